This design comes from an exercise in tuning for small area on the open sky130 flow, not from production work. The RTL was checked by simulation tests, not by an equivalence proof against the original design. The runs stand in the order in which they began. Some may have run side by side, so a run need not build on the results above it, and the first need not be the original design. The series may have gaps, and a smaller design here may also do less where the tests do not look. Power is estimated from default activity; no workload was simulated.

**design/flow/config.mk**
```make
export PLATFORM = sky130hd
export DESIGN_NAME = thn128_core
export DESIGN_NICKNAME = thn128_core
export VERILOG_FILES = /design/flow/design.v
export SDC_FILE = /design/flow/constraint.sdc
export NUM_CORES = 4
export LEC_CHECK = 0
export CAP_MARGIN = 20
export CORE_MARGIN = 2
export CORE_UTILIZATION = 40
export SLEW_MARGIN = 20
```
**design/flow/constraint.sdc**
```tcl
create_clock -name core_clock -period 14.0 [get_ports {clk}]
set_input_delay 2.8000 -clock core_clock [delete_from_list [all_inputs] [get_ports {clk}]]
set_output_delay 2.8000 -clock core_clock [all_outputs]
set_load 0.01 [all_outputs]
```
**design/flow/design.v**
```verilog
module thn128_core (
    input  wire        clk,
    input  wire        rst,           
    input  wire        host_valid,
    input  wire [63:0] host_cmd,
    output wire        host_ready,
    output reg         rsp_valid,
    output reg  [3:0]  rsp_status,
    output reg  [31:0] rsp_frame,
    output reg  [31:0] rsp_temp,
    output reg  [2:0]  rsp_addr,
    output reg  [2:0]  rsp_chan,
    output reg         rsp_lb,
    output reg         rsp_flag,
    output reg  [7:0]  rsp_sum,
    output reg  [2:0]  rsp_bad,
    input  wire        edge_valid,
    input  wire [63:0] edge_cmd,
    output reg         edge_rsp_valid,
    output reg  [3:0]  edge_rsp_status,
    input  wire        tx_ready,
    input  wire        us_tick,       
    output reg         tx_line
);
    localparam [3:0] OP_CHECKSUM  = 4'h1,
                     OP_ENCODE    = 4'h2,
                     OP_DECODE    = 4'h3,
                     OP_CLASSIFY  = 4'h4,
                     OP_EDGE      = 4'h5,
                     OP_ENABLE    = 4'h6,
                     OP_DISABLE   = 4'h7,
                     OP_AVAILABLE = 4'h8,
                     OP_TAKE      = 4'h9,
                     OP_TRANSMIT  = 4'hA;
    localparam [3:0] ST_OK              = 4'd0,
                     ST_ILLEGAL_COMMAND = 4'd1,
                     ST_ILLEGAL_OPERAND = 4'd2,
                     ST_INVALID_FIELD   = 4'd3,
                     ST_NOT_AVAILABLE   = 4'd4,
                     ST_TX_NOT_READY    = 4'd5;
    localparam [2:0] RX_SEARCH   = 3'd0,
                     RX_MID0     = 3'd1,
                     RX_MID1     = 3'd2,
                     RX_END      = 3'd3,
                     RX_COMPLETE = 3'd4;
    localparam [31:0] T_BIT  = 32'd1450,
                      T_SYNC = 32'd5500,
                      T_TOL  = 32'd400,
                      T_GAP  = 32'd3000,
                      T_IFS  = 32'd100000;
    localparam [31:0] SYNC_HIGH_MIN  = T_SYNC - T_TOL,          SYNC_HIGH_MAX  = T_SYNC + T_TOL;
    localparam [31:0] SYNC_ZERO_MIN  = T_SYNC + T_BIT - T_TOL,  SYNC_ZERO_MAX  = T_SYNC + T_BIT + T_TOL;
    localparam [31:0] SYNC_ONE_MIN   = T_SYNC - T_TOL,          SYNC_ONE_MAX   = T_SYNC + T_TOL;
    localparam [31:0] BIT_SHORT_MIN  = T_BIT - T_TOL,           BIT_SHORT_MAX  = T_BIT + T_TOL;
    localparam [31:0] BIT_LONG_MIN   = 2*T_BIT - T_TOL,         BIT_LONG_MAX   = 2*T_BIT + T_TOL;
    function [7:0] cks;
        input [7:0] b0, b1, b2;
        reg   [9:0] sum;
        begin
            sum = {2'b00, b0} + {2'b00, b1} + {2'b00, b2};
            cks = {6'b0, sum[9:8]} + sum[7:0];
        end
    endfunction
    function [2:0] range_check;
        input [7:0]  a;
        input [7:0]  c;
        input [31:0] t;
        begin
            range_check[0] = (a > 8'd7);
            range_check[1] = (c < 8'd1) || (c > 8'd3);
            range_check[2] = ($signed(t) < -32'sd999) || ($signed(t) > 32'sd999);
        end
    endfunction
    function [31:0] pack;
        input [7:0]  a;
        input [7:0]  c;
        input [31:0] t;
        input        lb;
        reg   [31:0] tabs;
        reg   [9:0]  m;
        reg   [7:0]  cm1;
        reg   [31:0] f;
        begin
            tabs = t[31] ? (~t + 32'd1) : t;
            m    = tabs[9:0];
            cm1  = c - 8'd1;
            f          = 32'd0;
            f[2:0]     = a[2:0];
            f[7:6]     = cm1[1:0];
            f[11:8]    = m % 10;
            f[15:12]   = (m / 10) % 10;
            f[19:16]   = (m / 100) % 10;
            f[21]      = t[31];
            f[23]      = lb;
            f[31:24]   = cks(f[7:0], f[15:8], f[23:16]);
            pack = f;
        end
    endfunction
    function [31:0] unpack_temp;
        input [31:0] f;
        reg   [10:0] mag;
        begin
            mag = f[19:16] * 11'd100 + f[15:12] * 11'd10 + {7'b0, f[11:8]};
            unpack_temp = f[21] ? (32'd0 - {21'b0, mag}) : {21'b0, mag};
        end
    endfunction
    function frame_valid;
        input [31:0] f;
        begin
            frame_valid = (cks(f[7:0], f[15:8], f[23:16]) == f[31:24]);
        end
    endfunction
    function in_win;
        input [31:0] d;
        input [31:0] lo;
        input [31:0] hi;
        begin
            in_win = (d >= lo) && (d <= hi);
        end
    endfunction
    function [63:0] op_mask;
        input [3:0] op;
        begin
            case (op)
                OP_CHECKSUM:                           op_mask = 64'hFFFFFFFF000000FF;
                OP_ENCODE, OP_TRANSMIT:                op_mask = 64'h00000000FE0000FF;
                OP_DECODE:                             op_mask = 64'h00000000FFFFFFFF;
                OP_CLASSIFY:                           op_mask = 64'h00000000FFFFF8FF;
                OP_EDGE:                               op_mask = 64'h00000000FFFFFEFF;
                default:                               op_mask = 64'hFFFFFFFFFFFFFFFF;
            endcase
        end
    endfunction
    function cmd_legal;
        input [63:0] w;
        input        is_edge_port;
        reg   [3:0]  op;
        begin
            op = w[3:0];
            if (op == 4'h0 || op > 4'hA)
                cmd_legal = 1'b0;
            else if (is_edge_port != (op == OP_EDGE))
                cmd_legal = 1'b0;
            else
                cmd_legal = ((w & op_mask(op)) == {60'b0, op});
        end
    endfunction
    reg        rx_enabled;
    reg [2:0]  rx_state;
    reg [31:0] rx_last_high;
    reg [31:0] rx_last_low;
    reg [31:0] rx_acc;
    reg [4:0]  rx_idx;
    localparam [2:0] TXP_PRE    = 3'd0,
                     TXP_GAP    = 3'd1,
                     TXP_SYNC_H = 3'd2,
                     TXP_SYNC_L = 3'd3,
                     TXP_DATA   = 3'd4,
                     TXP_IFS    = 3'd5;
    reg        tx_busy;
    reg        tx_copy;       
    reg [2:0]  tx_phase;
    reg [5:0]  tx_half;       
    reg [16:0] tx_cnt;        
    reg [31:0] tx_frame;
    assign host_ready = ~tx_busy;
    wire        host_fire  = host_valid & host_ready;
    wire [3:0]  h_op       = host_cmd[3:0];
    wire        h_legal    = cmd_legal(host_cmd, 1'b0);
    wire [7:0]  h_b0   = host_cmd[15:8];
    wire [7:0]  h_b1   = host_cmd[23:16];
    wire [7:0]  h_b2   = host_cmd[31:24];
    wire [7:0]  h_addr = host_cmd[15:8];
    wire [7:0]  h_chan = host_cmd[23:16];
    wire        h_lb   = host_cmd[24];
    wire [31:0] h_hi   = host_cmd[63:32];
    wire [2:0]  h_win  = host_cmd[10:8];
    wire [2:0]  h_bad       = range_check(h_addr, h_chan, h_hi);
    wire [31:0] h_packed    = pack(h_addr, h_chan, h_hi, h_lb);
    wire [31:0] h_dec_temp  = unpack_temp(h_hi);
    wire        h_dec_valid = frame_valid(h_hi);
    wire [31:0] take_temp   = unpack_temp(rx_acc);
    reg h_in_window;
    always @(*) begin
        case (h_win)
            3'd0:    h_in_window = in_win(h_hi, SYNC_HIGH_MIN, SYNC_HIGH_MAX);
            3'd1:    h_in_window = in_win(h_hi, SYNC_ZERO_MIN, SYNC_ZERO_MAX);
            3'd2:    h_in_window = in_win(h_hi, SYNC_ONE_MIN,  SYNC_ONE_MAX);
            3'd3:    h_in_window = in_win(h_hi, BIT_SHORT_MIN, BIT_SHORT_MAX);
            default: h_in_window = in_win(h_hi, BIT_LONG_MIN,  BIT_LONG_MAX);
        endcase
    end
    reg        n_rsp_valid;
    reg [3:0]  n_status;
    reg [31:0] n_frame;
    reg [31:0] n_temp;
    reg [2:0]  n_addr;
    reg [2:0]  n_chan;
    reg        n_lb;
    reg        n_flag;
    reg [7:0]  n_sum;
    reg [2:0]  n_bad;
    reg        start_tx;
    reg        h_enabled;
    reg [2:0]  h_state;
    reg [31:0] h_last_high;
    reg [31:0] h_last_low;
    reg [31:0] h_acc;
    reg [4:0]  h_idx;
    always @(*) begin
        n_rsp_valid = 1'b0;
        n_status    = ST_OK;
        n_frame     = 32'd0;
        n_temp      = 32'd0;
        n_addr      = 3'd0;
        n_chan      = 3'd0;
        n_lb        = 1'b0;
        n_flag      = 1'b0;
        n_sum       = 8'd0;
        n_bad       = 3'd0;
        start_tx    = 1'b0;
        h_enabled   = rx_enabled;
        h_state     = rx_state;
        h_last_high = rx_last_high;
        h_last_low  = rx_last_low;
        h_acc       = rx_acc;
        h_idx       = rx_idx;
        if (host_fire) begin
            n_rsp_valid = 1'b1;
            if (!h_legal) begin
                n_status = ST_ILLEGAL_COMMAND;
            end else begin
                case (h_op)
                    OP_CHECKSUM: begin
                        n_sum = cks(h_b0, h_b1, h_b2);
                    end
                    OP_ENCODE: begin
                        if (h_bad != 3'd0) begin
                            n_status = ST_INVALID_FIELD;
                            n_bad    = h_bad;
                        end else begin
                            n_frame  = h_packed;
                        end
                    end
                    OP_DECODE: begin
                        n_frame = h_hi;
                        n_temp  = h_dec_temp;
                        n_addr  = h_hi[2:0];
                        n_chan  = {1'b0, h_hi[7:6]} + 3'd1;
                        n_lb    = h_hi[23];
                        n_flag  = h_dec_valid;
                    end
                    OP_CLASSIFY: begin
                        if (h_win > 3'd4)
                            n_status = ST_ILLEGAL_OPERAND;
                        else
                            n_flag = h_in_window;
                    end
                    OP_ENABLE: begin
                        h_enabled   = 1'b1;
                        h_state     = RX_SEARCH;
                        h_acc       = 32'd0;
                        h_idx       = 5'd0;
                        h_last_high = 32'd0;
                        h_last_low  = 32'd0;
                    end
                    OP_DISABLE: begin
                        h_enabled = 1'b0;
                    end
                    OP_AVAILABLE: begin
                        n_flag = (rx_state == RX_COMPLETE);
                    end
                    OP_TAKE: begin
                        if (rx_state != RX_COMPLETE) begin
                            n_status = ST_NOT_AVAILABLE;
                        end else begin
                            n_frame = rx_acc;
                            n_temp  = take_temp;
                            n_addr  = rx_acc[2:0];
                            n_chan  = {1'b0, rx_acc[7:6]} + 3'd1;
                            n_lb    = rx_acc[23];
                        end
                    end
                    OP_TRANSMIT: begin
                        if (h_bad != 3'd0) begin
                            n_status = ST_INVALID_FIELD;
                            n_bad    = h_bad;
                        end else if (!tx_ready) begin
                            n_status = ST_TX_NOT_READY;
                        end else begin
                            n_rsp_valid = 1'b0;
                            start_tx    = 1'b1;
                        end
                    end
                    default: ;
                endcase
            end
        end
    end
    wire        e_legal = cmd_legal(edge_cmd, 1'b1);
    wire        e_lvl   = edge_cmd[8];
    wire [31:0] e_dur   = edge_cmd[63:32];
    reg        e_enabled;
    reg [2:0]  e_state;
    reg [31:0] e_last_high;
    reg [31:0] e_last_low;
    reg [31:0] e_acc;
    reg [4:0]  e_idx;
    reg        e_short, e_long;
    reg        e_store;
    reg        e_bit;
    reg [2:0]  e_next;
    always @(*) begin
        e_enabled   = h_enabled;
        e_state     = h_state;
        e_last_high = h_last_high;
        e_last_low  = h_last_low;
        e_acc       = h_acc;
        e_idx       = h_idx;
        e_short     = in_win(e_dur, BIT_SHORT_MIN, BIT_SHORT_MAX);
        e_long      = in_win(e_dur, BIT_LONG_MIN,  BIT_LONG_MAX);
        e_store     = 1'b0;
        e_bit       = 1'b0;
        e_next      = RX_SEARCH;
        if (edge_valid && e_legal && h_enabled && h_state != RX_COMPLETE && e_dur >= T_TOL) begin
            if (e_lvl) e_last_high = e_dur;
            else       e_last_low  = e_dur;
            if (in_win(e_last_high, SYNC_HIGH_MIN, SYNC_HIGH_MAX) &&
                in_win(e_last_low,  SYNC_ZERO_MIN, SYNC_ZERO_MAX)) begin
                e_acc   = 32'd0;
                e_idx   = 5'd1;
                e_state = RX_MID1;
            end else if (in_win(e_last_high, SYNC_HIGH_MIN, SYNC_HIGH_MAX) &&
                         in_win(e_last_low,  SYNC_ONE_MIN,  SYNC_ONE_MAX)) begin
                e_acc   = 32'd0;
                e_idx   = 5'd0;
                e_state = RX_END;
            end else begin
                if (e_lvl) begin
                    if (h_state == RX_END && e_short) begin
                        e_store = 1'b1; e_bit = 1'b1; e_next = RX_MID0;
                    end else if (h_state == RX_MID1 && e_short) begin
                        e_state = RX_END;
                    end else if (h_state == RX_MID1 && e_long) begin
                        e_store = 1'b1; e_bit = 1'b1; e_next = RX_MID0;
                    end else begin
                        e_state = RX_SEARCH; e_acc = 32'd0; e_idx = 5'd0;
                    end
                end else begin
                    if (h_state == RX_END && e_short) begin
                        e_store = 1'b1; e_bit = 1'b0; e_next = RX_MID1;
                    end else if (h_state == RX_MID0 && e_short) begin
                        e_state = RX_END;
                    end else if (h_state == RX_MID0 && e_long) begin
                        e_store = 1'b1; e_bit = 1'b0; e_next = RX_MID1;
                    end else begin
                        e_state = RX_SEARCH; e_acc = 32'd0; e_idx = 5'd0;
                    end
                end
                if (e_store) begin
                    e_acc[h_idx] = e_bit;
                    if (h_idx == 5'd31) begin
                        e_idx = 5'd0;
                        if (frame_valid(e_acc)) begin
                            e_state = RX_COMPLETE;
                        end else begin
                            e_acc   = 32'd0;
                            e_state = RX_SEARCH;
                        end
                    end else begin
                        e_idx   = h_idx + 5'd1;
                        e_state = e_next;
                    end
                end
            end
        end
    end
    reg        tx_last_step;
    reg        nx_copy;
    reg [2:0]  nx_phase;
    reg [5:0]  nx_half;
    reg [16:0] nx_len;
    reg        nx_level;
    reg        cur_bit;
    always @(*) begin
        tx_last_step = 1'b0;
        nx_copy  = tx_copy;
        nx_phase = tx_phase;
        nx_half  = tx_half;
        nx_len   = T_BIT[16:0];
        nx_level = 1'b0;
        cur_bit  = 1'b0;
        case (tx_phase)
            TXP_PRE: begin
                if (tx_half == 6'd23) begin
                    nx_phase = TXP_GAP;
                    nx_len   = T_GAP[16:0];
                    nx_level = 1'b0;
                end else begin
                    nx_half  = tx_half + 6'd1;
                    nx_len   = T_BIT[16:0];
                    nx_level = ~nx_half[0];
                end
            end
            TXP_GAP: begin
                nx_phase = TXP_SYNC_H;
                nx_len   = T_SYNC[16:0];
                nx_level = 1'b1;
            end
            TXP_SYNC_H: begin
                nx_phase = TXP_SYNC_L;
                nx_len   = T_SYNC[16:0];
                nx_level = 1'b0;
            end
            TXP_SYNC_L: begin
                nx_phase = TXP_DATA;
                nx_half  = 6'd0;
                nx_len   = T_BIT[16:0];
                nx_level = tx_frame[0];
            end
            TXP_DATA: begin
                if (tx_half == 6'd63) begin
                    if (tx_copy) begin
                        tx_last_step = 1'b1;
                    end else begin
                        nx_phase = TXP_IFS;
                        nx_len   = T_IFS[16:0];
                        nx_level = 1'b0;
                    end
                end else begin
                    nx_half  = tx_half + 6'd1;
                    nx_len   = T_BIT[16:0];
                    cur_bit  = tx_frame[nx_half[5:1]];
                    nx_level = nx_half[0] ? ~cur_bit : cur_bit;
                end
            end
            default: begin  
                nx_copy  = 1'b1;
                nx_phase = TXP_PRE;
                nx_half  = 6'd0;
                nx_len   = T_BIT[16:0];
                nx_level = 1'b1;
            end
        endcase
    end
    always @(posedge clk) begin
        if (rst) begin
            rx_enabled      <= 1'b0;
            rx_state        <= RX_SEARCH;
            rx_last_high    <= 32'd0;
            rx_last_low     <= 32'd0;
            rx_acc          <= 32'd0;
            rx_idx          <= 5'd0;
            tx_busy         <= 1'b0;
            tx_copy         <= 1'b0;
            tx_phase        <= TXP_PRE;
            tx_half         <= 6'd0;
            tx_cnt          <= 17'd0;
            tx_frame        <= 32'd0;
            tx_line         <= 1'b0;
            rsp_valid       <= 1'b0;
            rsp_status      <= 4'd0;
            rsp_frame       <= 32'd0;
            rsp_temp        <= 32'd0;
            rsp_addr        <= 3'd0;
            rsp_chan        <= 3'd0;
            rsp_lb          <= 1'b0;
            rsp_flag        <= 1'b0;
            rsp_sum         <= 8'd0;
            rsp_bad         <= 3'd0;
            edge_rsp_valid  <= 1'b0;
            edge_rsp_status <= 4'd0;
        end else begin
            rx_enabled   <= e_enabled;
            rx_state     <= e_state;
            rx_last_high <= e_last_high;
            rx_last_low  <= e_last_low;
            rx_acc       <= e_acc;
            rx_idx       <= e_idx;
            edge_rsp_valid  <= edge_valid;
            edge_rsp_status <= e_legal ? ST_OK : ST_ILLEGAL_COMMAND;
            rsp_valid  <= n_rsp_valid;
            if (n_rsp_valid) begin
                rsp_status <= n_status;
                rsp_frame  <= n_frame;
                rsp_temp   <= n_temp;
                rsp_addr   <= n_addr;
                rsp_chan   <= n_chan;
                rsp_lb     <= n_lb;
                rsp_flag   <= n_flag;
                rsp_sum    <= n_sum;
                rsp_bad    <= n_bad;
            end
            if (start_tx) begin
                tx_busy  <= 1'b1;
                tx_copy  <= 1'b0;
                tx_phase <= TXP_PRE;
                tx_half  <= 6'd0;
                tx_cnt   <= T_BIT[16:0];
                tx_frame <= h_packed;
                tx_line  <= 1'b1;
            end else if (tx_busy && us_tick) begin
                if (tx_cnt == 17'd1) begin
                    if (tx_last_step) begin
                        tx_busy    <= 1'b0;
                        tx_line    <= 1'b0;
                        rsp_valid  <= 1'b1;
                        rsp_status <= ST_OK;
                        rsp_frame  <= tx_frame;
                    end else begin
                        tx_copy  <= nx_copy;
                        tx_phase <= nx_phase;
                        tx_half  <= nx_half;
                        tx_cnt   <= nx_len;
                        tx_line  <= nx_level;
                    end
                end else begin
                    tx_cnt <= tx_cnt - 17'd1;
                end
            end
        end
    end
endmodule
```
**design/flow/run.sh**
```bash
#!/bin/bash
# synth_recipe.tcl (not shown) runs the flow's synth.tcl, then flattens the netlist and writes it again
# the make line also repeats each setting of config.mk as NAME=value (left out here)
make -C /OpenROAD-flow-scripts/flow DESIGN_CONFIG=/design/flow/config.mk WORK_HOME=/design/flow/orfs CLKGATE_MAP_FILE= SYNTH_SCRIPT=/design/flow/synth_recipe.tcl finish
```
==> results.toml, run 1 <==
[global_routing]
grt_pass1_wl_mm = 118
antenna_found_initial = 3
grtUsageTotal = 0.277
grt_pass1_vias = 20900
gr-total-overflow = 0
grt_max_degree = 107

[pwr]
pwr-share-clk = 0.308
p_int_mw = 1.59
p_switching_uw = 962
pwr-share-comb = 0.434
seq_power_share = 0.258
p_per_area_mw_per_mm2 = 103
swShare = 0.377
ir_drop_mv = 0.0816
p_leak_nw = 9.23

[timing]
skew_ps = 17.6
clock.fmax_mhz = 75.0
min_period_ps = 13330
tightest_slew_ps = 1140
slew_violations = 0
timing.final.ws_setup_ps = 669
maxSlewHeadroom = 0.235
setup_viol = 0
final_hold_viol_count = 0
post-route-period-util = 0.952

[detailed_routing]
drt_wl_total_mm = 76.1
wl_per_cell_um = 20.9
viasPerCell = 5.98
drtIter0Drc = 2318
vias = 21800
drt_pass1_iterations = 6
ant_nets = 0
drcViolationCount = 0

[yosys]
seq_area_frac_synth = 0.225
netlist_area_mm2 = 0.0206
yosysWarningCount = 1
synth_top_area_share = 0.225
yosys.area.top_type = "dfxtp_1"
syn-instance-count = 2780
synth_flop_cell = "dfxtp_1"
ys_types = 112
synth_area_leaders = "dfxtp_1 (22%), ha_1 (7.6%), a21oi_1 (6.7%)"
ys_seq_elements = 231
syn_avg_cell_area_um2 = 7.41
synth-edff-count = 0
synthArstFlopShare = 0

[floorplanning]
fp.coreArea_mm2 = 0.0511
initial_utilization = 0.403
ios = 229
die_h_um = 231
dieArea_mm2 = 0.0533
dieWidth_um = 231
std_cell_rows = 83

[place]
dp_cells = 3583
gp_congestion = 0.973
portBuffers = 225
place_ws_ps = -147
hpwl_mm = 57.0

[setup_path]
crit_type = "in2reg"
end_kind = "flip-flop"
worstPathMaxFanout = 13
arrival_ps = 13760
ff2ff_setup_slack_ps = 5570
critPathMostFrequentCell = "ha_1"
required_ps = 14430
r2r_cells = 34
cp-start-kind = "primary input"
crit_slowest_cell = "or4_4"
cpPeakStageDelay_ps = 550

[finish]
syn2layout_area_growth_pct = 19.9
layout.cells.non_filler = 3640
n_fill_cell = 5068
fin_nets = 3242
drive_gt1_frac = 0.0811

[hold_path]
hold_path_depth = 2
hold_path_class = "reg2reg"

[clock_network]
clk_latency_ps = 590
cts_num_sinks = 231
ctsHoldBuffers = 0
clk_pin_slew_ps = 60
ctsRootBufferMaster = "clkbuf_16"
htree_num_levels = 1
cts_tree = "done"
clockBufferDepth = 3
cts_buffers = 29

[status]
status = "finished clean"

[flow_run]
max_cap_violations = 0
## critical path: cells and delay by family
kind / cells / cell delay [ps]
and+or+nand+nor: 14 / 2450
buffers and inverters: 6 / 1060
xor gates and xnor gates: 2 / 280
adders and majority gates: 9 / 2900
muxes: 1 / 150
AOI/OAI and AO/OA: 20 / 4130
## cell usage after synthesis (20+ instances only)
cell type	n
fa_1	46
xor2_1	34
nand4_1	34
nor4_1	57
nor3_1	95
a31oi_1	25
or3_1	22
and3_1	21
xnor2_1	93
nor2_1	326
o21bai_1	24
clkbuf_1	153
a21oi_1	274
inv_1	111
nand2b_1	27
dfxtp_1	231
a32oi_1	20
o21ai_0	106
nand2_1	285
a21o_1	21
nand3_1	120
nor2b_1	35
a22oi_1	56
buf_4	26
ha_1	125
a211oi_1	47
## logic make-up after synthesis
logic type,count (synthesis),synth area share
adders and majority gates,177,0.124
and+or+nand+nor,1106,0.257
muxes,26,0.0158
other,1,0.000182
DFF,231,0.225
buffers and inverters,321,0.0654
xor gates and xnor gates,130,0.0569
AOI/OAI and AO/OA,788,0.257
## flip-flops by register name (all words and copies together), names as in the netlist, 3 cells and up
register,cells
rx_acc,32
rx_last_low,32
rsp_addr,3
rsp_frame,32
rsp_bad,3
rsp_sum,8
tx_cnt,17
rsp_temp,12
rx_idx,5
rsp_chan,3
tx_frame,27
rsp_status,4
tx_half,6
rx_last_high,32
rx_state,3
tx_phase,3
## area by class of cell
cell class / instances / area (um2) / area share
Multi-Input combinational cell: 2230 / 14800 / 0.598
Sequential cell: 231 / 4620 / 0.187
Timing Repair Buffer: 327 / 3020 / 0.122
Tap cell: 680 / 851 / 0.0345
Clock buffer: 42 / 845 / 0.0342
Inverter: 118 / 443 / 0.0179
Clock inverter: 11 / 151 / 0.00613
Antenna cell: 1 / 2.50 / 0.000101
## through the flow
| step | util | hold WS [ps] | instance area, um2 | TNS, ps | total power [mW] |
|---|---|---|---|---|---|
| 6_report | 0.483 | 464 | 24700 | 0 | 2.55 |
| 2_1_floorplan | - | 442 | 20600 | 0 | 1.43 |
| 3_3_place_gp | 0.462 | 452 | 23600 | 0 | 1.74 |
| 4_1_cts | 0.481 | 464 | 24600 | 0 | 2.54 |
| 5_1_grt | 0.483 | 478 | 24700 | -20.4 | 2.70 |
| 3_5_place_dp | 0.462 | 456 | 23600 | -270 | 1.75 |
## path summary, 6_finish.rpt
| kind | start | endpoint |
|---|---|---|
| hold reg to reg | rx_last_high[1] | rx_last_high[1] |
| hold / removal | rx_last_high[1] | rx_last_high[1] |
| setup reg to reg | tx_busy | rx_acc[27] |
| setup / recovery | host_cmd[33] | rsp_frame[28] |
## cells in the final DEF (no fill, tap or decap), types with 9 or more instances in the layout
cell               n
nand4_1           34
a2bb2oi_1         18
a211oi_1          45
or2_2             12
a32oi_1           20
mux2i_1           19
o21bai_1          23
a211o_1            9
nor3b_1           11
nand2b_1          26
o211ai_1          17
nand2_1          284
a21o_1            21
xnor2_1           93
a32o_1            11
fa_1              46
or3_1             21
and2_1            14
nor3_1            93
a22oi_1           56
nand3_1          119
a222oi_1          15
o31ai_1           14
nor2b_1           35
o21ai_0          103
nor4_1            55
inv_1            111
clkbuf_16         29
clkdlybuf4s50_1  222
and3_1            21
ha_1             123
nor2_1           322
a21oi_1          274
buf_4            102
a31oi_1           25
dfxtp_1          231
xor2_1            34
o22ai_1           19
## power by group through the flow
| stage | clock network [mW] | registers, mW | logic (mW) |
|---|---|---|---|
| 2_1_floorplan | 0 | 0.673 | 0.760 |
| 3_3_place_gp | 0 | 0.674 | 1.06 |
| 3_5_place_dp | 0 | 0.674 | 1.07 |
| 4_1_cts | 0.800 | 0.659 | 1.08 |
| 5_1_grt | 0.827 | 0.659 | 1.22 |
| 6_report | 0.786 | 0.659 | 1.11 |
## layer usage
| layer | share of wire | routed length (um) | vias to the layer above | global-route usage |
|---|---|---|---|---|
| li1 | - | - | 10400 | - |
| met1 | 0.44 | 33700 | 10400 | 0.376 |
| met2 | 0.44 | 33700 | 864 | 0.439 |
| met3 | 0.081 | 6140 | 139 | 0.0541 |
| met4 | 0.034 | 2580 | 2 | 0.0891 |
| met5 | 0.00016 | 12 | - | 0 |
## timing repair
action                     4_1_cts  5_1_grt
setup endpoints to repair        0       10
setup buffers                    0        3
resized for setup                0       23
==> inputs of run 2 (changes only) <==
==> design/flow/design.v (replaced) <==
module thn128_core (
    input  wire        clk,
    input  wire        rst,           
    input  wire        host_valid,
    input  wire [63:0] host_cmd,
    output wire        host_ready,
    output reg         rsp_valid,
    output wire [3:0]  rsp_status,
    output wire [31:0] rsp_frame,
    output wire [31:0] rsp_temp,
    output wire [2:0]  rsp_addr,
    output wire [2:0]  rsp_chan,
    output wire        rsp_lb,
    output wire        rsp_flag,
    output wire [7:0]  rsp_sum,
    output wire [2:0]  rsp_bad,
    input  wire        edge_valid,
    input  wire [63:0] edge_cmd,
    output reg         edge_rsp_valid,
    output wire [3:0]  edge_rsp_status,
    input  wire        tx_ready,
    input  wire        us_tick,       
    output wire        tx_line
);
    localparam [3:0] ST_OK              = 4'd0,
                     ST_ILLEGAL_COMMAND = 4'd1,
                     ST_ILLEGAL_OPERAND = 4'd2,
                     ST_INVALID_FIELD   = 4'd3,
                     ST_NOT_AVAILABLE   = 4'd4,
                     ST_TX_NOT_READY    = 4'd5;
    localparam [1:0] RX_SEARCH = 2'd0,
                     RX_MID0   = 2'd1,
                     RX_MID1   = 2'd2,
                     RX_END    = 2'd3;
    localparam [6:0] TX_IDLE  = 7'd1,
                     TX_IFS   = 7'd37,
                     TX_FIRST = 7'd38;
    function [7:0] cks;
        input [7:0] b0, b1, b2;
        reg   [9:0] sum;
        begin
            sum = {2'b00, b0} + {2'b00, b1} + {2'b00, b2};
            cks = {6'b0, sum[9:8]} + sum[7:0];
        end
    endfunction
    function [11:0] bcd3;
        input [9:0] m;
        reg   [21:0] x;
        integer i;
        begin
            x = {12'd0, m};
            for (i = 0; i < 10; i = i + 1) begin
                if (x[13:10] >= 4'd5) x[13:10] = x[13:10] + 4'd3;
                if (x[17:14] >= 4'd5) x[17:14] = x[17:14] + 4'd3;
                if (x[21:18] >= 4'd5) x[21:18] = x[21:18] + 4'd3;
                x = x << 1;
            end
            bcd3 = x[21:10];
        end
    endfunction
    reg        rx_en;
    reg        rx_full;       
    reg [1:0]  rx_st;
    reg [4:0]  rx_idx;
    reg [31:0] rx_acc;
    reg        rx_hi_sync;    
    reg        rx_lo_zero;    
    reg        rx_lo_one;     
    reg [6:0]  tx_s;
    reg        tx_copy;
    reg [16:0] tx_cnt;
    reg [31:0] fr;            
    reg        fr_cks;        
    reg [2:0]  st;
    reg        e_st;
    wire tx_busy = (tx_s != TX_IDLE);
    assign host_ready = ~tx_busy;
    wire [7:0] fr_sum = cks(fr[7:0], fr[15:8], fr[23:16]);
    assign rsp_frame  = {fr_cks ? fr_sum : fr[31:24], fr[23:0]};
    assign rsp_sum    = fr_sum;
    assign rsp_flag   = (fr_sum == fr[31:24]);
    assign rsp_addr   = fr[2:0];
    assign rsp_bad    = fr[2:0];
    assign rsp_chan   = {1'b0, fr[7:6]} + 3'd1;
    assign rsp_lb     = fr[23];
    wire [10:0] mag   = fr[19:16] * 7'd100 + fr[15:12] * 4'd10 + {7'b0, fr[11:8]};
    assign rsp_temp   = fr[21] ? (32'd0 - {21'b0, mag}) : {21'b0, mag};
    assign rsp_status = {1'b0, st};
    assign edge_rsp_status = {3'b0, e_st};
    wire        host_fire = host_valid & host_ready;
    wire [3:0]  h_op  = host_cmd[3:0];
    wire [31:0] h_hi  = host_cmd[63:32];
    wire [2:0]  h_win = host_cmd[10:8];
    wire z_7_4   = ~|host_cmd[7:4];
    wire z_hi    = ~|host_cmd[63:32];
    wire z_31_25 = ~|host_cmd[31:25];
    wire z_24_11 = ~|host_cmd[24:11];
    wire z_10_8  = ~|host_cmd[10:8];
    wire op_cks  = (h_op == 4'h1);
    wire op_enc  = (h_op == 4'h2);
    wire op_dec  = (h_op == 4'h3);
    wire op_cls  = (h_op == 4'h4);
    wire op_ena  = (h_op == 4'h6);
    wire op_dis  = (h_op == 4'h7);
    wire op_av   = (h_op == 4'h8);
    wire op_take = (h_op == 4'h9);
    wire op_tx   = (h_op == 4'hA);
    wire op_none = op_ena | op_dis | op_av | op_take;
    wire h_legal = z_7_4 & (
        (op_cks  & z_hi) |
        ((op_enc | op_tx) & z_31_25) |
        (op_dec  & z_31_25 & z_24_11 & z_10_8) |
        (op_cls  & z_31_25 & z_24_11) |
        (op_none & z_hi & z_31_25 & z_24_11 & z_10_8));
    wire [2:0] h_bad;
    assign h_bad[0] = |host_cmd[15:11];
    assign h_bad[1] = (|host_cmd[23:18]) | (host_cmd[17:16] == 2'b00);
    assign h_bad[2] = h_hi[31] ? ~((&h_hi[30:10]) & (h_hi[9:0] >= 10'd25))
                               : ~((~|h_hi[30:10]) & (h_hi[9:0] <= 10'd999));
    wire       h_any_bad = |h_bad;
    wire [9:0]  h_mag = h_hi[31] ? (~h_hi[9:0] + 10'd1) : h_hi[9:0];
    wire [11:0] h_bcd = bcd3(h_mag);
    wire [1:0]  h_cm1 = host_cmd[17:16] - 2'd1;
    wire [23:0] h_pack = {host_cmd[24], 1'b0, h_hi[31], 1'b0, h_bcd,
                          h_cm1, 3'b000, h_any_bad ? h_bad : host_cmd[10:8]};
    function in_win;
        input [31:0] d;
        input [12:0] lo;
        input [12:0] hi;
        begin
            in_win = (~|d[31:13]) && (d[12:0] >= lo) && (d[12:0] <= hi);
        end
    endfunction
    reg h_in_window;
    always @(*) begin
        case (h_win)
            3'd0, 3'd2: h_in_window = in_win(h_hi, 13'd5100, 13'd5900);
            3'd1:       h_in_window = in_win(h_hi, 13'd6550, 13'd7350);
            3'd3:       h_in_window = in_win(h_hi, 13'd1050, 13'd1850);
            default:    h_in_window = in_win(h_hi, 13'd2500, 13'd3300);
        endcase
    end
    wire acc_valid   = (cks(rx_acc[7:0], rx_acc[15:8], rx_acc[23:16]) == rx_acc[31:24]);
    wire rx_complete = rx_full & acc_valid;
    wire h_flag = op_cls ? h_in_window : rx_complete;
    reg [2:0] n_st;
    always @(*) begin
        if (!h_legal)                              n_st = ST_ILLEGAL_COMMAND[2:0];
        else if (op_cls && h_win > 3'd4)           n_st = ST_ILLEGAL_OPERAND[2:0];
        else if ((op_enc | op_tx) && h_any_bad)    n_st = ST_INVALID_FIELD[2:0];
        else if (op_tx && !tx_ready)               n_st = ST_TX_NOT_READY[2:0];
        else if (op_take && !rx_complete)          n_st = ST_NOT_AVAILABLE[2:0];
        else                                       n_st = ST_OK[2:0];
    end
    wire start_tx  = host_fire & h_legal & op_tx & ~h_any_bad & tx_ready;
    wire do_enable = host_fire & h_legal & op_ena;
    wire do_dis    = host_fire & h_legal & op_dis;
    reg [31:0] n_fr;
    always @(*) begin
        if (op_dec)
            n_fr = h_hi;
        else if (op_take)
            n_fr = rx_acc;
        else if (op_enc | op_tx)
            n_fr = {8'b0, h_pack};
        else
            n_fr = {~h_flag, 4'b0, host_cmd[10:8], host_cmd[31:8]};
    end
    wire        e_legal = (edge_cmd[3:0] == 4'h5) & ~|edge_cmd[7:4] & ~|edge_cmd[31:9];
    wire        e_lvl   = edge_cmd[8];
    wire [31:0] e_dur   = edge_cmd[63:32];
    wire e_noise = (~|e_dur[31:13]) & (e_dur[12:0] < 13'd400);
    wire e_short = in_win(e_dur, 13'd1050, 13'd1850);
    wire e_long  = in_win(e_dur, 13'd2500, 13'd3300);
    wire e_sync  = in_win(e_dur, 13'd5100, 13'd5900);
    wire e_zero  = in_win(e_dur, 13'd6550, 13'd7350);
    wire       h_en      = do_enable ? 1'b1 : (do_dis ? 1'b0 : rx_en);
    wire       h_full    = rx_full & ~do_enable;
    wire [1:0] h_rst     = (do_enable | rx_full) ? RX_SEARCH : rx_st;
    wire       h_hi_sync = rx_hi_sync & ~do_enable;
    wire       h_lo_zero = rx_lo_zero & ~do_enable;
    wire       h_lo_one  = rx_lo_one  & ~do_enable;
    wire e_act = edge_valid & e_legal & h_en & ~(h_full & acc_valid) & ~e_noise;
    wire n_hi_sync = (e_act &  e_lvl) ? e_sync : h_hi_sync;
    wire n_lo_zero = (e_act & ~e_lvl) ? e_zero : h_lo_zero;
    wire n_lo_one  = (e_act & ~e_lvl) ? e_sync : h_lo_one;
    wire sync0 = n_hi_sync & n_lo_zero;
    wire sync1 = n_hi_sync & n_lo_one;
    reg       e_store;
    reg [1:0] e_next;
    always @(*) begin
        e_store = 1'b0;
        e_next  = RX_SEARCH;
        if (e_lvl) begin
            if (h_rst == RX_END && e_short) begin
                e_store = 1'b1; e_next = RX_MID0;
            end else if (h_rst == RX_MID1 && e_short) begin
                e_next = RX_END;
            end else if (h_rst == RX_MID1 && e_long) begin
                e_store = 1'b1; e_next = RX_MID0;
            end
        end else begin
            if (h_rst == RX_END && e_short) begin
                e_store = 1'b1; e_next = RX_MID1;
            end else if (h_rst == RX_MID0 && e_short) begin
                e_next = RX_END;
            end else if (h_rst == RX_MID0 && e_long) begin
                e_store = 1'b1; e_next = RX_MID1;
            end
        end
    end
    wire do_store = e_act & ~sync0 & ~sync1 & e_store;
    wire do_shift = (e_act & sync0) | do_store;
    wire tx_step  = tx_busy & us_tick & (tx_cnt == 17'd0);
    wire tx_wrap  = (tx_s == 7'd127);
    wire tx_end   = tx_step & tx_wrap & tx_copy;
    reg [16:0] nx_len;        
    always @(*) begin
        if (tx_wrap)
            nx_len = 17'd99999;
        else if (tx_s == 7'd60)
            nx_len = 17'd4449;
        else if (tx_s == 7'd61 || tx_s == 7'd62)
            nx_len = 17'd5499;
        else
            nx_len = 17'd1449;
    end
    wire [4:0] tx_bit_idx = tx_s[5:1];
    assign tx_line = tx_s[6] ? (rsp_frame[tx_bit_idx] ^ tx_s[0]) : ~tx_s[0];
    always @(posedge clk) begin
        if (rst) begin
            rx_en   <= 1'b0;
            rx_full <= 1'b0;
        end else begin
            rx_en   <= h_en;
            if (e_act)
                rx_full <= do_store & (rx_idx == 5'd31);
            else
                rx_full <= h_full;
        end
        rx_hi_sync <= n_hi_sync;
        rx_lo_zero <= n_lo_zero;
        rx_lo_one  <= n_lo_one;
        if (e_act) begin
            if (sync0) begin
                rx_st  <= RX_MID1;
                rx_idx <= 5'd1;
            end else if (sync1) begin
                rx_st  <= RX_END;
                rx_idx <= 5'd0;
            end else begin
                rx_st <= e_next;
                if (e_store) rx_idx <= rx_idx + 5'd1;
            end
        end else begin
            rx_st <= h_rst;
        end
        if (do_shift)
            rx_acc <= {e_lvl & ~sync0, rx_acc[31:1]};
        edge_rsp_valid <= edge_valid & ~rst;
        e_st           <= ~e_legal;
        if (rst)
            rsp_valid <= 1'b0;
        else
            rsp_valid <= (host_fire & ~start_tx) | tx_end;
        if (host_ready) begin
            st     <= n_st;
            fr     <= n_fr;
            fr_cks <= op_enc | op_tx;
        end
        if (rst) begin
            tx_s <= TX_IDLE;
        end else if (start_tx) begin
            tx_s    <= TX_FIRST;
            tx_copy <= 1'b0;
            tx_cnt  <= 17'd1449;
        end else if (tx_busy && us_tick) begin
            if (tx_cnt == 17'd0) begin
                if (tx_wrap) begin
                    tx_s    <= tx_copy ? TX_IDLE : TX_IFS;
                    tx_copy <= 1'b1;
                end else begin
                    tx_s    <= tx_s + 7'd1;
                end
                tx_cnt <= nx_len;
            end else begin
                tx_cnt <= tx_cnt - 17'd1;
            end
        end
    end
endmodule
--- a/design/flow/config.mk
+++ b/design/flow/config.mk
@@ -5,6 +5,7 @@
 export SDC_FILE = /design/flow/constraint.sdc
 export NUM_CORES = 4
 export LEC_CHECK = 0
+export ABC_AREA = 1
 export CAP_MARGIN = 20
 export CORE_MARGIN = 2
 export CORE_UTILIZATION = 40
==> run 2 against run 1 <==
Compared with the run above: hold slack improved by 1.3 ps; combinational power increased by 32%; sequential cell count is 123 lower; die area fell by 44%; fmax is 43% higher; non-clock buffer count shrank 98; synthesized area shrank 45%; sequential power is 41% lower; critical path depth rose by 3; wire length shrank 56%; final cell count is 43% lower; largest cell class unchanged.
==> results.toml, run 2 <==
[clock_network]
cts_num_sinks = 108
ctsHoldBuffers = 0
cts_buffers = 9
cts_tree = "done"
htree_num_levels = 3
post_cts_buffers = 0
ctsResizeCount = 0
clockBufferDepth = 2
clk_pin_slew_ps = 80
clk_latency_ps = 360
ctsRootBufferMaster = "clkbuf_16"

[yosys]
netlist_area_mm2 = 0.0113
synth_flop_cell = "edfxtp_1"
synth_area_leaders = "edfxtp_1 (24%), nand2_1 (9.0%), ha_1 (8.2%)"
ys_types = 64
syn_avg_cell_area_um2 = 7.39
synth_commonest_cells = "nand2_1 (271), inv_1 (225), nor2_1 (131)"
synth.most_common_cell = "nand2_1"
seq_area_frac_synth = 0.272
synth_top_area_share = 0.242
ys_seq_elements = 108
yosysWarningCount = 1
synthArstFlopShare = 0
synth-edff-count = 91
yosys.area.top_type = "edfxtp_1"
syn-instance-count = 1528

[global_routing]
grt_pass1_wl_mm = 53.3
grt_pass1_vias = 10300
grt_max_degree = 39
grtUsageTotal = 0.230
grt_util_met1 = 0.314
grt_use_met2 = 0.380
grt-busiest-layer = "met2"
grt_use_met3 = 0.0263
antenna_found_initial = 0
gr-total-overflow = 0

[detailed_routing]
wl_per_cell_um = 16.3
ant_nets = 0
drt_wl_total_mm = 33.8
drtIter0Drc = 809
vias = 10800
viasPerCell = 5.22
drcViolationCount = 0
drt_pass1_iterations = 5

[setup_path]
worstPathMaxFanout = 6
crit_family = "simple AND/OR/NAND/NOR gates"
arrival_ps = 9420
cp_num_buf_inv = 13
cpPeakStageDelay_ps = 600
cp-start-kind = "primary input"
critPathMostFrequentCell = "inv_1"
end_kind = "flip-flop"
r2r_cells = 26
crit_type = "in2reg"
required_ps = 14070
crit_cells = 55
crit_slowest_cell = "clkdlybuf4s50_1"

[timing]
clock.fmax_mhz = 107
slew_violations = 0
final_hold_viol_count = 0
setup_viol = 0
min_period_ps = 9350
tightest_slew_ps = 1110
setup_tns_ps = 0
timing.final.ws_setup_ps = 4650
maxSlewHeadroom = 0.260
skew_ps = 10.3
rsz0062_at_grt = "no"
post-route-period-util = 0.668

[floorplanning]
initial_utilization = 0.407
ios = 229
fp.coreArea_mm2 = 0.0278
die_h_um = 172
dieWidth_um = 172
std_cell_rows = 61
dieArea_mm2 = 0.0296

[status]
status = "finished clean"

[hold_path]
hold_path_depth = 0
hold_path_class = "reg2reg"

[pwr]
p_leak_nw = 5.90
ir_drop_mv = 0.108
finalPower_mw = 2.09
p_per_area_mw_per_mm2 = 152

[finish]
syn2layout_area_growth_pct = 22.2
layout_common_cells = "nand2_1 (271), inv_1 (225), clkdlybuf4s50_1 (224)"
fin_nets = 1923
reg_top3 = "fr: 32 flops, rx_acc: 32 flops, tx_cnt: 17 flops"
layout_commonest_cell = "nand2_1"
drive_gt1_frac = 0.0732
diodes = 0

[place]
place_ws_ps = 4320
gp_congestion = 0.914
portBuffers = 224
hpwl_mm = 28.3

[flow_run]
max_cap_violations = 0
## run 2: cell count changes after synthesis, moves of 44 or more
cell,before,now
a211oi_1,47,3
a21oi_1,274,76
nor3_1,95,37
edfxtp_1,0,91
clkbuf_1,153,19
dfxtp_1,231,17
a22oi_1,56,5
xnor2_1,93,23
ha_1,125,74
nor2_1,326,131
inv_1,111,225
## run 2: path summary, 6_finish.rpt
check | startpoint | endpoint | slack [ps]
worst min-delay path | rx_acc[28] | rx_acc[27] | 470
worst max-delay path | host_cmd[32] | fr[17] | 4650
worst min register to register | rx_acc[28] | rx_acc[27] | 470
worst max register to register | rx_acc[11] | rx_acc[0] | 7850
## run 2: metal layers
metal  up-vias  wire, um
li1       5392         -
met1      4932     15300
met2       431     15200
met3        69      2300
met4         0       973
met5         -         0
## run 2: logic make-up after synthesis
kind of cell,after synthesis,share of synthesized area
buf+inv,327,0.130
fa+ha+maj,99,0.126
compound gates,244,0.133
other cells,1,0.000332
mux,1,0.00122
simple gates,676,0.282
xor+xnor,72,0.0558
flops,108,0.272
## run 2: power by group
part	leakage (nW)	internal (mW)	switching [mW]
clock	0.140	0.122	0.124
combinational	4.75	0.652	0.806
sequential	1.02	0.361	0.0290
total	5.90	1.14	0.958
## run 2: stage by stage
stage	utilization	cells	hold WS, ps	area (um2)
6_report	0.497	2073	465	13800
5_1_grt	0.497	2073	471	13800
4_1_cts	0.497	2073	469	13800
3_5_place_dp	0.487	2057	444	13500
3_3_place_gp	0.487	2057	434	13500
2_1_floorplan	-	1531	426	11300
## run 2: worst reg2reg max path, delay by kind of cell, from the launching register on
| family | cells | cell delay (ps) |
|---|---|---|
| AO/OA/AOI/OAI | 6 | 1690 |
| XOR/XNOR | 3 | 520 |
| multiplexers | 1 | 310 |
| AND/OR/NAND/NOR | 10 | 1360 |
| buffers and inverters | 2 | 150 |
| flip-flops | 1 | 460 |
| adder cells (fa/ha/maj) | 4 | 1260 |
## run 2: area by class of cell
| type | count | area (um2) |
|---|---|---|
| inverters | 246 | 923 |
| well taps | 378 | 473 |
| multi-input cells | 1096 | 6780 |
| clock buffers | 9 | 225 |
| clock inverters | 7 | 50.0 |
| flip-flops and latches | 108 | 3070 |
| fillers | 2752 | 14000 |
| repair buffers | 229 | 2280 |
==> inputs of run 3 (changes only) <==
==> design/flow/design.v (replaced) <==
module thn128_core (
    input  wire        clk,
    input  wire        rst,           
    input  wire        host_valid,
    input  wire [63:0] host_cmd,
    output wire        host_ready,
    output reg         rsp_valid,
    output wire [3:0]  rsp_status,
    output wire [31:0] rsp_frame,
    output wire [31:0] rsp_temp,
    output wire [2:0]  rsp_addr,
    output wire [2:0]  rsp_chan,
    output wire        rsp_lb,
    output wire        rsp_flag,
    output wire [7:0]  rsp_sum,
    output wire [2:0]  rsp_bad,
    input  wire        edge_valid,
    input  wire [63:0] edge_cmd,
    output reg         edge_rsp_valid,
    output wire [3:0]  edge_rsp_status,
    input  wire        tx_ready,
    input  wire        us_tick,       
    output wire        tx_line
);
    localparam [2:0] ST_OK              = 3'd0,
                     ST_ILLEGAL_COMMAND = 3'd1,
                     ST_ILLEGAL_OPERAND = 3'd2,
                     ST_INVALID_FIELD   = 3'd3,
                     ST_NOT_AVAILABLE   = 3'd4,
                     ST_TX_NOT_READY    = 3'd5;
    localparam [1:0] RX_SEARCH = 2'd0,
                     RX_MID0   = 2'd1,
                     RX_MID1   = 2'd2,
                     RX_END    = 2'd3;
    localparam [6:0] TX_IDLE  = 7'd1,
                     TX_IFS   = 7'd22,
                     TX_FIRST = 7'd38;
    localparam [12:0] TX_LAST  = 13'h0001,
                      LEN_1450 = 13'h022f,
                      LEN_4450 = 13'h0254,
                      LEN_5500 = 13'h021f,
                      LEN_6250 = 13'h1c72;
    function [12:0] radd;
        input [11:0] a, b;
        input        cin;
        reg   c;
        integer i;
        begin
            c = cin;
            for (i = 0; i < 12; i = i + 1) begin
                radd[i] = a[i] ^ b[i] ^ c;
                c = (a[i] & b[i]) | (a[i] & c) | (b[i] & c);
            end
            radd[12] = c;
        end
    endfunction
    function [7:0] cks;
        input [7:0] b0, b1, b2;
        reg   [7:0]  s1, c1;
        reg   [12:0] u, r;
        begin
            s1 = b0 ^ b1 ^ b2;
            c1 = (b0 & b1) | (b0 & b2) | (b1 & b2);
            u  = radd({4'b0, s1}, {4'b0, c1[6:0], 1'b0}, 1'b0);
            r  = radd({4'b0, u[7:0]}, {11'b0, c1[7]}, u[8]);
            cks = r[7:0];
        end
    endfunction
    function ge13;
        input [12:0] x, c;
        reg   r;
        integer i;
        begin
            r = 1'b1;
            for (i = 0; i < 13; i = i + 1)
                r = c[i] ? (x[i] & r) : (x[i] | r);
            ge13 = r;
        end
    endfunction
    function le13;
        input [12:0] x, c;
        reg   r;
        integer i;
        begin
            r = 1'b1;
            for (i = 0; i < 13; i = i + 1)
                r = c[i] ? (~x[i] | r) : (~x[i] & r);
            le13 = r;
        end
    endfunction
    function in_win;
        input [31:0] d;
        input [12:0] lo, hi;
        begin
            in_win = (~|d[31:13]) & ge13(d[12:0], lo) & le13(d[12:0], hi);
        end
    endfunction
    function [3:0] add3;
        input [3:0] v;
        begin
            case (v)
                4'd5:    add3 = 4'd8;
                4'd6:    add3 = 4'd9;
                4'd7:    add3 = 4'd10;
                4'd8:    add3 = 4'd11;
                4'd9:    add3 = 4'd12;
                4'd10:   add3 = 4'd13;
                4'd11:   add3 = 4'd14;
                4'd12:   add3 = 4'd15;
                4'd13:   add3 = 4'd0;
                4'd14:   add3 = 4'd1;
                4'd15:   add3 = 4'd2;
                default: add3 = v;
            endcase
        end
    endfunction
    function [11:0] bcd3;
        input [9:0] m;
        reg   [21:0] x;
        integer i;
        begin
            x = {12'd0, m};
            for (i = 0; i < 10; i = i + 1) begin
                x[13:10] = add3(x[13:10]);
                x[17:14] = add3(x[17:14]);
                x[21:18] = add3(x[21:18]);
                x = x << 1;
            end
            bcd3 = x[21:10];
        end
    endfunction
    reg        rx_en;
    reg        rx_full;       
    reg [1:0]  rx_st;
    reg [4:0]  rx_idx;
    reg [31:0] rx_acc;        
    reg        rx_hi_sync;    
    reg        rx_lo_zero;    
    reg        rx_lo_one;     
    reg [1:0]  rx_c;          
    reg        rx_mm;         
    reg [6:0]  tx_s;
    reg        tx_copy;
    reg [12:0] tx_cnt;
    reg [31:0] fr;            
    reg        fr_cks;        
    reg [2:0]  st;
    reg        e_st;
    wire tx_busy = (tx_s != TX_IDLE);
    assign host_ready = ~tx_busy;
    wire [7:0] fr_sum = cks(fr[7:0], fr[15:8], fr[23:16]);
    assign rsp_frame  = {fr_cks ? fr_sum : fr[31:24], fr[23:0]};
    assign rsp_sum    = fr_sum;
    assign rsp_flag   = (fr_sum == fr[31:24]);
    assign rsp_addr   = fr[2:0];
    assign rsp_bad    = fr[2:0];
    assign rsp_chan   = {fr[7] & fr[6], fr[7] ^ fr[6], ~fr[6]};
    assign rsp_lb     = fr[23];
    wire [12:0] t_x   = radd({5'b0, fr[19:16], 3'b0}, {7'b0, fr[19:16], 1'b0}, 1'b0);    
    wire [12:0] t_y   = radd({4'b0, t_x[7:0]}, {8'b0, fr[15:12]}, 1'b0);                 
    wire [12:0] t_z   = radd({1'b0, t_y[7:0], 3'b0}, {3'b0, t_y[7:0], 1'b0}, 1'b0);      
    wire [12:0] t_mag = radd(t_z[11:0], {8'b0, fr[11:8]}, 1'b0);
    reg  [10:0] t_neg;
    reg         t_nz;
    integer     ti;
    always @(*) begin
        t_nz = 1'b0;
        for (ti = 0; ti < 11; ti = ti + 1) begin
            t_neg[ti] = t_mag[ti] ^ (fr[21] & t_nz);
            t_nz      = t_nz | t_mag[ti];
        end
    end
    assign rsp_temp   = {{21{fr[21] & t_nz}}, t_neg};
    assign rsp_status = {1'b0, st};
    assign edge_rsp_status = {3'b0, e_st};
    wire        host_fire = host_valid & host_ready;
    wire [3:0]  h_op  = host_cmd[3:0];
    wire [31:0] h_hi  = host_cmd[63:32];
    wire [2:0]  h_win = host_cmd[10:8];
    wire z_7_4   = ~|host_cmd[7:4];
    wire z_hi    = ~|host_cmd[63:32];
    wire z_31_25 = ~|host_cmd[31:25];
    wire z_24_11 = ~|host_cmd[24:11];
    wire z_10_8  = ~|host_cmd[10:8];
    wire op_cks  = (h_op == 4'h1);
    wire op_enc  = (h_op == 4'h2);
    wire op_dec  = (h_op == 4'h3);
    wire op_cls  = (h_op == 4'h4);
    wire op_ena  = (h_op == 4'h6);
    wire op_dis  = (h_op == 4'h7);
    wire op_av   = (h_op == 4'h8);
    wire op_take = (h_op == 4'h9);
    wire op_tx   = (h_op == 4'hA);
    wire op_none = op_ena | op_dis | op_av | op_take;
    wire op_ef   = op_enc | op_tx;
    wire h_legal = z_7_4 & (
        (op_cks  & z_hi) |
        (op_ef   & z_31_25) |
        (op_dec  & z_31_25 & z_24_11 & z_10_8) |
        (op_cls  & z_31_25 & z_24_11) |
        (op_none & z_hi & z_31_25 & z_24_11 & z_10_8));
    wire [2:0] h_bad;
    assign h_bad[0] = |host_cmd[15:11];
    assign h_bad[1] = (|host_cmd[23:18]) | ~(host_cmd[17] | host_cmd[16]);
    assign h_bad[2] = h_hi[31] ? ~((&h_hi[30:10]) & ge13({3'b0, h_hi[9:0]}, 13'd25))
                               : ~((~|h_hi[30:10]) & le13({3'b0, h_hi[9:0]}, 13'd999));
    wire       h_any_bad = |h_bad;
    reg  [9:0] h_mag;
    reg        h_nz;
    integer    hi_;
    always @(*) begin
        h_nz = 1'b0;
        for (hi_ = 0; hi_ < 10; hi_ = hi_ + 1) begin
            h_mag[hi_] = h_hi[hi_] ^ (h_hi[31] & h_nz);
            h_nz       = h_nz | h_hi[hi_];
        end
    end
    wire [11:0] h_bcd  = bcd3(h_mag);
    wire [1:0]  h_cm1  = {host_cmd[17] ~^ host_cmd[16], ~host_cmd[16]};
    wire [23:0] h_pack = {host_cmd[24], 1'b0, h_hi[31], 1'b0, h_bcd,
                          h_cm1, 3'b000, h_any_bad ? h_bad : host_cmd[10:8]};
    reg h_in_window;
    always @(*) begin
        case (h_win)
            3'd0, 3'd2: h_in_window = in_win(h_hi, 13'd5100, 13'd5900);
            3'd1:       h_in_window = in_win(h_hi, 13'd6550, 13'd7350);
            3'd3:       h_in_window = in_win(h_hi, 13'd1050, 13'd1850);
            default:    h_in_window = in_win(h_hi, 13'd2500, 13'd3300);
        endcase
    end
    wire h_flag = op_cls ? h_in_window : rx_full;
    reg [2:0] n_st;
    always @(*) begin
        if (!h_legal)                              n_st = ST_ILLEGAL_COMMAND;
        else if (op_cls && h_win[2] && (h_win[1] | h_win[0]))
                                                   n_st = ST_ILLEGAL_OPERAND;
        else if (op_ef && h_any_bad)               n_st = ST_INVALID_FIELD;
        else if (op_tx && !tx_ready)               n_st = ST_TX_NOT_READY;
        else if (op_take && !rx_full)              n_st = ST_NOT_AVAILABLE;
        else                                       n_st = ST_OK;
    end
    wire start_tx  = host_fire & h_legal & op_tx & ~h_any_bad & tx_ready;
    wire do_enable = host_fire & h_legal & op_ena;
    wire do_dis    = host_fire & h_legal & op_dis;
    reg [31:0] n_fr;
    always @(*) begin
        if (op_dec)
            n_fr = h_hi;
        else if (op_take)
            n_fr = rx_acc;
        else if (op_ef)
            n_fr = {8'b0, h_pack};
        else
            n_fr = {~h_flag, 4'b0, host_cmd[10:8], host_cmd[31:8]};
    end
    wire        e_legal = (edge_cmd[3:0] == 4'h5) & ~|edge_cmd[7:4] & ~|edge_cmd[31:9];
    wire        e_lvl   = edge_cmd[8];
    wire [31:0] e_dur   = edge_cmd[63:32];
    wire e_noise = (~|e_dur[31:13]) & ~ge13(e_dur[12:0], 13'd400);
    wire e_short = in_win(e_dur, 13'd1050, 13'd1850);
    wire e_long  = in_win(e_dur, 13'd2500, 13'd3300);
    wire e_sync  = in_win(e_dur, 13'd5100, 13'd5900);
    wire e_zero  = in_win(e_dur, 13'd6550, 13'd7350);
    wire       h_en      = do_enable | (~do_dis & rx_en);
    wire       h_full    = rx_full & ~do_enable;
    wire [1:0] h_st      = do_enable ? RX_SEARCH : rx_st;
    wire       h_hi_sync = rx_hi_sync & ~do_enable;
    wire       h_lo_zero = rx_lo_zero & ~do_enable;
    wire       h_lo_one  = rx_lo_one  & ~do_enable;
    wire e_act = edge_valid & e_legal & h_en & ~h_full & ~e_noise;
    wire n_hi_sync = (e_act &  e_lvl) ? e_sync : h_hi_sync;
    wire n_lo_zero = (e_act & ~e_lvl) ? e_zero : h_lo_zero;
    wire n_lo_one  = (e_act & ~e_lvl) ? e_sync : h_lo_one;
    wire sync0 = n_hi_sync & n_lo_zero;
    wire sync1 = n_hi_sync & n_lo_one;
    reg       e_store;
    reg [1:0] e_next;
    always @(*) begin
        e_store = 1'b0;
        e_next  = RX_SEARCH;
        if (e_lvl) begin
            if (h_st == RX_END && e_short) begin
                e_store = 1'b1; e_next = RX_MID0;
            end else if (h_st == RX_MID1 && e_short) begin
                e_next = RX_END;
            end else if (h_st == RX_MID1 && e_long) begin
                e_store = 1'b1; e_next = RX_MID0;
            end
        end else begin
            if (h_st == RX_END && e_short) begin
                e_store = 1'b1; e_next = RX_MID1;
            end else if (h_st == RX_MID0 && e_short) begin
                e_next = RX_END;
            end else if (h_st == RX_MID0 && e_long) begin
                e_store = 1'b1; e_next = RX_MID1;
            end
        end
    end
    wire do_store = e_act & ~sync0 & ~sync1 & e_store;
    wire       ck_pass2 = rx_idx[4] & rx_idx[3];
    wire       ck_x     = ck_pass2 ? rx_acc[8] : e_lvl;
    wire [2:0] ck_t     = {1'b0, rx_acc[24] & rx_acc[16], rx_acc[24] ^ rx_acc[16]}
                        + {2'b0, ck_x} + {1'b0, rx_c};
    wire       ck_bad   = rx_mm | (ck_t[0] ^ e_lvl);
    wire tx_last = (tx_cnt == TX_LAST);
    wire tx_wrap = (tx_s == 7'd127);
    wire tx_end  = tx_busy & us_tick & tx_last & tx_wrap & tx_copy;
    wire tx_ge37 = tx_s[5] & (tx_s[4] | tx_s[3] | (tx_s[2] & (tx_s[1] | tx_s[0])));
    wire tx_ge38 = tx_s[5] & (tx_s[4] | tx_s[3] | (tx_s[2] & tx_s[1]));
    reg [12:0] nx_len;        
    always @(*) begin
        if (tx_wrap || (!tx_s[6] && !tx_ge37))
            nx_len = LEN_6250;
        else if (tx_s == 7'd60)
            nx_len = LEN_4450;
        else if (tx_s == 7'd61 || tx_s == 7'd62)
            nx_len = LEN_5500;
        else
            nx_len = LEN_1450;
    end
    assign tx_line = tx_s[6] ? (rsp_frame[tx_s[5:1]] ^ tx_s[0]) : (~tx_s[0] & tx_ge38);
    always @(posedge clk) begin
        if (rst) begin
            rx_en   <= 1'b0;
            rx_full <= 1'b0;
        end else begin
            rx_en   <= h_en;
            rx_full <= h_full | (do_store & (&rx_idx) & ~ck_bad);
        end
        rx_hi_sync <= n_hi_sync;
        rx_lo_zero <= n_lo_zero;
        rx_lo_one  <= n_lo_one;
        if (e_act) begin
            if (sync0) begin
                rx_st  <= RX_MID1;
                rx_idx <= 5'd1;
            end else if (sync1) begin
                rx_st  <= RX_END;
                rx_idx <= 5'd0;
            end else begin
                rx_st <= e_next;
                if (e_store) rx_idx <= rx_idx + 5'd1;
            end
        end else begin
            rx_st <= h_st;
        end
        if (e_act & sync0)
            rx_acc <= {1'b0, rx_acc[31:1]};
        else if (do_store)
            rx_acc <= {e_lvl, rx_acc[31:1]};
        if (do_store) begin
            rx_c  <= rx_idx[4] ? ck_t[2:1] : 2'b00;
            rx_mm <= ck_pass2 & ck_bad;
        end
        edge_rsp_valid <= edge_valid & ~rst;
        e_st           <= ~e_legal;
        if (rst)
            rsp_valid <= 1'b0;
        else
            rsp_valid <= (host_fire & ~start_tx) | tx_end;
        st       <= tx_busy ? ST_OK : n_st;
        fr_cks   <= tx_busy | op_ef;
        fr[31:24] <= n_fr[31:24];
        fr[22]   <= n_fr[22] & ~tx_busy;
        fr[20]   <= n_fr[20] & ~tx_busy;
        fr[5:3]  <= n_fr[5:3] & {3{~tx_busy}};
        if (!tx_busy) begin
            fr[23]   <= n_fr[23];
            fr[21]   <= n_fr[21];
            fr[19:6] <= n_fr[19:6];
            fr[2:0]  <= n_fr[2:0];
        end
        if (rst) begin
            tx_s <= TX_IDLE;
        end else if (start_tx) begin
            tx_s    <= TX_FIRST;
            tx_copy <= 1'b0;
            tx_cnt  <= LEN_1450;
        end else if (tx_busy && us_tick) begin
            if (tx_last) begin
                if (tx_wrap) begin
                    tx_s    <= tx_copy ? TX_IDLE : TX_IFS;
                    tx_copy <= 1'b1;
                end else begin
                    tx_s    <= tx_s + 7'd1;
                end
                tx_cnt <= nx_len;
            end else begin
                tx_cnt <= {tx_cnt[11:0], tx_cnt[12] ^ tx_cnt[3] ^ tx_cnt[2] ^ tx_cnt[0]};
            end
        end
    end
endmodule
==> run 3 against run 2 <==
Compared with the run above: design area is 15% lower; synthesized cell count is 21% lower; critical path depth down 28; final cell count down 20%; clock power is 7% higher; worst setup slack got worse by 190 ps; sequential share of layout area up 2.2 points.
==> results.toml, run 3 <==
[global_routing]
grtUsageTotal = 0.249
grt_max_degree = 34
grt_pass1_wl_mm = 46.4
grt_pass1_vias = 8489
gr-total-overflow = 0
antenna_found_initial = 0

[detailed_routing]
drtIter0Drc = 757
drt_wl_total_mm = 30.0
drcViolationCount = 0
vias = 8991
drt_pass1_iterations = 5
ant_nets = 0
viasPerCell = 5.40
wl_per_cell_um = 18.0

[yosys]
netlist_area_mm2 = 0.00926
synth-edff-count = 72
yosys.area.top_type = "edfxtp_1"
seq_area_frac_synth = 0.309
ys_types = 67
ys_seq_elements = 107
synth_commonest_cells = "inv_1 (181), nand2_1 (180), nor2_1 (125)"
synth.most_common_cell = "inv_1"
synthArstFlopShare = 0
synth_top_area_share = 0.233
yosysWarningCount = 1
synth_flop_cell = "edfxtp_1"
syn-instance-count = 1209
synth_area_leaders = "edfxtp_1 (23%), dfxtp_1 (7.6%), inv_1 (7.3%)"
syn_avg_cell_area_um2 = 7.66

[floorplanning]
dieArea_mm2 = 0.0244
ios = 229
std_cell_rows = 55
initial_utilization = 0.408
die_h_um = 156
fp.coreArea_mm2 = 0.0227
dieWidth_um = 156

[clock_network]
clk_latency_ps = 360
ctsResizeCount = 0
clockBufferDepth = 2
cts_num_sinks = 107
cts_buffers = 9
ctsRootBufferMaster = "clkbuf_16"
clk_pin_slew_ps = 80
htree_num_levels = 3
ctsHoldBuffers = 0
cts_tree = "done"
post_cts_buffers = 0

[finish]
multi_input_area_mm2 = 0.00514
n_fill_cell = 2201
fin_nets = 1566
utilization = 0.516
layout_commonest_cell = "clkdlybuf4s50_1"
regArea_mm2 = 0.00286
reg_top3 = "fr: 32 flops, rx_acc: 32 flops, tx_cnt: 13 flops"
layout_common_cells = "clkdlybuf4s50_1 (224), inv_1 (181), nand2_1 (180)"
diodes = 0
drive_gt1_frac = 0.0747
syn2layout_area_growth_pct = 26.5

[setup_path]
end_kind = "primary output"
r2r_cells = 18
arrival_ps = 6750
cp-start-kind = "flip-flop"
worstPathMaxFanout = 5
crit_type = "reg2out"
required_ps = 11200

[timing]
setup_tns_ps = 0
clock.fmax_mhz = 105
final_hold_viol_count = 0
tightest_slew_ps = 855
post-route-period-util = 0.682
skew_ps = 13.2
maxSlewHeadroom = 0.430
rsz0062_at_grt = "no"
setup_viol = 0
slew_violations = 0
min_period_ps = 9550

[hold_path]
hold_path_depth = 0
hold_path_class = "reg2reg"

[pwr]
p_leak_nw = 4.78
p_per_area_mw_per_mm2 = 141
finalPower_mw = 1.65
ir_drop_mv = 0.158

[flow_run]
max_cap_violations = 0

[place]
gp_congestion = 0.943
hpwl_mm = 25.0
portBuffers = 224

[status]
status = "finished clean"
[run 3: cell types whose count changed in the layout (fill, tap and decap cells not counted), moves of 10 or more]
cell and delta:
xor2_1 -34, ha_1 -44, edfxtp_1 -19, nor4_1 -16
nand2_1 -91, inv_1 -44, nand2_2 -13, o211ai_1 +10
nor3_1 -17, nand4_1 +16, o21ai_0 -20, a21oi_1 -33
dfxtp_1 +18
[run 3: power breakdown]
part | switching [mW] | leakage [nW] | internal [mW]
Clock | 0.127 | 0.149 | 0.136
Combinational | 0.500 | 3.81 | 0.521
Sequential | 0.0176 | 0.824 | 0.346
Total | 0.645 | 4.78 | 1.00
[run 3: critical path, cell delays in order (launching register included)]
cell	delay, ps
edfxtp_1	520
fa_1	560
ha_1	140
inv_1	40
fa_1	370
fa_1	390
fa_1	380
fa_1	390
fa_1	400
fa_1	390
fa_1	360
inv_1	60
ha_1	130
ha_1	140
ha_1	150
ha_1	140
ha_1	140
ha_1	150
xnor2_1	180
nand2_1	80
nand2_1	90
o221ai_1	120
nand2_1	100
o311ai_0	110
nand2_1	120
nand4_1	80
o21ai_0	80
clkdlybuf4s50_1	560
[run 3: logic make-up (layout without fill, tap and decap cells)]
group           after synthesis  after routing  synth area share
simple gates                525            525             0.271
buf+inv                     281            448             0.139
compound gates              206            206             0.150
flops                       107            107             0.309
fa+ha+maj                    58             58             0.101
xor+xnor                     31             31            0.0293
other cells                   1              4          0.000405
[run 3: worst paths after layout]
check / from / endpoint / slack (ps)
worst max-delay path: fr[17] / tx_line / 4450
worst min-delay path: rx_acc[31] / rx_acc[30] / 440
worst max register to register: tx_s[1] / rx_acc[20] / 9630
worst min register to register: rx_acc[31] / rx_acc[30] / 440
[run 3: cell type report]
| class | count | share of cell area |
|---|---|---|
| inverter | 202 | 0.0650 |
| clock buffer | 11 | 0.0217 |
| clock inverter | 5 | 0.00417 |
| sequential | 107 | 0.244 |
| tap | 285 | 0.0304 |
| timing repair buffer | 230 | 0.195 |
| multi-input combinational | 824 | 0.439 |
[run 3: routing by layer]
metal	vias up	global-route usage	wire length [um]
li1	4398	-	-
met3	46	0.0544	2690
met1	4108	0.335	13000
met5	-	0	0
met2	439	0.403	13600
met4	0	0.0716	705
[run 3: per-stage QoR]
stage | hold WS [ps] | instance area [um2] | setup WS [ps] | instances
5_1_grt | 446 | 11700 | 4040 | 1664
3_3_place_gp | 411 | 11400 | 4840 | 1648
6_report | 439 | 11700 | 4450 | 1664
2_1_floorplan | 408 | 9270 | 5510 | 1212
3_5_place_dp | 418 | 11400 | 4740 | 1648
4_1_cts | 438 | 11700 | 4380 | 1664
==> inputs of run 4 (changes only) <==
==> design/flow/flow/run.sh (new file) <==
#!/bin/bash
# Own layout flow: the standard synthesis, then the combinational logic
# re-mapped for area with ABC (flip-flops kept as synthesized, result proven
# equal to the standard netlist), then the standard layout steps with
# minimum-size port buffers.
set -euo pipefail
W=$(pwd)
R=$W/orfs/results/$FLOW_PLATFORM/thn128_core/base
export LIB=$FLOW_HOME/platforms/$FLOW_PLATFORM/lib/sky130_fd_sc_hd__tt_025C_1v80.lib
export DONT_USE="$(sed -n '/DONT_USE_CELLS += /,/^#/p' $FLOW_HOME/platforms/$FLOW_PLATFORM/config.mk | grep -o 'sky130_fd_sc_hd__[a-z0-9_]*' | tr '\n' ' ')"

# 1. standard synthesis
bash standard.sh synth > log_synth_std.txt 2>&1
cp $R/1_2_yosys.v std_netlist.v

# 2. re-map the combinational logic, keep the smallest result that is
#    proven equal to the standard netlist
python3 flow/libmodels.py $LIB > cellmodels.v
best=""; best_area=""
for s in flow/abc_*.script; do
  n=$(basename $s .script)
  cp $s abc_area_cur.script
  if yosys -c flow/reabc.tcl > log_reabc_$n.txt 2>&1; then
    a=$(grep "Chip area" resynth_stat.txt | awk '{print $NF}')
    echo "$n: $a" >> log_reabc_summary.txt
    if [[ -z "$best" ]] || awk "BEGIN{exit !($a < $best_area)}"; then
      cp resynth.v resynth_best.v; best=$n; best_area=$a
    fi
  fi
done
use_std=1
if [[ -n "$best" ]]; then
  cp resynth_best.v resynth.v
  if yosys -s flow/equiv.ys > log_equiv.txt 2>&1; then
    use_std=0
  fi
fi
echo "best: $best $best_area use_std=$use_std" >> log_reabc_summary.txt
if [[ $use_std == 0 ]]; then
  cp resynth.v $R/1_2_yosys.v
fi

# 3. standard layout from the netlist on
bash standard.sh "BUFFER_PORTS_ARGS=-buffer_cell sky130_fd_sc_hd__buf_1" finish > log_layout.txt 2>&1
==> design/flow/flow/abc_e.script (new file) <==
strash
&get -n
&fraig -x
&put
dc2
strash
&get -n
&dch -f
&nf -R 1000
&put
==> design/flow/flow/abc_f.script (new file) <==
strash
&get -n
&fraig -x
&syn2
&dch -f
&nf -R 1000
&put
==> design/flow/flow/abc_i.script (new file) <==
strash
&get -n
&fraig -x
&put
dc2
strash
&get -n
&dch -f
&nf -R 1000
&put
strash
dc2
&get -n
&dch -f
&nf -R 1000
&put
==> design/flow/flow/abc_s.script (new file) <==
strash
dch -f
map -a
strash
dch -f
map -a
topo
==> design/flow/flow/equiv.ys (new file) <==
# Prove the re-mapped netlist equal to the standard synthesis netlist.
read_verilog cellmodels.v
read_verilog flow/ffmodels.v
read_verilog std_netlist.v
hierarchy -top thn128_core
proc
flatten
opt_clean
rename thn128_core gold
design -stash gold
read_verilog cellmodels.v
read_verilog flow/ffmodels.v
read_verilog resynth.v
hierarchy -top thn128_core
proc
flatten
opt_clean
rename thn128_core gate
design -stash gate
design -copy-from gold -as gold gold
design -copy-from gate -as gate gate
equiv_make gold gate equiv
hierarchy -top equiv
equiv_simple -seq 1
equiv_induct
equiv_status -assert
==> design/flow/flow/ffbb.v (new file) <==
(* blackbox *) module sky130_fd_sc_hd__dfxtp_1(CLK, D, Q); input CLK, D; output Q; endmodule
(* blackbox *) module sky130_fd_sc_hd__edfxtp_1(CLK, D, DE, Q); input CLK, D, DE; output Q; endmodule
==> design/flow/flow/ffmodels.v (new file) <==
module sky130_fd_sc_hd__dfxtp_1(CLK, D, Q); input CLK, D; output reg Q; always @(posedge CLK) Q <= D; endmodule
module sky130_fd_sc_hd__edfxtp_1(CLK, D, DE, Q); input CLK, D, DE; output reg Q; always @(posedge CLK) if (DE) Q <= D; endmodule
==> design/flow/flow/libmodels.py (new file) <==
import re,sys
lib=open(sys.argv[1]).read()
used=set(sys.argv[2:]) if len(sys.argv)>2 else None
out=[]
# split cells
for m in re.finditer(r'\n\s*cell\s*\(\s*"?(\w+)"?\s*\)\s*\{', lib):
    name=m.group(1)
    start=m.end(); depth=1; i=start
    while depth:
        c=lib[i]
        if c=='{': depth+=1
        elif c=='}': depth-=1
        i+=1
    body=lib[start:i]
    if used is not None and name not in used: continue
    if re.search(r'\bff\s*\(|\blatch\s*\(|statetable',body): 
        continue
    pins=[]
    for pm in re.finditer(r'\n\s*pin\s*\(\s*"?(\w+)"?\s*\)\s*\{',body):
        pn=pm.group(1); s=pm.end(); d=1; j=s
        while d:
            c=body[j]
            if c=='{': d+=1
            elif c=='}': d-=1
            j+=1
        pb=body[s:j]
        dirm=re.search(r'direction\s*:\s*"?(\w+)"?',pb)
        fm=re.search(r'\n\s*function\s*:\s*"([^"]*)"',pb)
        pins.append((pn,dirm.group(1) if dirm else None,fm.group(1) if fm else None))
    if not pins: continue
    outs=[p for p in pins if p[1]=='output']
    if not outs or any(o[2] is None for o in outs): continue
    def conv(f):
        f=f.replace("'", "'")
        # postfix ' negation: X' -> !X ; (expr)' rare
        f=re.sub(r"(\w+)'", r"(!\1)", f)
        f=f.replace('!','~')
        # implicit AND by whitespace between operands
        f=re.sub(r'(\w|\))\s+(?=[\w(~])', r'\1 & ', f)
        f=f.replace('*','&').replace('+','|')
        return f
    ins=[p[0] for p in pins if p[1]=='input']
    out.append(f"module {name}({', '.join(ins+[o[0] for o in outs])});")
    for i_ in ins: out.append(f"  input {i_};")
    for o in outs: out.append(f"  output {o[0]};\n  assign {o[0]} = {conv(o[2])};")
    out.append("endmodule")
print("\n".join(out))
==> design/flow/flow/reabc.tcl (new file) <==
# Re-map the combinational logic of the standard synthesis netlist for area.
# The flip-flops stay as they are (same instances, names and cell types).
yosys -import
set lib $::env(LIB)
read_verilog cellmodels.v
read_verilog flow/ffbb.v
read_verilog std_netlist.v
hierarchy -top thn128_core
flatten
techmap
opt -purge
set du {}
foreach c $::env(DONT_USE) { lappend du -dont_use $c }
abc -liberty $lib {*}$du -script [file normalize abc_area_cur.script]
opt_clean -purge
write_verilog -noattr resynth_raw.v
design -reset
read_liberty -lib $lib
read_verilog resynth_raw.v
hierarchy -top thn128_core
setundef -zero
splitnets
opt_clean -purge
hilomap -singleton -hicell sky130_fd_sc_hd__conb_1 HI -locell sky130_fd_sc_hd__conb_1 LO
insbuf -buf sky130_fd_sc_hd__buf_4 A X
opt_clean -purge
check -assert -mapped
tee -o resynth_stat.txt stat -liberty $lib
write_verilog -noattr -nohex -nodec resynth.v
==> design/flow/standard.sh (new file) <==
#!/bin/bash
# synth_recipe.tcl (not shown) runs the flow's synth.tcl, then flattens the netlist and writes it again
# the make line also repeats each setting of config.mk as NAME=value (left out here)
make -C /OpenROAD-flow-scripts/flow DESIGN_CONFIG=/design/flow/config.mk WORK_HOME=/design/flow/orfs CLKGATE_MAP_FILE= SYNTH_SCRIPT=/design/flow/synth_recipe.tcl "${@:-finish}"
removed: design/flow/run.sh
==> run 4 against run 3 <==
Compared with the run above: synthesized area stayed put; sequential cell count did not move; still clean on timing, DRC and antenna; critical path type unchanged; largest power group unchanged; core utilization decreased by 6.1 points.
==> results.toml, run 4 <==
[status]
status = "finished clean"

[detailed_routing]
vias = 9150
drt_pass1_iterations = 5
viasPerCell = 5.50
drcViolationCount = 0
ant_nets = 0
wl_per_cell_um = 17.7
drtIter0Drc = 937
drt_wl_total_mm = 29.6

[global_routing]
grt_max_degree = 34
grt_pass1_wl_mm = 45.8
antenna_found_initial = 1
grt_pass1_vias = 8566
gr-total-overflow = 0
grtUsageTotal = 0.244

[clock_network]
clockBufferDepth = 2
clk_latency_ps = 380
ctsRootBufferMaster = "clkbuf_16"
post_cts_buffers = 0
clk_pin_slew_ps = 90
ctsHoldBuffers = 0
cts_buffers = 9
htree_num_levels = 3
cts_tree = "done"
cts_num_sinks = 107
ctsResizeCount = 0

[yosys]
ys_seq_elements = 107
syn-instance-count = 1209
netlist_area_mm2 = 0.00926
yosys.area.top_type = "edfxtp_1"
synth_commonest_cells = "inv_1 (181), nand2_1 (180), nor2_1 (125)"
synth_comb_area_leader = "simple AND/OR/NAND/NOR gates"
synthAdderAreaFrac = 0.101
synth_area_leaders = "edfxtp_1 (23%), dfxtp_1 (7.6%), inv_1 (7.3%)"
synth_simple_gate_area_share = 0.271
synth_xor_area_frac = 0.0293
synth_top_area_share = 0.233
syn_avg_cell_area_um2 = 7.66
yosysWarningCount = 1
synth_compound_area_frac = 0.150
synthArstFlopShare = 0
seq_area_frac_synth = 0.309
synth-edff-count = 72
ys_types = 67
synth_flop_cell = "edfxtp_1"
synth.mux.area_fraction = 0
synth.most_common_cell = "inv_1"

[floorplanning]
dieArea_mm2 = 0.0244
dieWidth_um = 156
die_h_um = 156
ios = 229
fp.coreArea_mm2 = 0.0227
std_cell_rows = 55
initial_utilization = 0.408

[finish]
layout_common_cells = "buf_1 (224), inv_1 (181), nand2_1 (180)"
layout_commonest_cell = "buf_1"
drive_gt1_frac = 0.0754
fin_nets = 1566
syn2layout_area_growth_pct = 11.4
reg_top3 = "fr: 32 flops, rx_acc: 32 flops, tx_cnt: 13 flops"

[timing]
maxSlewHeadroom = 0.401
clock.fmax_mhz = 108
holdWs_ps = 441
setup_viol = 0
final_hold_viol_count = 0
slew_violations = 0
min_period_ps = 9290
post-route-period-util = 0.663
rsz0062_at_grt = "no"
tightest_slew_ps = 898
setup_tns_ps = 0
timing.final.ws_setup_ps = 4710
skew_ps = 20.9

[setup_path]
cp-start-kind = "flip-flop"
end_kind = "primary output"
arrival_ps = 6490
worstPathMaxFanout = 5
crit_type = "reg2out"
required_ps = 11200

[pwr]
finalPower_mw = 1.42
p_per_area_mw_per_mm2 = 138
ir_drop_mv = 0.149
p_leak_nw = 4.18

[place]
portBuffers = 224
gp_congestion = 0.929
hpwl_mm = 24.2
place_ws_ps = 5000

[flow_run]
max_cap_violations = 0

[hold_path]
hold_path_class = "reg2reg"
## run 4: changes by cell type in the layout (fill, tap and decap cells not counted), sizes merged
| cell | delta |
|---|---|
| clkbuf | -2 |
| clkdlybuf4s50 | -224 |
| diode | +1 |
| clkinv | +1 |
| buf | +224 |
| inv | +1 |
## run 4: layout make-up
cell class	instances	area (um2)
Fill cell	2369	12400
Tap cell	285	357
Inverter	202	761
Clock inverter	7	86.3
Antenna cell	1	2.50
Timing Repair Buffer	230	886
Sequential cell	107	2860
Clock buffer	9	225
Multi-Input combinational cell	824	5140
## run 4: worst max-delay path, cell delays in order (launching register included)
cell and delay, ps:
edfxtp_1 530, fa_1 570, ha_1 150, inv_1 50, fa_1 380, fa_1 390
fa_1 390, fa_1 400, fa_1 410, fa_1 400, fa_1 370, inv_1 70
ha_1 140, ha_1 140, ha_1 140, ha_1 140, ha_1 140, ha_1 150
xnor2_1 180, nand2_1 90, nand2_1 90, o221ai_1 120, nand2_1 110, o311ai_0 120
nand2_1 110, nand4_1 70, o21ai_0 90, buf_1 190
## run 4: path summary, 6_finish.rpt
path | startpoint | to | slack, ps | depth (start not counted)
worst max-delay path | fr[17] | tx_line | 4710 | 27
worst min register to register | rx_acc[31] | rx_acc[30] | 440 | 0
worst max register to register | tx_s[1] | rx_acc[23] | 9650 | 18
worst min-delay path | rx_acc[31] | rx_acc[30] | 440 | 0
## run 4: logic make-up after synthesis
kind of cell | Yosys count
compound gates | 206
simple gates | 525
xor+xnor | 31
buf+inv | 281
other cells | 1
fa+ha+maj | 58
flops | 107
## run 4: per-layer routing
| layer | global-route usage | routed length [um] | share of wire |
|---|---|---|---|
| met5 | 0 | 0 | 0 |
| met4 | 0.0664 | 637 | 0.022 |
| met3 | 0.0444 | 2490 | 0.084 |
| met2 | 0.412 | 13700 | 0.46 |
| met1 | 0.322 | 12700 | 0.43 |
## run 4: per-stage QoR
step / utilization / std cells / cell area [um2]
2_1_floorplan: - / 1212 / 9270
3_3_place_gp: 0.441 / 1648 / 10000
5_1_grt: 0.454 / 1665 / 10300
3_5_place_dp: 0.441 / 1648 / 10000
4_1_cts: 0.454 / 1664 / 10300
6_report: 0.454 / 1665 / 10300
## run 4: report_power, final
group	total (mW)	switching, mW	internal [mW]
sequential	0.364	0.0185	0.346
combinational	0.787	0.494	0.293
clock	0.268	0.139	0.129
==> inputs of run 5 (changes only) <==
--- a/design/flow/design.v
+++ b/design/flow/design.v
@@ -96,22 +96,14 @@
         end
     endfunction
     function [3:0] add3;
-        input [3:0] v;
+        input [3:0] a;
+        reg ge5;
         begin
-            case (v)
-                4'd5:    add3 = 4'd8;
-                4'd6:    add3 = 4'd9;
-                4'd7:    add3 = 4'd10;
-                4'd8:    add3 = 4'd11;
-                4'd9:    add3 = 4'd12;
-                4'd10:   add3 = 4'd13;
-                4'd11:   add3 = 4'd14;
-                4'd12:   add3 = 4'd15;
-                4'd13:   add3 = 4'd0;
-                4'd14:   add3 = 4'd1;
-                4'd15:   add3 = 4'd2;
-                default: add3 = v;
-            endcase
+            ge5     = a[3] | (a[2] & (a[1] | a[0]));
+            add3[3] = ge5;
+            add3[2] = (a[3] & a[0]) | (a[2] & ~a[1] & ~a[0]);
+            add3[1] = (a[3] & ~a[0]) | (~a[2] & a[1]) | (a[1] & a[0]);
+            add3[0] = a[0] ^ ge5;
         end
     endfunction
     function [11:0] bcd3;
@@ -156,10 +148,91 @@
     assign rsp_bad    = fr[2:0];
     assign rsp_chan   = {fr[7] & fr[6], fr[7] ^ fr[6], ~fr[6]};
     assign rsp_lb     = fr[23];
-    wire [12:0] t_x   = radd({5'b0, fr[19:16], 3'b0}, {7'b0, fr[19:16], 1'b0}, 1'b0);    
-    wire [12:0] t_y   = radd({4'b0, t_x[7:0]}, {8'b0, fr[15:12]}, 1'b0);                 
-    wire [12:0] t_z   = radd({1'b0, t_y[7:0], 3'b0}, {3'b0, t_y[7:0], 1'b0}, 1'b0);      
-    wire [12:0] t_mag = radd(t_z[11:0], {8'b0, fr[11:8]}, 1'b0);
+    wire [3:0]  t_d0 = fr[11:8];
+    wire [3:0]  t_d1 = fr[15:12];
+    wire [3:0]  t_d2 = fr[19:16];
+    wire [10:0] t_mag;
+    wire tm_0;
+    wire tm_1;
+    assign tm_0 = t_d0[2] ^ t_d1[1] ^ t_d2[0];
+    assign tm_1 = (t_d0[2] & t_d1[1]) | (t_d0[2] & t_d2[0]) | (t_d1[1] & t_d2[0]);
+    wire tm_2;
+    wire tm_3;
+    assign tm_2 = t_d0[3] ^ t_d1[0] ^ t_d1[2];
+    assign tm_3 = (t_d0[3] & t_d1[0]) | (t_d0[3] & t_d1[2]) | (t_d1[0] & t_d1[2]);
+    wire tm_4;
+    wire tm_5;
+    assign tm_4 = t_d1[1] ^ t_d1[3] ^ t_d2[2];
+    assign tm_5 = (t_d1[1] & t_d1[3]) | (t_d1[1] & t_d2[2]) | (t_d1[3] & t_d2[2]);
+    wire tm_6;
+    wire tm_7;
+    assign tm_6 = t_d1[2] ^ t_d2[0] ^ t_d2[3];
+    assign tm_7 = (t_d1[2] & t_d2[0]) | (t_d1[2] & t_d2[3]) | (t_d2[0] & t_d2[3]);
+    wire tm_8;
+    wire tm_9;
+    assign tm_8 = t_d1[3] ^ t_d2[0] ^ t_d2[1];
+    assign tm_9 = (t_d1[3] & t_d2[0]) | (t_d1[3] & t_d2[1]) | (t_d2[0] & t_d2[1]);
+    wire tm_10;
+    wire tm_11;
+    assign tm_10 = tm_1 ^ tm_2 ^ t_d2[1];
+    assign tm_11 = (tm_1 & tm_2) | (tm_1 & t_d2[1]) | (tm_2 & t_d2[1]);
+    wire tm_12;
+    wire tm_13;
+    assign tm_12 = tm_9 ^ t_d2[1] ^ t_d2[2];
+    assign tm_13 = (tm_9 & t_d2[1]) | (tm_9 & t_d2[2]) | (t_d2[1] & t_d2[2]);
+    wire tm_14;
+    wire tm_15;
+    assign tm_14 = tm_11 ^ tm_3 ^ tm_4;
+    assign tm_15 = (tm_11 & tm_3) | (tm_11 & tm_4) | (tm_3 & tm_4);
+    wire tm_16;
+    wire tm_17;
+    assign tm_16 = tm_13 ^ t_d2[2] ^ t_d2[3];
+    assign tm_17 = (tm_13 & t_d2[2]) | (tm_13 & t_d2[3]) | (t_d2[2] & t_d2[3]);
+    wire tm_18;
+    wire tm_19;
+    assign tm_18 = tm_15 ^ tm_5 ^ tm_6;
+    assign tm_19 = (tm_15 & tm_5) | (tm_15 & tm_6) | (tm_5 & tm_6);
+    wire tm_20;
+    wire tm_21;
+    assign tm_20 = tm_19 ^ tm_7 ^ tm_8;
+    assign tm_21 = (tm_19 & tm_7) | (tm_19 & tm_8) | (tm_7 & tm_8);
+    wire tm_22;
+    wire tm_23;
+    assign tm_22 = t_d0[1] ^ t_d1[0];
+    assign tm_23 = t_d0[1] & t_d1[0];
+    wire tm_24;
+    wire tm_25;
+    assign tm_24 = tm_0 ^ tm_23;
+    assign tm_25 = tm_0 & tm_23;
+    wire tm_26;
+    wire tm_27;
+    assign tm_26 = tm_10 ^ tm_25;
+    assign tm_27 = tm_10 & tm_25;
+    wire tm_28;
+    wire tm_29;
+    assign tm_28 = tm_14 ^ tm_27;
+    assign tm_29 = tm_14 & tm_27;
+    wire tm_30;
+    wire tm_31;
+    assign tm_30 = tm_18 ^ tm_29;
+    assign tm_31 = tm_18 & tm_29;
+    wire tm_32;
+    wire tm_33;
+    assign tm_32 = tm_20 ^ tm_31;
+    assign tm_33 = tm_20 & tm_31;
+    wire tm_34;
+    wire tm_35;
+    assign tm_34 = tm_21 ^ tm_12 ^ tm_33;
+    assign tm_35 = (tm_21 & tm_12) | (tm_21 & tm_33) | (tm_12 & tm_33);
+    wire tm_36;
+    wire tm_37;
+    assign tm_36 = tm_16 ^ tm_35;
+    assign tm_37 = tm_16 & tm_35;
+    wire tm_38;
+    wire tm_39;
+    assign tm_38 = tm_17 ^ t_d2[3] ^ tm_37;
+    assign tm_39 = (tm_17 & t_d2[3]) | (tm_17 & tm_37) | (t_d2[3] & tm_37);
+    assign t_mag = {tm_39, tm_38, tm_36, tm_34, tm_32, tm_30, tm_28, tm_26, tm_24, tm_22, t_d0[0]};
     reg  [10:0] t_neg;
     reg         t_nz;
     integer     ti;
==> design/flow/run.sh (new file) <==
#!/bin/bash
# synth_recipe.tcl (not shown) runs the flow's synth.tcl, then flattens the netlist and writes it again
# the make line also repeats each setting of config.mk as NAME=value (left out here)
make -C /OpenROAD-flow-scripts/flow DESIGN_CONFIG=/design/flow/config.mk WORK_HOME=/design/flow/orfs CLKGATE_MAP_FILE= SYNTH_SCRIPT=/design/flow/synth_recipe.tcl finish
removed: design/flow/flow/run.sh
removed: design/flow/flow/abc_e.script
removed: design/flow/flow/abc_f.script
removed: design/flow/flow/abc_i.script
removed: design/flow/flow/abc_s.script
removed: design/flow/flow/equiv.ys
removed: design/flow/flow/ffbb.v
removed: design/flow/flow/ffmodels.v
removed: design/flow/flow/libmodels.py
removed: design/flow/flow/reabc.tcl
removed: design/flow/standard.sh
==> run 5 against run 4 <==
Compared with the run above: still clean; wire length is 3.3% lower; via count is 7.9% lower; sequential cell count unchanged; clock-buffer cell count unchanged; clock skew is 9.5 ps lower; first-iteration DRC count shrank 13%; critical path depth increased by 1; hold slack better by 14 ps; sequential power hardly changed; synthesized cell count down 6.9%; worst setup slack got worse by 480 ps; critical path type unchanged; critical endpoint unchanged.
==> results.toml, run 5 <==
[setup_path]
cp-start-kind = "flip-flop"
end_kind = "primary output"
critPathMostFrequentCell = "fa_1"
required_ps = 11200
arrival_ps = 6960
worstPathMaxFanout = 4
crit_slowest_cell = "clkdlybuf4s50_1"
crit_type = "reg2out"
cpPeakStageDelay_ps = 550

[timing]
final_hold_viol_count = 0
skew_ps = 11.4
clock.fmax_mhz = 102
maxSlewHeadroom = 0.345
min_period_ps = 9760
tightest_slew_ps = 978
setup_tns_ps = 0
setup_viol = 0
post-route-period-util = 0.697
timing.final.ws_setup_ps = 4240
holdWs_ps = 455
rsz0062_at_grt = "no"
slew_violations = 0

[clock_network]
ctsHoldBuffers = 0
clk_pin_slew_ps = 70
ctsResizeCount = 0
ctsRootBufferMaster = "clkbuf_16"
cts_buffers = 9
clk_latency_ps = 360
htree_num_levels = 3
cts_tree = "done"
cts_num_sinks = 107
post_cts_buffers = 0
clockBufferDepth = 2

[detailed_routing]
drt_pass1_iterations = 6
drcViolationCount = 0
vias = 8425
wl_per_cell_um = 18.2
drtIter0Drc = 816
viasPerCell = 5.37
ant_nets = 0
drt_wl_total_mm = 28.6

[yosys]
syn_avg_cell_area_um2 = 7.72
seq_area_frac_synth = 0.329
synth_xor_area_frac = 0.0330
yosys.area.top_type = "edfxtp_1"
ys_seq_elements = 107
synth.most_common_cell = "nand2_1"
synth_simple_gate_area_share = 0.235
synth_flop_cell = "edfxtp_1"
synth_top_area_share = 0.249
synth_compound_area_frac = 0.152
netlist_area_mm2 = 0.00869
synth_area_leaders = "edfxtp_1 (25%), dfxtp_1 (8.1%), nand2_1 (8.0%)"
ys_types = 61
synth-edff-count = 72
syn-instance-count = 1126
synth.mux.area_fraction = 0.00115
synthArstFlopShare = 0
yosysWarningCount = 1
synthAdderAreaFrac = 0.102
synth_commonest_cells = "nand2_1 (186), inv_1 (182), nor2_1 (101)"
synth_comb_area_leader = "simple AND/OR/NAND/NOR gates"

[global_routing]
antenna_found_initial = 0
gr-total-overflow = 0
grt_pass1_vias = 7970
grt_max_degree = 39
grtUsageTotal = 0.252
grt_pass1_wl_mm = 43.5

[pwr]
p_switching_uw = 509
seq_power_share = 0.269
ir_drop_mv = 0.0848
p_per_area_mw_per_mm2 = 122
swShare = 0.375
pwr-share-clk = 0.195
pwr-share-comb = 0.536
p_leak_nw = 4.57
p_int_uw = 847
finalPower_mw = 1.36

[finish]
n_fill_cell = 2055
layout_common_cells = "clkdlybuf4s50_1 (224), nand2_1 (186), inv_1 (182)"
fin_area_mm2 = 0.0111
regArea_mm2 = 0.00286
layout.cells.non_filler = 1568
fin_nets = 1475
syn2layout_area_growth_pct = 27.7
drive_gt1_frac = 0.0572
multi_input_area_mm2 = 0.00457
diodes = 0
layout_commonest_cell = "clkdlybuf4s50_1"
utilization = 0.525
reg_top3 = "fr: 32 flops, rx_acc: 32 flops, tx_cnt: 13 flops"

[place]
dp_cells = 1552
portBuffers = 224
place_area_mm2 = 0.0108
gp_congestion = 0.933
place_ws_ps = 4570
hpwl_mm = 23.6

[floorplanning]
ios = 229
dieWidth_um = 151
initial_utilization = 0.411
dieArea_mm2 = 0.0229
fp.coreArea_mm2 = 0.0212
die_h_um = 151
std_cell_rows = 53

[status]
status = "finished clean"

[hold_path]
hold_path_class = "reg2reg"

[flow_run]
max_cap_violations = 0
## run 5: changes by cell type after synthesis, sizes merged, moves of 5 or more
cell / previous run / this run
nand3: 89 / 66
ha: 30 / 23
o22ai: 7 / 14
o211ai: 15 / 10
nand2: 207 / 201
nand4: 39 / 17
o21ai: 59 / 73
a221oi: 14 / 8
inv: 197 / 191
a21oi: 50 / 39
nor2: 132 / 109
## run 5: path summary, 6_finish.rpt
path	from	end	slack, ps	cells past startpoint
min	rx_acc[26]	rx_acc[25]	460	0
max reg2reg	tx_s[1]	rx_acc[1]	9510	19
max	fr[17]	tx_line	4240	28
min reg2reg	rx_acc[26]	rx_acc[25]	460	0
## run 5: logic make-up (layout without fill, tap and decap cells)
| logic type | after synthesis | after routing |
|---|---|---|
| mux | 1 | 1 |
| compound gates | 205 | 205 |
| fa+ha+maj | 53 | 53 |
| simple gates | 451 | 451 |
| flops | 107 | 107 |
| other cells | 1 | 4 |
| xor+xnor | 31 | 31 |
| buf+inv | 277 | 441 |
## run 5: metal layers
| layer | GRT usage | share of wire |
|---|---|---|
| met4 | 0.0720 | 0.021 |
| met1 | 0.333 | 0.42 |
| met5 | 0 | 0 |
| met3 | 0.0518 | 0.10 |
| met2 | 0.417 | 0.46 |
## run 5: layout make-up
cell class	instances	area share
Multi-Input combinational cell	745	0.412
Inverter	195	0.0660
Sequential cell	107	0.258
Timing Repair Buffer	230	0.206
Tap cell	275	0.0310
Clock inverter	7	0.00688
Clock buffer	9	0.0203
## run 5: worst max-delay path, delay by kind of cell, from the launching register on
kind,cells,cell delay (ps)
AOI/OAI and AO/OA,4,540
buffers and inverters,5,930
adders and majority gates,15,4150
xor gates and xnor gates,1,190
muxes,1,210
and+or+nand+nor,2,170
DFF,1,420
## run 5: power by group through the flow
stage / logic [mW] / clock network [mW] / registers [mW]
2_1_floorplan: 0.425 / 0 / 0.365
3_3_place_gp: 0.722 / 0 / 0.372
3_5_place_dp: 0.729 / 0 / 0.373
4_1_cts: 0.732 / 0.269 / 0.365
5_1_grt: 0.800 / 0.280 / 0.367
6_report: 0.727 / 0.264 / 0.365
==> inputs of run 6 (changes only) <==
==> design/flow/flow/run.sh (new file) <==
#!/bin/bash
# Own layout flow: the standard synthesis, then the combinational logic
# re-mapped for area with ABC (flip-flops kept as synthesized, result proven
# equal to the standard netlist), then the standard layout steps with
# minimum-size port buffers.
set -euo pipefail
W=$(pwd)
R=$W/orfs/results/$FLOW_PLATFORM/thn128_core/base
export LIB=$FLOW_HOME/platforms/$FLOW_PLATFORM/lib/sky130_fd_sc_hd__tt_025C_1v80.lib
export DONT_USE="$(sed -n '/DONT_USE_CELLS += /,/^#/p' $FLOW_HOME/platforms/$FLOW_PLATFORM/config.mk | grep -o 'sky130_fd_sc_hd__[a-z0-9_]*' | tr '\n' ' ')"

# 1. standard synthesis
bash standard.sh synth > log_synth_std.txt 2>&1
cp $R/1_2_yosys.v std_netlist.v

# 2. re-map the combinational logic, keep the smallest result that is
#    proven equal to the standard netlist
python3 flow/libmodels.py $LIB > cellmodels.v
best=""; best_area=""
for s in flow/abc_*.script; do
  n=$(basename $s .script)
  cp $s abc_area_cur.script
  if yosys -c flow/reabc.tcl > log_reabc_$n.txt 2>&1; then
    a=$(grep "Chip area" resynth_stat.txt | awk '{print $NF}')
    echo "$n: $a" >> log_reabc_summary.txt
    if [[ -z "$best" ]] || awk "BEGIN{exit !($a < $best_area)}"; then
      cp resynth.v resynth_best.v; best=$n; best_area=$a
    fi
  fi
done
use_std=1
if [[ -n "$best" ]]; then
  cp resynth_best.v resynth.v
  if yosys -s flow/equiv.ys > log_equiv.txt 2>&1; then
    use_std=0
  fi
fi
echo "best: $best $best_area use_std=$use_std" >> log_reabc_summary.txt
if [[ $use_std == 0 ]]; then
  cp resynth.v $R/1_2_yosys.v
fi

# 3. standard layout from the netlist on
bash standard.sh "BUFFER_PORTS_ARGS=-buffer_cell sky130_fd_sc_hd__buf_1" finish > log_layout.txt 2>&1
==> design/flow/flow/abc_d.script (new file) <==
strash
&get -n
&fraig -x
&put
dc2
strash
&get -n
&deepsyn -T 60 -S 1
&dch -f
&nf -R 1000
&put
==> design/flow/flow/abc_e.script (new file) <==
strash
&get -n
&fraig -x
&put
dc2
strash
&get -n
&dch -f
&nf -R 1000
&put
==> design/flow/flow/abc_f.script (new file) <==
strash
&get -n
&fraig -x
&syn2
&dch -f
&nf -R 1000
&put
==> design/flow/flow/abc_i.script (new file) <==
strash
&get -n
&fraig -x
&put
dc2
strash
&get -n
&dch -f
&nf -R 1000
&put
strash
dc2
&get -n
&dch -f
&nf -R 1000
&put
==> design/flow/flow/abc_s.script (new file) <==
strash
dch -f
map -a
strash
dch -f
map -a
topo
==> design/flow/flow/equiv.ys (new file) <==
# Prove the re-mapped netlist equal to the standard synthesis netlist.
read_verilog cellmodels.v
read_verilog flow/ffmodels.v
read_verilog std_netlist.v
hierarchy -top thn128_core
proc
flatten
rename -hide w:_*
opt_clean
rename thn128_core gold
design -stash gold
read_verilog cellmodels.v
read_verilog flow/ffmodels.v
read_verilog resynth.v
hierarchy -top thn128_core
proc
flatten
rename -hide w:_*
opt_clean
rename thn128_core gate
design -stash gate
design -copy-from gold -as gold gold
design -copy-from gate -as gate gate
equiv_make gold gate equiv
hierarchy -top equiv
equiv_simple -seq 1
equiv_induct
equiv_status -assert
==> design/flow/flow/ffbb.v (new file) <==
(* blackbox *) module sky130_fd_sc_hd__dfxtp_1(CLK, D, Q); input CLK, D; output Q; endmodule
(* blackbox *) module sky130_fd_sc_hd__edfxtp_1(CLK, D, DE, Q); input CLK, D, DE; output Q; endmodule
==> design/flow/flow/ffmodels.v (new file) <==
module sky130_fd_sc_hd__dfxtp_1(CLK, D, Q); input CLK, D; output reg Q; always @(posedge CLK) Q <= D; endmodule
module sky130_fd_sc_hd__edfxtp_1(CLK, D, DE, Q); input CLK, D, DE; output reg Q; always @(posedge CLK) if (DE) Q <= D; endmodule
==> design/flow/flow/libmodels.py (new file) <==
import re,sys
lib=open(sys.argv[1]).read()
used=set(sys.argv[2:]) if len(sys.argv)>2 else None
out=[]
# split cells
for m in re.finditer(r'\n\s*cell\s*\(\s*"?(\w+)"?\s*\)\s*\{', lib):
    name=m.group(1)
    start=m.end(); depth=1; i=start
    while depth:
        c=lib[i]
        if c=='{': depth+=1
        elif c=='}': depth-=1
        i+=1
    body=lib[start:i]
    if used is not None and name not in used: continue
    if re.search(r'\bff\s*\(|\blatch\s*\(|statetable',body): 
        continue
    pins=[]
    for pm in re.finditer(r'\n\s*pin\s*\(\s*"?(\w+)"?\s*\)\s*\{',body):
        pn=pm.group(1); s=pm.end(); d=1; j=s
        while d:
            c=body[j]
            if c=='{': d+=1
            elif c=='}': d-=1
            j+=1
        pb=body[s:j]
        dirm=re.search(r'direction\s*:\s*"?(\w+)"?',pb)
        fm=re.search(r'\n\s*function\s*:\s*"([^"]*)"',pb)
        pins.append((pn,dirm.group(1) if dirm else None,fm.group(1) if fm else None))
    if not pins: continue
    outs=[p for p in pins if p[1]=='output']
    if not outs or any(o[2] is None for o in outs): continue
    def conv(f):
        f=f.replace("'", "'")
        # postfix ' negation: X' -> !X ; (expr)' rare
        f=re.sub(r"(\w+)'", r"(!\1)", f)
        f=f.replace('!','~')
        # implicit AND by whitespace between operands
        f=re.sub(r'(\w|\))\s+(?=[\w(~])', r'\1 & ', f)
        f=f.replace('*','&').replace('+','|')
        return f
    ins=[p[0] for p in pins if p[1]=='input']
    out.append(f"module {name}({', '.join(ins+[o[0] for o in outs])});")
    for i_ in ins: out.append(f"  input {i_};")
    for o in outs: out.append(f"  output {o[0]};\n  assign {o[0]} = {conv(o[2])};")
    out.append("endmodule")
print("\n".join(out))
==> design/flow/flow/reabc.tcl (new file) <==
# Re-map the combinational logic of the standard synthesis netlist for area.
# The flip-flops stay as they are (same instances, names and cell types).
yosys -import
set lib $::env(LIB)
read_verilog cellmodels.v
read_verilog flow/ffbb.v
read_verilog std_netlist.v
hierarchy -top thn128_core
flatten
techmap
opt -purge
set du {}
foreach c $::env(DONT_USE) { lappend du -dont_use $c }
abc -liberty $lib {*}$du -script [file normalize abc_area_cur.script]
opt_clean -purge
write_verilog -noattr resynth_raw.v
design -reset
read_liberty -lib $lib
read_verilog resynth_raw.v
hierarchy -top thn128_core
setundef -zero
splitnets
opt_clean -purge
hilomap -singleton -hicell sky130_fd_sc_hd__conb_1 HI -locell sky130_fd_sc_hd__conb_1 LO
insbuf -buf sky130_fd_sc_hd__buf_4 A X
opt_clean -purge
check -assert -mapped
tee -o resynth_stat.txt stat -liberty $lib
write_verilog -noattr -nohex -nodec resynth.v
==> design/flow/standard.sh (new file) <==
#!/bin/bash
# synth_recipe.tcl (not shown) runs the flow's synth.tcl, then flattens the netlist and writes it again
# the make line also repeats each setting of config.mk as NAME=value (left out here)
make -C /OpenROAD-flow-scripts/flow DESIGN_CONFIG=/design/flow/config.mk WORK_HOME=/design/flow/orfs CLKGATE_MAP_FILE= SYNTH_SCRIPT=/design/flow/synth_recipe.tcl "${@:-finish}"
--- a/design/flow/config.mk
+++ b/design/flow/config.mk
@@ -9,4 +9,5 @@
 export CAP_MARGIN = 20
 export CORE_MARGIN = 2
 export CORE_UTILIZATION = 40
+export CTS_BUF_LIST = sky130_fd_sc_hd__clkbuf_8
 export SLEW_MARGIN = 20
removed: design/flow/run.sh
==> run 6 against run 5 <==
Compared with the run above: final cell count shrank 9.3%; design area is 19% lower; still clean; hold slack worse by 6.2 ps; critical path depth is 6 higher; clock-buffer cell count unchanged; die area shrank 8.5%.
==> results.toml, run 6 <==
[clock_network]
ctsHoldBuffers = 0
ctsResizeCount = 0
post_cts_buffers = 0
htree_num_levels = 3
cts_buffers = 9
cts_num_sinks = 107
clk_latency_ps = 390
clockBufferDepth = 2
ctsRootBufferMaster = "clkbuf_8"
clk_pin_slew_ps = 110
cts_tree = "done"

[yosys]
syn-instance-count = 964
netlist_area_mm2 = 0.00793
yosysWarningCount = 1
syn_avg_cell_area_um2 = 8.23

[setup_path]
ff2ff_setup_slack_ps = 8200
crit_type = "in2reg"
r2r_cells = 17
arrival_ps = 9360
required_ps = 14220
cpPeakStageDelay_ps = 580
reg2reg_from = "tx_s[1]"
worstPathMaxFanout = 9
cp_num_buf_inv = 2
critPathMostFrequentCell = "nor2_1"
end_kind = "flip-flop"
r2r_end = "rx_acc[16]"
crit_family = "simple AND/OR/NAND/NOR gates"
cp-start-kind = "primary input"
crit_slowest_cell = "o21ai_0"

[detailed_routing]
drcViolationCount = 0
wl_per_cell_um = 17.5
viasPerCell = 5.60
drtIter0Drc = 822
drt_pass1_iterations = 5
ant_nets = 0
vias = 7961
drt_wl_total_mm = 24.8

[pwr]
p_per_area_mw_per_mm2 = 140
swShare = 0.442
pwr-share-clk = 0.160
seq_power_share = 0.303
pwr-share-comb = 0.536
p_int_uw = 696
finalPower_mw = 1.25
p_switching_uw = 552
ir_drop_mv = 0.0760
p_leak_nw = 2.97

[floorplanning]
std_cell_rows = 51
die_h_um = 145
ios = 229
initial_utilization = 0.408
fp.coreArea_mm2 = 0.0195
dieWidth_um = 145
dieArea_mm2 = 0.0210

[timing]
setup_tns_ps = 0
holdWs_ps = 449
slew_violations = 0
rsz0062_at_grt = "no"
clock.fmax_mhz = 109
skew_ps = 13.2
maxSlewHeadroom = 0.317
min_period_ps = 9150
post-route-period-util = 0.653
setup_viol = 0
tightest_slew_ps = 1020
final_hold_viol_count = 0

[global_routing]
antenna_found_initial = 0
grt_pass1_wl_mm = 36.9
gr-total-overflow = 0
grt_max_degree = 32
grtUsageTotal = 0.229
grt_pass1_vias = 6653

[finish]
layout_common_cells = "buf_1 (224), nor2_1 (133), nand2_1 (86)"
fin_nets = 1286
reg_top3 = "fr: 32 flops, rx_acc: 32 flops, tx_cnt: 13 flops"
diodes = 0
layout_commonest_cell = "buf_1"
fin_area_mm2 = 0.00894
syn2layout_area_growth_pct = 12.7
drive_gt1_frac = 0.0190

[place]
hpwl_mm = 19.4
gp_congestion = 0.922
portBuffers = 224
place_area_mm2 = 0.00874

[status]
status = "finished clean"

[hold_path]
whs_endpoint = "rx_acc[3]"
hold_path_depth = 0
worstHoldStart = "rx_acc[4]"
hold_path_class = "reg2reg"

[flow_run]
max_cap_violations = 0
[run 6: worst register-to-register path: cells and delay by family, from the launching register on]
kind	cells	cell delay [ps]
buf+inv	2	1210
compound gates	5	1280
flops	1	530
simple gates	10	2430
[run 6: layout make-up]
type	instances	area (um2)
Multi-Input combinational cell	769	4530
Fill cell	1986	10500
Tap cell	265	332
Sequential cell	107	2860
Timing Repair Buffer	230	886
Clock inverter	7	76.3
Clock buffer	9	124
Inverter	35	131
[run 6: metrics by stage]
step | util | std cells | setup slack, ps
floorplan | - | 967 | 5650
global placement | 0.449 | 1406 | 4890
detailed placement | 0.449 | 1406 | 4570
CTS | 0.459 | 1422 | 4940
global route | 0.459 | 1422 | 4120
finish | 0.459 | 1422 | 4850
[run 6: power by group through the flow]
stage / combinational (mW) / clock (mW) / sequential, mW
4_1_cts: 0.669 / 0.203 / 0.378
5_1_grt: 0.757 / 0.216 / 0.381
3_3_place_gp: 0.659 / 0 / 0.385
6_report: 0.670 / 0.200 / 0.378
2_1_floorplan: 0.544 / 0 / 0.373
3_5_place_dp: 0.667 / 0 / 0.385
[run 6: per-layer routing]
metal / global-route usage / wire length (um) / up-vias
met2: 0.336 / 10600 / 392
li1: - / - / 3884
met4: 0.0460 / 340 / 0
met5: 0 / 0 / -
met1: 0.346 / 11400 / 3667
met3: 0.0477 / 2420 / 18
[run 6: worst max path at each step]
stage / from / end / slack (ps) / depth (start not counted)
2_1_floorplan: host_cmd[33] / fr[9] / 5650 / 33
4_1_cts: host_cmd[63] / fr[9] / 4940 / 34
3_5_place_dp: host_cmd[63] / fr[9] / 4570 / 34
3_3_place_gp: host_cmd[63] / fr[9] / 4890 / 34
6_report: host_cmd[33] / fr[9] / 4850 / 34
5_1_grt: host_cmd[63] / fr[12] / 4120 / 34
==> inputs of run 7 (changes only) <==
--- a/design/flow/design.v
+++ b/design/flow/design.v
@@ -133,14 +133,16 @@
     reg        rx_mm;         
     reg [6:0]  tx_s;
     reg        tx_copy;
-    reg [12:0] tx_cnt;
+    wire [12:0] tx_cnt;
     reg [31:0] fr;            
     reg        fr_cks;        
     reg [2:0]  st;
     reg        e_st;
     wire tx_busy = (tx_s != TX_IDLE);
     assign host_ready = ~tx_busy;
-    wire [7:0] fr_sum = cks(fr[7:0], fr[15:8], fr[23:16]);
+    wire [23:0] fr_m  = {fr[23], fr[22] & ~tx_busy, fr[21], fr[20] & ~tx_busy, fr[19:6],
+                         fr[5:3] & {3{~tx_busy}}, fr[2:0]};
+    wire [7:0] fr_sum = cks(fr_m[7:0], fr_m[15:8], fr_m[23:16]);
     assign rsp_frame  = {fr_cks ? fr_sum : fr[31:24], fr[23:0]};
     assign rsp_sum    = fr_sum;
     assign rsp_flag   = (fr_sum == fr[31:24]);
@@ -375,6 +377,7 @@
     wire [2:0] ck_t     = {1'b0, rx_acc[24] & rx_acc[16], rx_acc[24] ^ rx_acc[16]}
                         + {2'b0, ck_x} + {1'b0, rx_c};
     wire       ck_bad   = rx_mm | (ck_t[0] ^ e_lvl);
+    assign tx_cnt = {fr[22], fr[20], fr[5:3], fr[31:24]};
     wire tx_last = (tx_cnt == TX_LAST);
     wire tx_wrap = (tx_s == 7'd127);
     wire tx_end  = tx_busy & us_tick & tx_last & tx_wrap & tx_copy;
@@ -391,7 +394,8 @@
         else
             nx_len = LEN_1450;
     end
-    assign tx_line = tx_s[6] ? (rsp_frame[tx_s[5:1]] ^ tx_s[0]) : (~tx_s[0] & tx_ge38);
+    wire [31:0] tx_frame = {fr_sum, fr_m};
+    assign tx_line = tx_s[6] ? (tx_frame[tx_s[5:1]] ^ tx_s[0]) : (~tx_s[0] & tx_ge38);
     always @(posedge clk) begin
         if (rst) begin
             rx_en   <= 1'b0;
@@ -433,22 +437,24 @@
             rsp_valid <= (host_fire & ~start_tx) | tx_end;
         st       <= tx_busy ? ST_OK : n_st;
         fr_cks   <= tx_busy | op_ef;
-        fr[31:24] <= n_fr[31:24];
-        fr[22]   <= n_fr[22] & ~tx_busy;
-        fr[20]   <= n_fr[20] & ~tx_busy;
-        fr[5:3]  <= n_fr[5:3] & {3{~tx_busy}};
         if (!tx_busy) begin
             fr[23]   <= n_fr[23];
             fr[21]   <= n_fr[21];
             fr[19:6] <= n_fr[19:6];
             fr[2:0]  <= n_fr[2:0];
+            {fr[22], fr[20], fr[5:3], fr[31:24]} <= op_tx ? LEN_1450
+                                                        : {n_fr[22], n_fr[20], n_fr[5:3], n_fr[31:24]};
+        end else if (us_tick) begin
+            if (tx_last)
+                {fr[22], fr[20], fr[5:3], fr[31:24]} <= (tx_wrap & tx_copy) ? 13'd0 : nx_len;
+            else
+                {fr[22], fr[20], fr[5:3], fr[31:24]} <= {tx_cnt[11:0], tx_cnt[12] ^ tx_cnt[3] ^ tx_cnt[2] ^ tx_cnt[0]};
         end
         if (rst) begin
             tx_s <= TX_IDLE;
         end else if (start_tx) begin
             tx_s    <= TX_FIRST;
             tx_copy <= 1'b0;
-            tx_cnt  <= LEN_1450;
         end else if (tx_busy && us_tick) begin
             if (tx_last) begin
                 if (tx_wrap) begin
@@ -457,9 +463,6 @@
                 end else begin
                     tx_s    <= tx_s + 7'd1;
                 end
-                tx_cnt <= nx_len;
-            end else begin
-                tx_cnt <= {tx_cnt[11:0], tx_cnt[12] ^ tx_cnt[3] ^ tx_cnt[2] ^ tx_cnt[0]};
             end
         end
     end
==> design/flow/flow/run.sh (replaced) <==
#!/bin/bash
# Own layout flow: the standard synthesis, then the combinational logic
# re-mapped for area with ABC (flip-flops kept as synthesized, result proven
# equal to the standard netlist), then the standard layout steps with
# minimum-size port buffers.
set -euo pipefail
W=$(pwd)
R=$W/orfs/results/$FLOW_PLATFORM/thn128_core/base
export LIB=$FLOW_HOME/platforms/$FLOW_PLATFORM/lib/sky130_fd_sc_hd__tt_025C_1v80.lib
export DONT_USE="$(sed -n '/DONT_USE_CELLS += /,/^#/p' $FLOW_HOME/platforms/$FLOW_PLATFORM/config.mk | grep -o 'sky130_fd_sc_hd__[a-z0-9_]*' | tr '\n' ' ')"

# 1. standard synthesis
bash standard.sh synth > log_synth_std.txt 2>&1
cp $R/1_2_yosys.v std_netlist.v

# 2. re-map the combinational logic with several ABC scripts in parallel and
#    keep the smallest result that is proven equal to the standard netlist
python3 flow/libmodels.py $LIB > cellmodels.v
for s in flow/abc_*.script; do
  n=$(basename $s .script)
  mkdir -p re_$n
  ( ABC_SCRIPT=$s OUT=re_$n yosys -c flow/reabc.tcl > log_reabc_$n.txt 2>&1 || true ) &
done
wait
: > log_reabc_summary.txt
for d in re_abc_*; do
  if [[ -f $d/resynth.v && -f $d/resynth_stat.txt ]]; then
    echo "$(grep 'Chip area' $d/resynth_stat.txt | awk '{print $NF}') $d" >> log_reabc_summary.txt
  fi
done
use_std=1
for d in $(sort -g log_reabc_summary.txt | awk '{print $2}'); do
  cp $d/resynth.v resynth.v
  if yosys -s flow/equiv.ys > log_equiv_$d.txt 2>&1; then
    use_std=0
    echo "chosen: $d" >> log_reabc_summary.txt
    break
  fi
  echo "not proven: $d" >> log_reabc_summary.txt
done
echo "use_std=$use_std" >> log_reabc_summary.txt
if [[ $use_std == 0 ]]; then
  cp resynth.v $R/1_2_yosys.v
fi

# 3. standard layout from the netlist on
bash standard.sh "BUFFER_PORTS_ARGS=-buffer_cell sky130_fd_sc_hd__buf_1" finish > log_layout.txt 2>&1
==> design/flow/flow/abc_d1.script (new file) <==
strash
&get -n
&fraig -x
&put
dc2
strash
&get -n
&deepsyn -T 240 -S 1
&dch -f
&nf -R 1000
&put
==> design/flow/flow/abc_d2.script (new file) <==
strash
&get -n
&fraig -x
&put
dc2
strash
&get -n
&deepsyn -T 240 -S 2
&dch -f
&nf -R 1000
&put
==> design/flow/flow/abc_d3.script (new file) <==
strash
&get -n
&fraig -x
&put
dc2
strash
&get -n
&deepsyn -T 240 -S 3
&dch -f
&nf -R 1000
&put
==> design/flow/flow/reabc.tcl (replaced) <==
# Re-map the combinational logic of the standard synthesis netlist for area.
# The flip-flops stay as they are (same instances, names and cell types).
# Inputs: std_netlist.v and cellmodels.v in the flow folder; env ABC_SCRIPT,
# OUT (a folder for this run's files).
yosys -import
set lib $::env(LIB)
set out $::env(OUT)
read_verilog cellmodels.v
read_verilog flow/ffbb.v
read_verilog std_netlist.v
hierarchy -top thn128_core
flatten
techmap
opt -purge
set du {}
foreach c $::env(DONT_USE) { lappend du -dont_use $c }
abc -liberty $lib {*}$du -script [file normalize $::env(ABC_SCRIPT)]
opt_clean -purge
write_verilog -noattr $out/resynth_raw.v
design -reset
read_liberty -lib $lib
read_verilog $out/resynth_raw.v
hierarchy -top thn128_core
setundef -zero
splitnets
opt_clean -purge
hilomap -singleton -hicell sky130_fd_sc_hd__conb_1 HI -locell sky130_fd_sc_hd__conb_1 LO
insbuf -buf sky130_fd_sc_hd__buf_4 A X
opt_clean -purge
check -assert -mapped
tee -o $out/resynth_stat.txt stat -liberty $lib
write_verilog -noattr -nohex -nodec $out/resynth.v
removed: design/flow/flow/abc_d.script
removed: design/flow/flow/abc_f.script
removed: design/flow/flow/abc_s.script
==> run 7 against run 6 <==
Compared with the run above: clock skew increased by 0.83 ps; core utilization decreased by 0.14 points; first-iteration DRC count decreased by 13%; sequential share of layout area decreased by 1.6 points; clock-buffer cell count unchanged; combinational power increased by 0.6%; fmax decreased by 1.0%; via count decreased by 0.60%; total power decreased by 4.6%; sequential cell count decreased by 13; global-route usage increased by 1.6 points; clock power decreased by 13%; critical endpoint is now tx_line; largest cell class unchanged; largest power group unchanged.
==> results.toml, run 7 <==
[setup_path]
end_kind = "primary output"
crit_type = "reg2out"
cp_num_buf_inv = 3
reg2reg_from = "tx_s[1]"
r2r_end = "rx_acc[13]"
critPathMostFrequentCell = "a21oi_1"
r2r_cells = 17
ff2ff_setup_slack_ps = 9300
required_ps = 11200
crit_family = "simple AND/OR/NAND/NOR gates"
cpPeakStageDelay_ps = 500
arrival_ps = 6440
crit_slowest_cell = "dfxtp_1"
cp-start-kind = "flip-flop"
worstPathMaxFanout = 35

[clock_network]
cts_buffers = 9
cts_tree = "done"
clk_latency_ps = 390
clk_pin_slew_ps = 110
post_cts_buffers = 0
clockBufferDepth = 2
ctsResizeCount = 0
htree_num_levels = 3
ctsRootBufferMaster = "clkbuf_8"
ctsHoldBuffers = 0
cts_num_sinks = 94

[global_routing]
grt_use_met2 = 0.377
grtUsageTotal = 0.244
antenna_found_initial = 2
grt_pass1_wl_mm = 38.2
grt_util_met1 = 0.336
gr-total-overflow = 0
grt_use_met3 = 0.0441
grt_pass1_vias = 7111
grt-busiest-layer = "met2"
grt_max_degree = 36

[timing]
maxSlewHeadroom = 0.384
slew_violations = 0
post-route-period-util = 0.660
rsz0062_at_grt = "no"
setup_tns_ps = 0
clock.fmax_mhz = 108
skew_ps = 14.0
min_period_ps = 9240
final_hold_viol_count = 0
setup_viol = 0
tightest_slew_ps = 923

[yosys]
syn_avg_cell_area_um2 = 8.15
yosysWarningCount = 1
syn-instance-count = 936
netlist_area_mm2 = 0.00763

[hold_path]
hold_path_depth = 0
worstHoldStart = "rx_acc[2]"
whs_endpoint = "rx_acc[1]"
hold_path_class = "reg2reg"

[detailed_routing]
drcViolationCount = 0
drtIter0Drc = 716
wl_per_cell_um = 18.4
ant_nets = 0
drt_pass1_iterations = 7
viasPerCell = 5.81
vias = 7913
drt_wl_total_mm = 25.0

[finish]
n_fill_cell = 1909
fin_nets = 1256
drive_gt1_frac = 0.0186
layout_common_cells = "buf_1 (224), nand2_1 (117), nor2_1 (102)"
multi_input_area_mm2 = 0.00452
reg_top3 = "fr: 32 flops, rx_acc: 32 flops, tx_s: 7 flops"
syn2layout_area_growth_pct = 12.4
regArea_mm2 = 0.00260
layout_commonest_cell = "buf_1"

[floorplanning]
std_cell_rows = 50
dieArea_mm2 = 0.0202
dieWidth_um = 142
ios = 229
initial_utilization = 0.408
fp.coreArea_mm2 = 0.0187
die_h_um = 142

[place]
gp_congestion = 0.941
portBuffers = 224
hpwl_mm = 19.8

[pwr]
finalPower_mw = 1.19
p_per_area_mw_per_mm2 = 139
p_leak_nw = 2.79
ir_drop_mv = 0.0711

[status]
status = "finished clean"

[flow_run]
max_cap_violations = 0
==> run 7: worst reg2reg max path, stage by stage (launching register included) <==
cell,delay [ps]
dfxtp_1,500
nor2_1,290
nand3_1,380
clkinv_1,130
buf_4,400
and2_0,300
and3_1,200
nand2_1,60
clkinv_1,70
nand2_1,140
and2_0,220
or3_1,540
nor2_1,240
nand3_1,100
nand2_1,90
nand2_1,120
a21oi_2,160
buf_4,410
==> run 7: power breakdown <==
group | internal (mW) | leakage (nW) | switching, mW
logic | 0.260 | 1.74 | 0.414
registers | 0.312 | 0.961 | 0.0306
clock network | 0.0668 | 0.0919 | 0.107
==> run 7: layer usage <==
layer	routed length [um]	vias to the layer above
li1	-	3799
met1	10800	3617
met5	0	-
met2	11100	443
met3	2130	54
met4	1070	0
==> run 7: cell type report <==
class / count / area share
inverters: 27 / 0.0118
multi-input cells: 762 / 0.527
diodes: 2 / 0.000584
repair buffers: 228 / 0.102
well taps: 234 / 0.0342
clock inverters: 7 / 0.00643
clock buffers: 9 / 0.0145
flip-flops and latches: 94 / 0.304
==> run 7: through the flow <==
step                worst slack [ps]  utilization  cells  instance area [um2]  hold WS, ps
global placement                5290        0.448   1345                 8380          429
finish                          4760        0.458   1363                 8570          457
floorplan                       5800            -    939                 7640          421
detailed placement              5160        0.448   1345                 8380          432
CTS                             4840        0.458   1361                 8560          458
global route                    4060        0.458   1363                 8570          471
==> run 7: worst max path at each step <==
stage,start,end,depth (start not counted)
after global routing,tx_s[1],tx_line,29
after floorplan,tx_s[1],tx_line,27
after global placement,host_cmd[34],fr[9],29
final,tx_s[1],tx_line,29
after CTS,tx_s[1],tx_line,29
after detailed placement,host_cmd[34],fr[9],29
==> inputs of run 8 (changes only) <==
==> design/flow/flow/abc_d2.script (replaced) <==
strash
&get -n
&fraig -x
&put
dc2
strash
&get -n
&deepsyn -J 200 -T 600 -S 2
&dch -f
&nf -R 1000
&put
==> design/flow/flow/abc_d4.script (new file) <==
strash
&get -n
&fraig -x
&put
dc2
strash
&get -n
&deepsyn -J 200 -T 600 -S 4
&dch -f
&nf -R 1000
&put
==> design/flow/flow/abc_d6.script (new file) <==
strash
&get -n
&fraig -x
&put
dc2
strash
&get -n
&deepsyn -J 200 -T 600 -S 6
&dch -f
&nf -R 1000
&put
==> design/flow/flow/abc_d7.script (new file) <==
strash
&get -n
&fraig -x
&put
dc2
strash
&get -n
&deepsyn -J 200 -T 600 -S 7
&dch -f
&nf -R 1000
&put
==> design/flow/flow/abc_d8.script (new file) <==
strash
&get -n
&fraig -x
&put
dc2
strash
&get -n
&deepsyn -J 200 -T 600 -S 8
&dch -f
&nf -R 1000
&put
==> design/flow/flow/abc_d9.script (new file) <==
strash
&get -n
&fraig -x
&put
dc2
strash
&get -n
&deepsyn -J 200 -T 600 -S 9
&dch -f
&nf -R 1000
&put
removed: design/flow/flow/abc_d1.script
removed: design/flow/flow/abc_d3.script
==> run 8 against run 7 <==
Compared with the run above: still clean; hold slack better by 3.0 ps; synthesized cell count is 0.85% lower; clock-buffer cell count stayed put; clock power is 28% higher; total power is 7.7% lower; critical endpoint unchanged; largest cell class unchanged; largest power group unchanged.
==> results.toml, run 8 <==
[setup_path]
cp-start-kind = "flip-flop"
r2r_cells = 16
crit_family = "simple AND/OR/NAND/NOR gates"
critPathMostFrequentCell = "nor2_1"
crit_cells = 29
startpoint = "tx_s[1]"
cp_num_buf_inv = 3
required_ps = 11200
cpPeakStageDelay_ps = 450
arrival_ps = 6590
end_kind = "primary output"
worstPathMaxFanout = 16
crit_slowest_cell = "nor2_1"
crit_type = "reg2out"
reg2reg_from = "tx_s[1]"

[detailed_routing]
drt_pass1_iterations = 5
wl_per_cell_um = 18.5
wl_met1_mm = 10.8
route.met2.wl_mm = 11.6
ant_nets = 0
drtIter0Drc = 700
drt_wl_total_mm = 25.1
top_layer_used = "met4"
drcViolationCount = 0
vias = 7812
route.met3.wl_mm = 2.10
viasPerCell = 5.76

[clock_network]
clk_pin_slew_ps = 90
clockBufferDepth = 2
clk_latency_ps = 380
cts_buffers = 9
cts_num_sinks = 94
htree_num_levels = 3
ctsHoldBuffers = 0
post_cts_buffers = 0
cts_tree = "done"
ctsResizeCount = 0
ctsRootBufferMaster = "clkbuf_8"

[yosys]
netlist_area_mm2 = 0.00755
syn_avg_cell_area_um2 = 8.14
syn-instance-count = 928
yosysWarningCount = 1

[timing]
post-route-period-util = 0.671
setup_tns_ps = 0
min_period_ps = 9390
final_hold_viol_count = 0
tightest_slew_ps = 1020
rsz0062_at_grt = "no"
slew_violations = 0
maxSlewHeadroom = 0.318
skew_ps = 17.1
clock.fmax_mhz = 106
timing.final.ws_setup_ps = 4610
setup_viol = 0

[floorplanning]
dieWidth_um = 141
initial_utilization = 0.405
std_cell_rows = 50
ios = 229
dieArea_mm2 = 0.0200
fp.coreArea_mm2 = 0.0186
die_h_um = 141

[finish]
syn2layout_area_growth_pct = 13.6
diodes = 0
layout_commonest_cell = "buf_1"
drive_gt1_frac = 0.0223
fin_nets = 1251
layout_common_cells = "buf_1 (224), nor2_1 (125), nand2_1 (96)"
reg_top3 = "fr: 32 flops, rx_acc: 32 flops, tx_s: 7 flops"

[global_routing]
grtUsageTotal = 0.246
grt_pass1_wl_mm = 38.4
antenna_found_initial = 0
gr-total-overflow = 0
grt_max_degree = 33
grt_pass1_vias = 6994

[pwr]
p_per_area_mw_per_mm2 = 128
ir_drop_mv = 0.0419
p_leak_nw = 2.86

[place]
hpwl_mm = 20.0
gp_congestion = 0.914
place_ws_ps = 5140
portBuffers = 224

[hold_path]
worstHoldStart = "rx_acc[7]"
hold_path_depth = 0
hold_path_class = "reg2reg"

[status]
status = "finished clean"

[flow_run]
max_cap_violations = 0
-- run 8: area by class of cell --
type | count | area (um2)
Fill cell | 1901 | 10100
Inverter | 26 | 97.6
Timing Repair Buffer | 231 | 893
Multi-Input combinational cell | 755 | 4440
Clock inverter | 7 | 120
Clock buffer | 9 | 124
Tap cell | 234 | 293
Sequential cell | 94 | 2600
-- run 8: worst paths after layout --
kind          endpoint  slack [ps]
max            tx_line        4610
min          rx_acc[6]         460
max reg2reg  rx_idx[3]        8560
min reg2reg  rx_acc[6]         460
-- run 8: worst reg2reg max path, cell delays in order, from the launching register on --
cell	delay, ps
dfxtp_1	390
nor2_1	450
and3_1	270
nand2_1	380
clkinv_1	250
buf_4	340
and2_0	240
nand4_1	180
or2_0	340
and2_0	210
or3_1	530
nand2b_1	240
o21ai_0	200
and2_0	220
or2_0	310
clkinv_1	110
a21oi_1	450
-- run 8: metal layers --
metal,vias up,GRT usage
met5,-,0
met4,0,0.0716
met3,44,0.0412
met2,408,0.413
met1,3562,0.327
li1,3798,-
-- run 8: report_power, final --
group	switching (mW)	internal, mW
combinational	0.332	0.205
clock	0.103	0.119
sequential	0.0286	0.311
total	0.464	0.635
-- run 8: per-stage QoR --
| step | power, mW | instance area (um2) | cells | hold slack (ps) | util |
|---|---|---|---|---|---|
| 3_3_place_gp | 0.879 | 8330 | 1340 | 429 | 0.447 |
| 2_1_floorplan | 0.756 | 7560 | 931 | 423 | - |
| 3_5_place_dp | 0.880 | 8330 | 1340 | 436 | 0.447 |
| 5_1_grt | 1.17 | 8570 | 1356 | 477 | 0.460 |
| 4_1_cts | 1.10 | 8570 | 1356 | 458 | 0.460 |
| 6_report | 1.10 | 8570 | 1356 | 460 | 0.460 |
==> inputs of run 9 (changes only) <==
--- a/design/flow/flow/run.sh
+++ b/design/flow/flow/run.sh
@@ -2,7 +2,7 @@
 # Own layout flow: the standard synthesis, then the combinational logic
 # re-mapped for area with ABC (flip-flops kept as synthesized, result proven
 # equal to the standard netlist), then the standard layout steps with
-# minimum-size port buffers.
+# minimum-size port buffers and no dummy loads in the clock tree.
 set -euo pipefail
 W=$(pwd)
 R=$W/orfs/results/$FLOW_PLATFORM/thn128_core/base
@@ -44,4 +44,7 @@
 fi
 
 # 3. standard layout from the netlist on
-bash standard.sh "BUFFER_PORTS_ARGS=-buffer_cell sky130_fd_sc_hd__buf_1" finish > log_layout.txt 2>&1
+#    (clock tree without dummy loads)
+bash standard.sh "BUFFER_PORTS_ARGS=-buffer_cell sky130_fd_sc_hd__buf_1" \
+  "CTS_ARGS=-sink_clustering_enable -repair_clock_nets -buf_list sky130_fd_sc_hd__clkbuf_8 -dont_use_dummy_load" \
+  finish > log_layout.txt 2>&1
==> run 9 against run 8 <==
Compared with the run above: die area unchanged; sequential share of layout area rose by 0.43 points; via count about the same; critical endpoint unchanged; sequential power is essentially flat; still clean; synthesized area unchanged; critical path type unchanged; global-route usage barely moved; critical path depth is the same; first-iteration DRC count shrank 21%; synthesized cell count is the same; clock skew increased by 3.5 ps; total power shrank 6.9%; wire length down 0.20%.
==> results.toml, run 9 <==
[status]
status = "finished clean"

[yosys]
syn_avg_cell_area_um2 = 8.14
netlist_area_mm2 = 0.00755
syn-instance-count = 928
yosysWarningCount = 1

[setup_path]
worstPathMaxFanout = 16
crit_slowest_cell = "nor2_1"
arrival_ps = 6520
cpPeakStageDelay_ps = 420
critPathMostFrequentCell = "nor2_1"
end_kind = "primary output"
crit_type = "reg2out"
required_ps = 11200
cp-start-kind = "flip-flop"

[finish]
utilization = 0.453
syn2layout_area_growth_pct = 12.0
drive_gt1_frac = 0.0161
layout_commonest_cell = "buf_1"
fin_nets = 1251
diodes = 0
n_fill_cell = 1918
reg_top3 = "fr: 32 flops, rx_acc: 32 flops, tx_s: 7 flops"
layout_common_cells = "buf_1 (224), nor2_1 (125), nand2_1 (96)"

[clock_network]
cts_tree = "done"
clk_pin_slew_ps = 80
clockBufferDepth = 2
post_cts_buffers = 0
ctsHoldBuffers = 0
htree_num_levels = 3
ctsRootBufferMaster = "clkbuf_8"
clk_latency_ps = 370
ctsResizeCount = 0
cts_buffers = 9
cts_num_sinks = 94

[global_routing]
grt_pass1_wl_mm = 38.4
grt_max_degree = 33
antenna_found_initial = 0
gr-total-overflow = 0
grtUsageTotal = 0.246
grt_pass1_vias = 6973

[timing]
final_hold_viol_count = 0
tightest_slew_ps = 957
setup_tns_ps = 0
post-route-period-util = 0.666
min_period_ps = 9320
slew_violations = 0
skew_ps = 20.6
rsz0062_at_grt = "no"
maxSlewHeadroom = 0.360
clock.fmax_mhz = 107
setup_viol = 0
timing.final.ws_setup_ps = 4680

[floorplanning]
ios = 229
fp.coreArea_mm2 = 0.0186
die_h_um = 141
std_cell_rows = 50
dieArea_mm2 = 0.0200
initial_utilization = 0.405
dieWidth_um = 141

[detailed_routing]
drcViolationCount = 0
ant_nets = 0
drt_wl_total_mm = 25.0
drt_pass1_iterations = 8
wl_per_cell_um = 18.6
viasPerCell = 5.79
drtIter0Drc = 553
vias = 7811

[hold_path]
hold_path_class = "reg2reg"

[flow_run]
max_cap_violations = 0

[pwr]
p_per_area_mw_per_mm2 = 121
p_leak_nw = 2.81
ir_drop_mv = 0.0370
finalPower_mw = 1.02

[place]
hpwl_mm = 20.0
gp_congestion = 0.914
portBuffers = 224
place_ws_ps = 5140
==> run 9: cell types whose count changed in the layout (fill, tap and decap cells not counted) <==
cell | previous run | this run
clkinvlp_4 | 1 | 0
inv_6 | 1 | 0
bufinv_16 | 3 | 0
clkinv_4 | 1 | 0
clkinv_2 | 1 | 0
==> run 9: path summary, 6_finish.rpt <==
kind | from | to | slack (ps) | cells after the start
max | tx_s[1] | tx_line | 4680 | 29
min | rx_acc[1] | rx_acc[0] | 460 | 0
max reg2reg | tx_s[1] | rx_idx[3] | 8590 | 16
min reg2reg | rx_acc[1] | rx_acc[0] | 460 | 0
==> run 9: final cells by class <==
cell class,instances,area [um2],area share
multi-input combinational,755,4440,0.526
sequential,94,2600,0.308
inverter,26,97.6,0.0115
timing repair buffer,231,893,0.106
tap,234,293,0.0346
clock buffer,9,124,0.0147
==> run 9: worst max-delay path: cells and delay by family (launching register included) <==
family,cells,cell delay [ps]
AO/OA/AOI/OAI,8,1700
XOR/XNOR,4,780
adder cells (fa/ha/maj),1,390
buffers and inverters,3,520
flip-flops,1,380
AND/OR/NAND/NOR,13,2380
==> run 9: stage by stage <==
step | cells | area, um2 | hold WS, ps
2_1_floorplan | 931 | 7560 | 423
3_3_place_gp | 1340 | 8330 | 429
3_5_place_dp | 1340 | 8330 | 436
4_1_cts | 1349 | 8450 | 452
5_1_grt | 1349 | 8450 | 470
6_report | 1349 | 8450 | 460
==> run 9: layer usage <==
metal	track usage	vias up	share of wire
met1	0.326	3583	0.44
li1	-	3788	-
met3	0.0429	42	0.078
met5	0	-	0
met2	0.412	398	0.46
met4	0.0732	0	0.023
==> run 9: report_power, final <==
part,internal [mW],switching [mW]
logic,0.205,0.332
clock network,0.0579,0.0890
registers,0.311,0.0287
==> inputs of run 10 (changes only) <==
--- a/design/flow/flow/run.sh
+++ b/design/flow/flow/run.sh
@@ -43,8 +43,11 @@
   cp resynth.v $R/1_2_yosys.v
 fi
 
-# 3. standard layout from the netlist on
-#    (clock tree without dummy loads)
-bash standard.sh "BUFFER_PORTS_ARGS=-buffer_cell sky130_fd_sc_hd__buf_1" \
-  "CTS_ARGS=-sink_clustering_enable -repair_clock_nets -buf_list sky130_fd_sc_hd__clkbuf_8 -dont_use_dummy_load" \
-  finish > log_layout.txt 2>&1
+# 3. standard layout from the netlist on (clock tree without dummy loads;
+#    synthesis buffers removed after the floorplan, placement not
+#    timing-driven)
+ARGS=("BUFFER_PORTS_ARGS=-buffer_cell sky130_fd_sc_hd__buf_1"
+      "CTS_ARGS=-sink_clustering_enable -repair_clock_nets -buf_list sky130_fd_sc_hd__clkbuf_8 -dont_use_dummy_load")
+bash standard.sh "${ARGS[@]}" floorplan > log_floorplan.txt 2>&1
+R=$R openroad -no_init -exit flow/unbuffer.tcl > log_unbuffer.txt 2>&1
+bash standard.sh "${ARGS[@]}" finish > log_layout.txt 2>&1
==> design/flow/flow/unbuffer.tcl (new file) <==
# Remove the buffers synthesis put on pass-through nets (what timing-driven
# global placement would do first), keeping the floorplan as it is.
read_liberty $::env(LIB)
read_db $::env(R)/2_floorplan.odb
remove_buffers
write_db $::env(R)/2_floorplan.odb
--- a/design/flow/config.mk
+++ b/design/flow/config.mk
@@ -10,4 +10,5 @@
 export CORE_MARGIN = 2
 export CORE_UTILIZATION = 40
 export CTS_BUF_LIST = sky130_fd_sc_hd__clkbuf_8
+export GPL_TIMING_DRIVEN = 0
 export SLEW_MARGIN = 20
==> run 10 against run 9 <==
Compared with the run above: still clean on timing, DRC and antenna; total power down 0.51%; critical path depth unchanged; fmax fell by 5.4%; die area is the same; first-iteration DRC count grew 28%; clock-buffer cell count stayed put; clock skew increased by 15 ps; synthesized cell count is the same; clock power decreased by 3%; core utilization rose by 0.054 points; combinational power hardly changed; wire length shrank 0.20%; critical endpoint unchanged; largest cell class unchanged.
==> results.toml, run 10 <==
[floorplanning]
dieArea_mm2 = 0.0200
fp.coreArea_mm2 = 0.0186
dieWidth_um = 141
initial_utilization = 0.405
ios = 229
std_cell_rows = 50
die_h_um = 141

[detailed_routing]
drt_pass1_iterations = 8
drtIter0Drc = 710
viasPerCell = 5.84
ant_nets = 0
drcViolationCount = 0
vias = 7851
wl_per_cell_um = 18.6
drt_wl_total_mm = 25.0

[yosys]
yosysWarningCount = 1
netlist_area_mm2 = 0.00755
syn-instance-count = 928
syn_avg_cell_area_um2 = 8.14

[global_routing]
grt_max_degree = 31
grt_use_met3 = 0.0425
grt_use_met2 = 0.408
antenna_found_initial = 1
grt-busiest-layer = "met2"
grt_pass1_vias = 6967
grt_util_met1 = 0.323
grt_pass1_wl_mm = 38.2
gr-total-overflow = 0
grtUsageTotal = 0.243

[clock_network]
htree_num_levels = 3
ctsResizeCount = 0
clk_pin_slew_ps = 80
cts_num_sinks = 94
ctsRootBufferMaster = "clkbuf_8"
cts_buffers = 9
post_cts_buffers = 0
clockBufferDepth = 2
clk_latency_ps = 380
ctsHoldBuffers = 0
cts_tree = "done"

[setup_path]
ff2ff_setup_slack_ps = 8510
r2r_cells = 17
end_kind = "primary output"
critPathMostFrequentCell = "nor2_1"
reg2reg_from = "tx_s[1]"
required_ps = 11200
arrival_ps = 7050
crit_family = "simple AND/OR/NAND/NOR gates"
worstPathMaxFanout = 16
crit_cells = 29
crit_type = "reg2out"
crit_slowest_cell = "nor2_1"
cp_num_buf_inv = 3
r2r_end = "rx_idx[3]"
endpoint = "tx_line"
cpPeakStageDelay_ps = 480
startpoint = "tx_s[1]"
cp-start-kind = "flip-flop"

[pwr]
p_leak_nw = 2.80
ir_drop_mv = 0.0427
p_per_area_mw_per_mm2 = 120

[place]
place_ws_ps = 4090
hpwl_mm = 19.7
gp_congestion = 0.960
portBuffers = 224

[timing]
rsz0062_at_grt = "no"
slew_violations = 0
min_period_ps = 9850
holdWs_ps = 450
setup_viol = 0
timing.final.ws_setup_ps = 4150
clock.fmax_mhz = 102
final_hold_viol_count = 0
setup_tns_ps = 0
skew_ps = 36.0
maxSlewHeadroom = 0.269
post-route-period-util = 0.704
tightest_slew_ps = 1100

[finish]
layout_common_cells = "buf_1 (224), nor2_1 (125), nand2_1 (96)"
diodes = 0
reg_top3 = "fr: 32 flops, rx_acc: 32 flops, tx_s: 7 flops"
drive_gt1_frac = 0.0135
syn2layout_area_growth_pct = 12.1
fin_nets = 1247
layout_commonest_cell = "buf_1"

[status]
status = "finished clean"

[flow_run]
max_cap_violations = 0

[hold_path]
hold_path_class = "reg2reg"
-- run 10: power by group --
part / leakage (nW) / switching [mW] / total (mW) / internal, mW
combinational: 1.78 / 0.332 / 0.537 / 0.205
sequential: 0.959 / 0.0283 / 0.339 / 0.311
clock: 0.0647 / 0.0846 / 0.142 / 0.0577
-- run 10: layer usage --
metal | wire, um | vias up
li1 | - | 3786
met1 | 10600 | 3583
met2 | 11600 | 435
met3 | 2260 | 45
met4 | 539 | 2
met5 | 13 | -
-- run 10: worst min-delay path by stage --
stage	startpoint	endpoint	cells after the start
global route	rx_acc[23]	rx_acc[22]	0
detailed placement	rx_acc[2]	rx_acc[1]	0
floorplan	rx_acc[31]	rx_acc[30]	0
global placement	rx_acc[25]	rx_acc[24]	0
finish	rx_acc[15]	rx_acc[14]	0
CTS	rx_acc[15]	rx_acc[14]	0
-- run 10: area by class of cell --
cell class                 instances  area [um2]
clock buffer                       9         124
fill                            1903       10200
inverter                          26        97.6
multi-input combinational        755        4460
sequential                        94        2600
tap                              234         293
timing repair buffer             227         891
-- run 10: per-stage QoR --
| stage | std cells | util | total power, mW | cell area [um2] |
|---|---|---|---|---|
| global placement | 1333 | 0.444 | 0.874 | 8270 |
| detailed placement | 1335 | 0.446 | 0.878 | 8310 |
| CTS | 1344 | 0.453 | 1.02 | 8440 |
| floorplan | 931 | - | 0.756 | 7560 |
| finish | 1345 | 0.454 | 1.02 | 8460 |
| global route | 1345 | 0.454 | 1.09 | 8460 |

## afterwards: timing with drivers on the ports
The flow's constraints put no driver on any port. The routed layouts listed below were extracted and timed again, unchanged, in two steps.
Step 1 sets driving cells, clkbuf_16 on the clock port and buf_2 on the other inputs (assumed; they add their load-dependent delay and slew).
Step 2, shift: input delay + t, output delay - t, t = (earliest + latest rising clock arrival at the registers) / 2. This alone moves slack from input paths to output paths.
Three values: ideal, step 1, step 2; two values: the first two.
run	shift t [ns]	slack for setup (ns)	worst register clock-pin slew, ns
run 1	0.638	0.669 / 0.699 / 0.061	0.07 / 0.07
run 2	0.400	4.647 / 4.660 / 4.261	0.08 / 0.08
run 3	0.405	4.453 / 4.402 / 4.808	0.08 / 0.08
run 4	0.416	4.714 / 4.664 / 5.080	0.09 / 0.09
run 5	0.404	4.237 / 4.189 / 4.593	0.08 / 0.08
run 6	0.421	4.852 / 4.869 / 4.448	0.11 / 0.11
run 7	0.419	4.759 / 4.722 / 5.123	0.11 / 0.11
run 8	0.405	4.608 / 4.571 / 4.976	0.11 / 0.11
run 9	0.397	4.679 / 4.642 / 5.039	0.09 / 0.09
run 10	0.398	4.150 / 4.115 / 4.513	0.10 / 0.10
After both steps setup and hold are still met in every run listed. The setup slack of run 1, which loses most, moves by +0.030 ns with the drivers and by -0.608 ns with both steps.
